Context: an optimization exercise on an open-source flow, tuned for small area, a short achievable clock period and few clock cycles. The choices shown serve that exercise and are no tape-out recipe. At most, simulation tests tie the RTL to the original design; equivalence was not proved. The runs stand in the order in which they began. Some may have run side by side, so a run need not build on the results above it, and the first need not be the original design. The series may have gaps, and a smaller design here may also do less where the tests do not look. Function not checked in run 2: the RTL went through the layout flow alone. Power is estimated from default activity; no workload was simulated.

## design.v

```verilog
module mini_aes_core (
    input  wire        clk,
    input  wire        rst,           
    input  wire        bus_we,
    input  wire [9:0]  bus_addr,
    input  wire [15:0] bus_wdata,
    output reg  [15:0] bus_rdata,
    input  wire [15:0] rng            
);
    localparam DEPTH = 32;            
    localparam [3:0] ERR_NONE    = 4'd0;
    localparam [3:0] ERR_ALIGN   = 4'd2;
    localparam [3:0] ERR_ILLEGAL = 4'd3;
    localparam [3:0] OP_NOP    = 4'h0, OP_GFMUL  = 4'h1, OP_SUBNIB = 4'h2,
                     OP_ISUB   = 4'h3, OP_SHROWS = 4'h4, OP_MIXCOL = 4'h5,
                     OP_IMIX   = 4'h6, OP_ADDRK  = 4'h7, OP_KEYEXP = 4'h8,
                     OP_ENC    = 4'h9, OP_DEC    = 4'hA, OP_ECBENC = 4'hB,
                     OP_ECBDEC = 4'hC, OP_CBCENC = 4'hD, OP_CBCDEC = 4'hE;
    localparam [2:0] S_IDLE   = 3'd0,
                     S_DECODE = 3'd1,
                     S_LOAD   = 3'd2,
                     S_ROUND  = 3'd3,
                     S_STORE  = 3'd4;
    function [3:0] sbox;
        input [3:0] x;
        case (x)
            4'h0: sbox = 4'hE; 4'h1: sbox = 4'h4; 4'h2: sbox = 4'hD; 4'h3: sbox = 4'h1;
            4'h4: sbox = 4'h2; 4'h5: sbox = 4'hF; 4'h6: sbox = 4'hB; 4'h7: sbox = 4'h8;
            4'h8: sbox = 4'h3; 4'h9: sbox = 4'hA; 4'hA: sbox = 4'h6; 4'hB: sbox = 4'hC;
            4'hC: sbox = 4'h5; 4'hD: sbox = 4'h9; 4'hE: sbox = 4'h0; default: sbox = 4'h7;
        endcase
    endfunction
    function [3:0] inv_sbox;
        input [3:0] x;
        case (x)
            4'h0: inv_sbox = 4'hE; 4'h1: inv_sbox = 4'h3; 4'h2: inv_sbox = 4'h4; 4'h3: inv_sbox = 4'h8;
            4'h4: inv_sbox = 4'h1; 4'h5: inv_sbox = 4'hC; 4'h6: inv_sbox = 4'hA; 4'h7: inv_sbox = 4'hF;
            4'h8: inv_sbox = 4'h7; 4'h9: inv_sbox = 4'hD; 4'hA: inv_sbox = 4'h9; 4'hB: inv_sbox = 4'h6;
            4'hC: inv_sbox = 4'hB; 4'hD: inv_sbox = 4'h2; 4'hE: inv_sbox = 4'h0; default: inv_sbox = 4'h5;
        endcase
    endfunction
    function [3:0] gf_mul;
        input [3:0] a;
        input [3:0] b;
        reg   [3:0] p, aa;
        integer i;
        begin
            p  = 4'h0;
            aa = a;
            for (i = 0; i < 4; i = i + 1) begin
                if (b[i]) p = p ^ aa;
                aa = aa[3] ? ({aa[2:0], 1'b0} ^ 4'h3) : {aa[2:0], 1'b0};
            end
            gf_mul = p;
        end
    endfunction
    function [15:0] sub_nib;
        input [15:0] w;
        sub_nib = {sbox(w[15:12]), sbox(w[11:8]), sbox(w[7:4]), sbox(w[3:0])};
    endfunction
    function [15:0] inv_sub_nib;
        input [15:0] w;
        inv_sub_nib = {inv_sbox(w[15:12]), inv_sbox(w[11:8]), inv_sbox(w[7:4]), inv_sbox(w[3:0])};
    endfunction
    function [15:0] shift_rows;
        input [15:0] w;
        shift_rows = {w[15:12], w[3:0], w[7:4], w[11:8]};
    endfunction
    function [15:0] mix_col;
        input [15:0] w;
        mix_col = {w[15:12] ^ gf_mul(4'h4, w[11:8]),
                   gf_mul(4'h4, w[15:12]) ^ w[11:8],
                   w[7:4] ^ gf_mul(4'h4, w[3:0]),
                   gf_mul(4'h4, w[7:4]) ^ w[3:0]};
    endfunction
    function [15:0] inv_mix_col;
        input [15:0] w;
        inv_mix_col = {gf_mul(4'h9, w[15:12]) ^ gf_mul(4'h2, w[11:8]),
                       gf_mul(4'h2, w[15:12]) ^ gf_mul(4'h9, w[11:8]),
                       gf_mul(4'h9, w[7:4])   ^ gf_mul(4'h2, w[3:0]),
                       gf_mul(4'h2, w[7:4])   ^ gf_mul(4'h9, w[3:0])};
    endfunction
    function [7:0] key_step;
        input [7:0] w2;
        input [7:0] w1;
        input [7:0] rcon;
        key_step = w2 ^ {sbox(w1[3:0]), sbox(w1[7:4])} ^ rcon;
    endfunction
    reg  [15:0] cmd_q;
    reg         busy_q, done_q;
    reg  [3:0]  err_q;
    reg  [15:0] key_q, iv_q, din_q, dout_q;
    reg  [7:0]  w_q [0:7];
    reg  [15:0] in_mem  [0:DEPTH-1];
    reg  [15:0] out_mem [0:DEPTH-1];
    reg  [2:0]  state_q;
    reg  [15:0] rng_q;                
    reg  [15:0] s_q;                  
    reg  [15:0] chain_q;              
    reg  [1:0]  rnd_q;                
    reg  [7:0]  blk_q;                
    reg  [7:0]  nblk_q;               
    wire [3:0] op  = cmd_q[15:12];
    wire [7:0] cnt = cmd_q[7:0];
    reg illegal;
    always @(*) begin
        case (op)
            OP_GFMUL, OP_ECBENC, OP_ECBDEC, OP_CBCDEC: illegal = (cmd_q[11:8] != 4'h0);
            OP_ADDRK:  illegal = (cmd_q[11:2] != 10'h0);
            OP_CBCENC: illegal = (cmd_q[11:9] != 3'h0);
            4'hF:      illegal = 1'b1;
            default:   illegal = (cmd_q[11:0] != 12'h0);
        endcase
    end
    reg count_bad;
    always @(*) begin
        case (op)
            OP_ECBENC, OP_ECBDEC: count_bad = (cnt == 8'd0) || (cnt > DEPTH);
            OP_CBCENC:            count_bad = (cnt == 8'd0) || (cnt > DEPTH - 1);
            OP_CBCDEC:            count_bad = (cnt < 8'd2)  || (cnt > DEPTH);
            default:              count_bad = 1'b0;
        endcase
    end
    wire is_dec = (op == OP_DEC) || (op == OP_ECBDEC) || (op == OP_CBCDEC);
    wire [7:0] kx0 = key_q[15:8];
    wire [7:0] kx1 = key_q[7:0];
    wire [7:0] kx2 = key_step(kx0, kx1, 8'h10);
    wire [7:0] kx3 = kx1 ^ kx2;
    wire [7:0] kx4 = key_step(kx2, kx3, 8'h20);
    wire [7:0] kx5 = kx3 ^ kx4;
    wire [7:0] kx6 = key_step(kx4, kx5, 8'h40);
    wire [7:0] kx7 = kx5 ^ kx6;
    wire [15:0] rk0 = {w_q[0], w_q[1]};
    wire [15:0] rk1 = {w_q[2], w_q[3]};
    wire [15:0] rk2 = {w_q[4], w_q[5]};
    wire [15:0] rk3 = {w_q[6], w_q[7]};
    reg [15:0] rk_addrk;
    always @(*) begin
        case (cmd_q[1:0])
            2'd0:    rk_addrk = rk0;
            2'd1:    rk_addrk = rk1;
            2'd2:    rk_addrk = rk2;
            default: rk_addrk = rk3;
        endcase
    end
    reg [15:0] prim_result;
    always @(*) begin
        case (op)
            OP_GFMUL:  prim_result = {12'h000, gf_mul(cmd_q[7:4], cmd_q[3:0])};
            OP_SUBNIB: prim_result = sub_nib(din_q);
            OP_ISUB:   prim_result = inv_sub_nib(din_q);
            OP_SHROWS: prim_result = shift_rows(din_q);
            OP_MIXCOL: prim_result = mix_col(din_q);
            OP_IMIX:   prim_result = inv_mix_col(din_q);
            default:   prim_result = din_q ^ rk_addrk;
        endcase
    end
    reg [15:0] blk_in;
    always @(*) begin
        case (op)
            OP_ENC, OP_DEC: blk_in = din_q;
            OP_CBCENC:      blk_in = in_mem[blk_q[4:0]] ^ chain_q;
            OP_CBCDEC:      blk_in = in_mem[blk_q[4:0] + 5'd1];
            default:        blk_in = in_mem[blk_q[4:0]];
        endcase
    end
    reg [15:0] rk_round;
    always @(*) begin
        case (is_dec ? (2'd3 - rnd_q) : rnd_q)
            2'd0:    rk_round = rk0;
            2'd1:    rk_round = rk1;
            2'd2:    rk_round = rk2;
            default: rk_round = rk3;
        endcase
    end
    wire [15:0] enc_sr    = shift_rows(sub_nib(s_q));
    wire [15:0] enc_round = ((rnd_q == 2'd3) ? enc_sr : mix_col(enc_sr)) ^ rk_round;
    wire [15:0] dec_pre   = (rnd_q == 2'd1) ? s_q : inv_mix_col(s_q);
    wire [15:0] dec_round = inv_sub_nib(shift_rows(dec_pre)) ^ rk_round;
    reg [15:0] rd_val;
    always @(*) begin
        rd_val = 16'h0000;
        if (bus_addr[9:8] == 2'b01) begin
            if (bus_addr[7:5] == 3'b000) rd_val = in_mem[bus_addr[4:0]];
        end else if (bus_addr[9:8] == 2'b10) begin
            if (bus_addr[7:5] == 3'b000) rd_val = out_mem[bus_addr[4:0]];
        end else if (bus_addr[9:8] == 2'b00) begin
            case (bus_addr[7:0])
                8'h00: rd_val = cmd_q;
                8'h01: rd_val = {8'h00, err_q, 2'b00, done_q, busy_q};
                8'h02: rd_val = key_q;
                8'h03: rd_val = iv_q;
                8'h04: rd_val = din_q;
                8'h05: rd_val = dout_q;
                8'h08: rd_val = {8'h00, w_q[0]};
                8'h09: rd_val = {8'h00, w_q[1]};
                8'h0A: rd_val = {8'h00, w_q[2]};
                8'h0B: rd_val = {8'h00, w_q[3]};
                8'h0C: rd_val = {8'h00, w_q[4]};
                8'h0D: rd_val = {8'h00, w_q[5]};
                8'h0E: rd_val = {8'h00, w_q[6]};
                8'h0F: rd_val = {8'h00, w_q[7]};
                8'h10: rd_val = rk0;
                8'h11: rd_val = rk1;
                8'h12: rd_val = rk2;
                8'h13: rd_val = rk3;
                default: rd_val = 16'h0000;
            endcase
        end
    end
    always @(posedge clk) begin
        if (rst) bus_rdata <= 16'h0000;
        else     bus_rdata <= rd_val;
    end
    wire host_wr = bus_we && !busy_q;
    always @(posedge clk) begin
        if (host_wr && bus_addr[9:5] == 5'b01000)
            in_mem[bus_addr[4:0]] <= bus_wdata;
    end
    reg        out_we;
    reg [4:0]  out_idx;
    reg [15:0] out_val;
    always @(posedge clk) begin
        if (out_we) out_mem[out_idx] <= out_val;
    end
    wire last_blk = (blk_q + 8'd1 == nblk_q);
    always @(*) begin
        out_we  = 1'b0;
        out_idx = blk_q[4:0];
        out_val = s_q;
        if (state_q == S_DECODE && !illegal && !count_bad && op == OP_CBCENC) begin
            out_we  = 1'b1;
            out_idx = 5'd0;
            out_val = cmd_q[8] ? rng_q : iv_q;
        end else if (state_q == S_STORE) begin
            case (op)
                OP_ECBENC, OP_ECBDEC: out_we = 1'b1;
                OP_CBCENC: begin
                    out_we  = 1'b1;
                    out_idx = blk_q[4:0] + 5'd1;
                end
                OP_CBCDEC: begin
                    out_we  = 1'b1;
                    out_val = s_q ^ chain_q;
                end
                default: out_we = 1'b0;
            endcase
        end
    end
    integer i;
    always @(posedge clk) begin
        if (rst) begin
            cmd_q   <= 16'h0000;
            busy_q  <= 1'b0;
            done_q  <= 1'b0;
            err_q   <= ERR_NONE;
            key_q   <= 16'h0000;
            iv_q    <= 16'h0000;
            din_q   <= 16'h0000;
            dout_q  <= 16'h0000;
            for (i = 0; i < 8; i = i + 1) w_q[i] <= 8'h00;
            state_q <= S_IDLE;
            rng_q   <= 16'h0000;
            s_q     <= 16'h0000;
            chain_q <= 16'h0000;
            rnd_q   <= 2'd0;
            blk_q   <= 8'd0;
            nblk_q  <= 8'd0;
        end else begin
            case (state_q)
                S_IDLE: begin
                    if (host_wr) begin
                        case (bus_addr)
                            10'h000: begin
                                cmd_q   <= bus_wdata;
                                busy_q  <= 1'b1;
                                done_q  <= 1'b0;
                                err_q   <= ERR_NONE;
                                rng_q   <= rng;
                                state_q <= S_DECODE;
                            end
                            10'h002: key_q <= bus_wdata;
                            10'h003: iv_q  <= bus_wdata;
                            10'h004: din_q <= bus_wdata;
                            default: ;
                        endcase
                    end
                end
                S_DECODE: begin
                    if (illegal) begin
                        err_q   <= ERR_ILLEGAL;
                        busy_q  <= 1'b0;
                        done_q  <= 1'b1;
                        state_q <= S_IDLE;
                    end else if (count_bad) begin
                        err_q   <= ERR_ALIGN;
                        busy_q  <= 1'b0;
                        done_q  <= 1'b1;
                        state_q <= S_IDLE;
                    end else begin
                        case (op)
                            OP_NOP: begin
                                busy_q  <= 1'b0;
                                done_q  <= 1'b1;
                                state_q <= S_IDLE;
                            end
                            OP_KEYEXP: begin
                                w_q[0] <= kx0; w_q[1] <= kx1; w_q[2] <= kx2; w_q[3] <= kx3;
                                w_q[4] <= kx4; w_q[5] <= kx5; w_q[6] <= kx6; w_q[7] <= kx7;
                                busy_q  <= 1'b0;
                                done_q  <= 1'b1;
                                state_q <= S_IDLE;
                            end
                            OP_ENC, OP_DEC, OP_ECBENC, OP_ECBDEC, OP_CBCENC, OP_CBCDEC: begin
                                w_q[0] <= kx0; w_q[1] <= kx1; w_q[2] <= kx2; w_q[3] <= kx3;
                                w_q[4] <= kx4; w_q[5] <= kx5; w_q[6] <= kx6; w_q[7] <= kx7;
                                blk_q <= 8'd0;
                                case (op)
                                    OP_ENC, OP_DEC: nblk_q <= 8'd1;
                                    OP_CBCDEC:      nblk_q <= cnt - 8'd1;
                                    default:        nblk_q <= cnt;
                                endcase
                                if (op == OP_CBCENC) begin
                                    if (cmd_q[8]) begin
                                        iv_q    <= rng_q;
                                        chain_q <= rng_q;
                                    end else begin
                                        chain_q <= iv_q;
                                    end
                                end else begin
                                    chain_q <= in_mem[0];
                                end
                                state_q <= S_LOAD;
                            end
                            default: begin
                                dout_q  <= prim_result;
                                busy_q  <= 1'b0;
                                done_q  <= 1'b1;
                                state_q <= S_IDLE;
                            end
                        endcase
                    end
                end
                S_LOAD: begin
                    s_q     <= blk_in ^ (is_dec ? rk3 : rk0);
                    rnd_q   <= 2'd1;
                    state_q <= S_ROUND;
                end
                S_ROUND: begin
                    s_q   <= is_dec ? dec_round : enc_round;
                    rnd_q <= rnd_q + 2'd1;
                    if (rnd_q == 2'd3) state_q <= S_STORE;
                end
                S_STORE: begin
                    case (op)
                        OP_ENC, OP_DEC: dout_q <= s_q;
                        OP_CBCENC:      chain_q <= s_q;
                        OP_CBCDEC:      chain_q <= in_mem[blk_q[4:0] + 5'd1];
                        default: ;
                    endcase
                    blk_q <= blk_q + 8'd1;
                    if (last_blk) begin
                        busy_q  <= 1'b0;
                        done_q  <= 1'b1;
                        state_q <= S_IDLE;
                    end else begin
                        state_q <= S_LOAD;
                    end
                end
                default: state_q <= S_IDLE;
            endcase
        end
    end
endmodule
```

## run.sh

```bash
#!/bin/bash
# synth_recipe.tcl (not shown) runs the flow's synth.tcl, then flattens the netlist and writes it again
# the make line also repeats each setting of config.mk as NAME=value (left out here)
make -C /OpenROAD-flow-scripts/flow DESIGN_CONFIG=/design/flow/config.mk WORK_HOME=/design/flow/orfs CLKGATE_MAP_FILE= SYNTH_SCRIPT=/design/flow/synth_recipe.tcl finish
```

## config.mk

```make
export PLATFORM = sky130hd
export DESIGN_NAME = mini_aes_core
export DESIGN_NICKNAME = mini_aes_core
export VERILOG_FILES = /design/flow/design.v
export SDC_FILE = /design/flow/constraint.sdc
export NUM_CORES = 4
export LEC_CHECK = 0
export CAP_MARGIN = 20
export CORE_MARGIN = 2
export CORE_UTILIZATION = 35
export SLEW_MARGIN = 20
export SYNTH_MEMORY_MAX_BITS = 4096
```

## constraint.sdc

```tcl
create_clock -name core_clock -period 6.0 [get_ports {clk}]
set_input_delay 1.2000 -clock core_clock [delete_from_list [all_inputs] [get_ports {clk}]]
set_output_delay 1.2000 -clock core_clock [all_outputs]
set_load 0.01 [all_outputs]
```

==> results of run 1 <==
-- power by group --
part | total, mW | internal [mW] | switching (mW)
registers | 9.76 | 9.76 | 0.00205
logic | 0.759 | 0.298 | 0.460
clock network | 9.14 | 5.18 | 3.96
-- cells by family after synthesis --
group,Yosys count
adders and majority gates,96
xor gates and xnor gates,226
and+or+nand+nor,1144
DFF,1318
muxes,841
buffers and inverters,459
AOI/OAI and AO/OA,786
-- worst max-delay path, stage by stage (launching register included) --
cell and delay [ps]:
dfxtp_1 390, ha_4 820, mux4_1 650, mux4_2 490, or2_1 240, a32oi_1 220, o221ai_1 460, or3_1 520
nand3_1 220, and2_1 240, inv_1 90, ha_1 300, inv_1 40, mux2_1 280, o2bb2ai_1 130
-- area by class of cell --
| type | count | area, sq um | share of cell area (%) |
|---|---|---|---|
| diodes | 7 | 17.52 | 0.02243 |
| repair buffers | 304 | 2603 | 3.333 |
| inverters | 86 | 322.8 | 0.4134 |
| flip-flops and latches | 1318 | 36650 | 46.93 |
| clock buffers | 175 | 3792 | 4.856 |
| clock inverters | 82 | 1075 | 1.376 |
| multi-input cells | 3093 | 30350 | 38.86 |
| well taps | 2624 | 3283 | 4.204 |
-- layer usage --
metal	GRT usage, %	vias up
met2	37.43	2945
met4	12.27	16
met1	32.39	24490
met3	7.149	614
met5	0	-
li1	-	19380
-- final timing paths --
path,depth (start not counted),end
max,14,enc_sr[8]$_DFF_P_
min,2,rng_q[1]$_SDFFE_PP0P_
max reg2reg,14,enc_sr[8]$_DFF_P_
min reg2reg,2,rng_q[1]$_SDFFE_PP0P_
-- per-stage QoR --
stage	total power [mW]	instances
CTS	19.75	7682
floorplan	10.36	4870
global placement	10.70	7424
global route	20.14	7684
finish	19.66	7689
detailed placement	10.70	7425
-- cell usage in the layout, fill, tap and decap left out, drive strengths merged, types with 31 or more instances in the layout --
master / instances
ha: 96
nand3: 84
clkdlybuf4s50: 50
or2: 33
clkbuf: 176
a21oi: 219
a22oi: 49
inv: 84
nor3: 53
dfxtp: 294
a221oi: 31
xnor2: 148
a222oi: 46
o211ai: 32
clkinv: 68
edfxtp: 1024
o22ai: 43
a211oi: 61
mux2i: 197
xor2: 69
mux4: 617
buf: 253
nor2: 339
o21ai: 126
nand2: 486
a31oi: 39
==> run_results.csv, run 1 <==
group,metric,value,unit
yosys,synth_top_area_cell,"edfxtp_1",
setup_path,arrival,5990,ps
yosys,syn_nets,5011,
yosys,synthArstFlopShare,0,%
yosys,synth_edf_count,1024,
floorplan,placementRows,162,
detailed_routing,top_layer,"met5",
sta,layout_setup_ws,693.3,ps
yosys,synth_compound_area_share,7.748,%
clocking,cts_root_buffer,"clkbuf_16",
placed_design,place_ws,788.8,ps
clocking,cts_hold_buf,0,
yosys,avgSynthCellArea,14.10,sq um
layout,final_nets,5089,
setup_path,critPathMaxFanout,40,
detailed_routing,dr_wl_met2,111800,um
detailed_routing,dr_total_vias,47440,
pwr,vdd_drop_max,0.0002524,V
layout,design_area,0.07809,sq mm
placed_design,place_area,0.07320,sq mm
sta,rsz0062_at_grt,"no",
yosys,ys_seq_area_share,53.34,%
setup_path,end_kind,"flip-flop",
placed_design,dp_hpwl,166800,um
sta,hold_viol,0,
yosys,ys_ff_latch,1318,
global_routing,grt_use_total,24.72,%
floorplan,die_h,447.0,um
yosys,synthTopCellsByCount,"edfxtp_1, mux4_2, nand2_1",
yosys,synthCells,4870,
layout,drive_above_1_share,24.10,%
clocking,numCtsBuffers,145,
setup_path,r2r_start,"blk_q[1]$_SDFFE_PP0P_",
yosys,synth_xor_area_share,3.143,%
sta,setup_viol,0,
clocking,cts_tree,"done",
pwr,power.density,251.8,mW/mm^2
sta,timing.fmax,188.4,MHz
detailed_routing,drtIter0Drc,7230,
floorplan,die_x,447.0,um
sta,finalWorstPathRequiredPeriod,5307,ps
clocking,h-tree-depth,4,
sta,tightest_slew,1175,ps
clocking,cts_sinks,1318,
setup_path,critPathKind,"reg -> reg",
placed_design,gp_congestion,1.007,
yosys,synthSimpleGateAreaFrac,7.316,%
global_routing,grt_pass1_vias,45760,
clocking,clk_latency,840,ps
yosys,synth_top_area_share,44.77,%
detailed_routing,first_pass_iters,8,
global_routing,grt_pass1_wl,349700,um
run,cap_violations,0,
sta,worst_hold_slack,456.4,ps
yosys,synth.area.top_cells,"edfxtp_1, mux4_2, dfxtp_1",
yosys,ys.warnings.count,2,
clocking,path_clk_slew,60,ps
layout,syn2layout_area_growth,13.70,%
clocking,cts.path.max_buffers,3,
detailed_routing,wl_per_cell,32.53,um
sta,skew,95.11,ps
setup_path,r2r_slack,690,ps
clocking,post_cts_buffers,0,
yosys,synth_ff_type,"edfxtp_1",
floorplan,start_util,35.22,%
detailed_routing,wl_met3,28760,um
setup_path,required,6690,ps
clocking,cts_resized,0,
setup_path,crit_path_start_kind,"flip-flop",
yosys,synthMostInstantiatedCell,"edfxtp_1",
pwr,p_leak,24.80,nW
sta,min_period_over_period,88.45,%
sta,tns,0,ps
yosys,synthAdderAreaFrac,1.749,%
yosys,muxShareOfSynthArea,23.67,%
setup_path,startpoint,"blk_q[1]$_SDFFE_PP0P_",
detailed_routing,ant_nets,0,
layout,fill_cells,17890,
global_routing,grt_start_max_net_pins,111,
floorplan,io_pins,61,
detailed_routing,wl_met1,95110,um
global_routing,antenna_found_initial,14,
yosys,synth.distinct_cells,100,
detailed_routing,wl,250100,um
run_status,status,"finished clean",
layout,utilization,40.05,%
yosys,synth_comb_area_leader,"multiplexers",
yosys,synth_area,0.06868,sq mm
worst_hold_path,min-delay-start,"rng_q[1]$_SDFFE_PP0P_",
placed_design,portBuffers,60,
worst_hold_path,hp-class,"reg -> reg",
sta,slew_headroom,21.46,%
sta,slew_viol_final,0,
floorplan,core-area,0.1950,sq mm
detailed_routing,drcViolationCount,0,
global_routing,overflow,0,
floorplan,die_area,0.1998,sq mm
detailed_routing,vias_per_cell,6.170,
Testbench counts, summed over its fixed seeds: cycles 28,763.
==> run 2, diff against run 1 <==
--- a/design.v
+++ b/design.v
@@ -7,7 +7,7 @@
     output reg  [15:0] bus_rdata,
     input  wire [15:0] rng            
 );
-    localparam DEPTH = 32;            
+    localparam DEPTH = 32;
     localparam [3:0] ERR_NONE    = 4'd0;
     localparam [3:0] ERR_ALIGN   = 4'd2;
     localparam [3:0] ERR_ILLEGAL = 4'd3;
@@ -16,11 +16,7 @@
                      OP_IMIX   = 4'h6, OP_ADDRK  = 4'h7, OP_KEYEXP = 4'h8,
                      OP_ENC    = 4'h9, OP_DEC    = 4'hA, OP_ECBENC = 4'hB,
                      OP_ECBDEC = 4'hC, OP_CBCENC = 4'hD, OP_CBCDEC = 4'hE;
-    localparam [2:0] S_IDLE   = 3'd0,
-                     S_DECODE = 3'd1,
-                     S_LOAD   = 3'd2,
-                     S_ROUND  = 3'd3,
-                     S_STORE  = 3'd4;
+    localparam [1:0] S_IDLE = 2'd0, S_DECODE = 2'd1, S_RUN = 2'd2;
     function [3:0] sbox;
         input [3:0] x;
         case (x)
@@ -93,13 +89,16 @@
     reg  [7:0]  w_q [0:7];
     reg  [15:0] in_mem  [0:DEPTH-1];
     reg  [15:0] out_mem [0:DEPTH-1];
-    reg  [2:0]  state_q;
-    reg  [15:0] rng_q;                
+    reg  [1:0]  state_q;
+    reg         ph_q;                 
+    reg  [5:0]  rd_q;                 
+    reg  [4:0]  wr_q;                 
+    reg  [15:0] a_q;                  
+    reg         a_v;
     reg  [15:0] s_q;                  
+    reg         s_v;
     reg  [15:0] chain_q;              
-    reg  [1:0]  rnd_q;                
-    reg  [7:0]  blk_q;                
-    reg  [7:0]  nblk_q;               
+    reg  [15:0] prev_q;               
     wire [3:0] op  = cmd_q[15:12];
     wire [7:0] cnt = cmd_q[7:0];
     reg illegal;
@@ -121,15 +120,23 @@
             default:              count_bad = 1'b0;
         endcase
     end
-    wire is_dec = (op == OP_DEC) || (op == OP_ECBDEC) || (op == OP_CBCDEC);
+    wire is_dec    = (op == OP_DEC) || (op == OP_ECBDEC) || (op == OP_CBCDEC);
+    wire is_single = (op == OP_ENC) || (op == OP_DEC);
+    wire is_cbcenc = (op == OP_CBCENC);
+    wire is_cbcdec = (op == OP_CBCDEC);
+    wire uses_key  = (op == OP_KEYEXP) || (op == OP_ENC) || (op == OP_DEC) ||
+                     (op == OP_ECBENC) || (op == OP_ECBDEC) || (op == OP_CBCENC) ||
+                     (op == OP_CBCDEC);
+    wire [5:0] n_rd  = is_single ? 6'd1 : cnt[5:0];
+    wire [4:0] last_wr = is_single ? 5'd0 : is_cbcdec ? cnt[4:0] - 5'd2 : cnt[4:0] - 5'd1;
     wire [7:0] kx0 = key_q[15:8];
     wire [7:0] kx1 = key_q[7:0];
     wire [7:0] kx2 = key_step(kx0, kx1, 8'h10);
     wire [7:0] kx3 = kx1 ^ kx2;
     wire [7:0] kx4 = key_step(kx2, kx3, 8'h20);
     wire [7:0] kx5 = kx3 ^ kx4;
-    wire [7:0] kx6 = key_step(kx4, kx5, 8'h40);
-    wire [7:0] kx7 = kx5 ^ kx6;
+    wire [7:0] kx6 = key_step(w_q[4], w_q[5], 8'h40);
+    wire [7:0] kx7 = w_q[5] ^ kx6;
     wire [15:0] rk0 = {w_q[0], w_q[1]};
     wire [15:0] rk1 = {w_q[2], w_q[3]};
     wire [15:0] rk2 = {w_q[4], w_q[5]};
@@ -155,28 +162,18 @@
             default:   prim_result = din_q ^ rk_addrk;
         endcase
     end
-    reg [15:0] blk_in;
-    always @(*) begin
-        case (op)
-            OP_ENC, OP_DEC: blk_in = din_q;
-            OP_CBCENC:      blk_in = in_mem[blk_q[4:0]] ^ chain_q;
-            OP_CBCDEC:      blk_in = in_mem[blk_q[4:0] + 5'd1];
-            default:        blk_in = in_mem[blk_q[4:0]];
-        endcase
-    end
-    reg [15:0] rk_round;
-    always @(*) begin
-        case (is_dec ? (2'd3 - rnd_q) : rnd_q)
-            2'd0:    rk_round = rk0;
-            2'd1:    rk_round = rk1;
-            2'd2:    rk_round = rk2;
-            default: rk_round = rk3;
-        endcase
-    end
-    wire [15:0] enc_sr    = shift_rows(sub_nib(s_q));
-    wire [15:0] enc_round = ((rnd_q == 2'd3) ? enc_sr : mix_col(enc_sr)) ^ rk_round;
-    wire [15:0] dec_pre   = (rnd_q == 2'd1) ? s_q : inv_mix_col(s_q);
-    wire [15:0] dec_round = inv_sub_nib(shift_rows(dec_pre)) ^ rk_round;
+    wire [15:0] e1_in  = a_q ^ (is_cbcenc ? chain_q : 16'h0000) ^ rk0;
+    wire [15:0] e1_out = mix_col(shift_rows(sub_nib(e1_in))) ^ rk1;
+    wire [15:0] d1_out = inv_mix_col(inv_sub_nib(shift_rows(a_q ^ rk3)) ^ rk2);
+    wire [15:0] e2_out = shift_rows(sub_nib(mix_col(shift_rows(sub_nib(s_q))) ^ rk2)) ^ rk3;
+    wire [15:0] d2_out = inv_sub_nib(shift_rows(inv_mix_col(inv_sub_nib(shift_rows(s_q)) ^ rk1))) ^ rk0;
+    wire [15:0] st2    = is_dec ? (d2_out ^ (is_cbcdec ? prev_q : 16'h0000)) : e2_out;
+    wire run    = (state_q == S_RUN);
+    wire fire1  = run && a_v && (is_dec ? ph_q : 1'b1) && !(is_cbcenc && s_v);
+    wire more   = (rd_q != n_rd);
+    wire load_a = more && (!a_v || fire1);
+    wire last2  = s_v && (wr_q == last_wr);
+    wire [15:0] rd_word = is_single ? din_q : in_mem[rd_q[4:0]];
     reg [15:0] rd_val;
     always @(*) begin
         rd_val = 16'h0000;
@@ -220,33 +217,27 @@
     reg        out_we;
     reg [4:0]  out_idx;
     reg [15:0] out_val;
-    always @(posedge clk) begin
-        if (out_we) out_mem[out_idx] <= out_val;
-    end
-    wire last_blk = (blk_q + 8'd1 == nblk_q);
+    wire dec_ok = (state_q == S_DECODE) && !illegal && !count_bad;
     always @(*) begin
         out_we  = 1'b0;
-        out_idx = blk_q[4:0];
-        out_val = s_q;
-        if (state_q == S_DECODE && !illegal && !count_bad && op == OP_CBCENC) begin
+        out_idx = wr_q + (is_cbcenc ? 5'd1 : 5'd0);
+        out_val = st2;
+        if (dec_ok && is_cbcenc) begin
             out_we  = 1'b1;
             out_idx = 5'd0;
-            out_val = cmd_q[8] ? rng_q : iv_q;
-        end else if (state_q == S_STORE) begin
-            case (op)
-                OP_ECBENC, OP_ECBDEC: out_we = 1'b1;
-                OP_CBCENC: begin
-                    out_we  = 1'b1;
-                    out_idx = blk_q[4:0] + 5'd1;
-                end
-                OP_CBCDEC: begin
-                    out_we  = 1'b1;
-                    out_val = s_q ^ chain_q;
-                end
-                default: out_we = 1'b0;
-            endcase
+            out_val = cmd_q[8] ? chain_q : iv_q;
+        end else if (run && s_v && !is_single) begin
+            out_we  = 1'b1;
         end
     end
+    always @(posedge clk) begin
+        if (out_we) out_mem[out_idx] <= out_val;
+    end
+    always @(posedge clk) begin
+        s_q    <= is_dec ? d1_out : e1_out;
+        prev_q <= chain_q;
+        if (load_a) a_q <= rd_word;
+    end
     integer i;
     always @(posedge clk) begin
         if (rst) begin
@@ -260,15 +251,20 @@
             dout_q  <= 16'h0000;
             for (i = 0; i < 8; i = i + 1) w_q[i] <= 8'h00;
             state_q <= S_IDLE;
-            rng_q   <= 16'h0000;
-            s_q     <= 16'h0000;
+            ph_q    <= 1'b0;
+            rd_q    <= 6'd0;
+            wr_q    <= 5'd0;
+            a_v     <= 1'b0;
+            s_v     <= 1'b0;
             chain_q <= 16'h0000;
-            rnd_q   <= 2'd0;
-            blk_q   <= 8'd0;
-            nblk_q  <= 8'd0;
         end else begin
             case (state_q)
                 S_IDLE: begin
+                    a_v  <= 1'b0;
+                    s_v  <= 1'b0;
+                    rd_q <= 6'd0;
+                    wr_q <= 5'd0;
+                    ph_q <= 1'b0;
                     if (host_wr) begin
                         case (bus_addr)
                             10'h000: begin
@@ -276,7 +272,7 @@
                                 busy_q  <= 1'b1;
                                 done_q  <= 1'b0;
                                 err_q   <= ERR_NONE;
-                                rng_q   <= rng;
+                                chain_q <= rng;
                                 state_q <= S_DECODE;
                             end
                             10'h002: key_q <= bus_wdata;
@@ -297,74 +293,54 @@
                         busy_q  <= 1'b0;
                         done_q  <= 1'b1;
                         state_q <= S_IDLE;
-                    end else begin
-                        case (op)
-                            OP_NOP: begin
-                                busy_q  <= 1'b0;
-                                done_q  <= 1'b1;
-                                state_q <= S_IDLE;
-                            end
-                            OP_KEYEXP: begin
-                                w_q[0] <= kx0; w_q[1] <= kx1; w_q[2] <= kx2; w_q[3] <= kx3;
-                                w_q[4] <= kx4; w_q[5] <= kx5; w_q[6] <= kx6; w_q[7] <= kx7;
-                                busy_q  <= 1'b0;
-                                done_q  <= 1'b1;
-                                state_q <= S_IDLE;
-                            end
-                            OP_ENC, OP_DEC, OP_ECBENC, OP_ECBDEC, OP_CBCENC, OP_CBCDEC: begin
-                                w_q[0] <= kx0; w_q[1] <= kx1; w_q[2] <= kx2; w_q[3] <= kx3;
-                                w_q[4] <= kx4; w_q[5] <= kx5; w_q[6] <= kx6; w_q[7] <= kx7;
-                                blk_q <= 8'd0;
-                                case (op)
-                                    OP_ENC, OP_DEC: nblk_q <= 8'd1;
-                                    OP_CBCDEC:      nblk_q <= cnt - 8'd1;
-                                    default:        nblk_q <= cnt;
-                                endcase
-                                if (op == OP_CBCENC) begin
-                                    if (cmd_q[8]) begin
-                                        iv_q    <= rng_q;
-                                        chain_q <= rng_q;
-                                    end else begin
-                                        chain_q <= iv_q;
-                                    end
-                                end else begin
-                                    chain_q <= in_mem[0];
-                                end
-                                state_q <= S_LOAD;
-                            end
-                            default: begin
-                                dout_q  <= prim_result;
-                                busy_q  <= 1'b0;
-                                done_q  <= 1'b1;
-                                state_q <= S_IDLE;
+                    end else if (uses_key) begin
+                        w_q[0] <= kx0; w_q[1] <= kx1; w_q[2] <= kx2;
+                        w_q[3] <= kx3; w_q[4] <= kx4; w_q[5] <= kx5;
+                        state_q <= S_RUN;
+                        if (op != OP_KEYEXP) begin
+                            a_v  <= !is_cbcdec;
+                            rd_q <= 6'd1;
+                            if (is_cbcenc) begin
+                                if (cmd_q[8]) iv_q <= chain_q;
+                                else          chain_q <= iv_q;
+                            end else begin
+                                chain_q <= rd_word;
                             end
-                        endcase
+                        end
+                    end else begin
+                        if (op != OP_NOP) dout_q <= prim_result;
+                        busy_q  <= 1'b0;
+                        done_q  <= 1'b1;
+                        state_q <= S_IDLE;
                     end
                 end
-                S_LOAD: begin
-                    s_q     <= blk_in ^ (is_dec ? rk3 : rk0);
-                    rnd_q   <= 2'd1;
-                    state_q <= S_ROUND;
-                end
-                S_ROUND: begin
-                    s_q   <= is_dec ? dec_round : enc_round;
-                    rnd_q <= rnd_q + 2'd1;
-                    if (rnd_q == 2'd3) state_q <= S_STORE;
-                end
-                S_STORE: begin
-                    case (op)
-                        OP_ENC, OP_DEC: dout_q <= s_q;
-                        OP_CBCENC:      chain_q <= s_q;
-                        OP_CBCDEC:      chain_q <= in_mem[blk_q[4:0] + 5'd1];
-                        default: ;
-                    endcase
-                    blk_q <= blk_q + 8'd1;
-                    if (last_blk) begin
+                S_RUN: begin
+                    w_q[6] <= kx6;
+                    w_q[7] <= kx7;
+                    ph_q   <= 1'b1;
+                    if (op == OP_KEYEXP) begin
                         busy_q  <= 1'b0;
                         done_q  <= 1'b1;
                         state_q <= S_IDLE;
                     end else begin
-                        state_q <= S_LOAD;
+                        if (load_a) begin
+                            a_v  <= 1'b1;
+                            rd_q <= rd_q + 6'd1;
+                            if (is_cbcdec) chain_q <= a_q;
+                        end else if (fire1) begin
+                            a_v  <= 1'b0;
+                        end
+                        s_v <= fire1;
+                        if (s_v) begin
+                            wr_q <= wr_q + 5'd1;
+                            if (is_cbcenc) chain_q <= st2;
+                            if (is_single) dout_q <= st2;
+                        end
+                        if (last2) begin
+                            busy_q  <= 1'b0;
+                            done_q  <= 1'b1;
+                            state_q <= S_IDLE;
+                        end
                     end
                 end
                 default: state_q <= S_IDLE;
==> run 2 against run 1 <==
Largest power group unchanged. Maximum frequency increased by 10%. Register-to-register slack gained 500 ps. Area after synthesis shrank 1.4%. Critical path depth down 4. Combinational power grew 21%. Via count fell by 4.3%. Largest cell class unchanged. Clock power down 2%. Final cell count is 0.82% lower.
==> run_results.csv, run 2 <==
group,metric,value,unit
clocking,numCtsBuffers,146,
yosys,synth.distinct_cells,97,
placed_design,portBuffers,60,
pwr,power.density,258.2,mW/mm^2
pwr,vdd_drop_max,0.0002299,V
setup_path,critPathKind,"reg -> reg",
setup_path,r2r_end,"out_mem[26][10]$_DFFE_PP_",
sta,slew_headroom,23.65,%
pwr,report.power.total,19.85,mW
sta,rsz0062_at_grt,"no",
sta,min_period_over_period,80.12,%
yosys,synthCells,4917,
floorplan,die_area,0.1971,sq mm
yosys,synthMostInstantiatedCell,"edfxtp_1",
yosys,synthArstFlopShare,0,%
floorplan,core-area,0.1924,sq mm
setup_path,startpoint,"cmd_q[1]$_SDFFE_PP0P_",
detailed_routing,drtIter0Drc,5749,
layout,final_nets,5181,
clocking,clk_latency,810,ps
clocking,cts_hold_buf,0,
yosys,synth.area.top_cells,"edfxtp_1, mux4_2, dfxtp_1",
yosys,avgSynthCellArea,13.78,sq um
setup_path,r2r_start,"cmd_q[1]$_SDFFE_PP0P_",
setup_path,critPathMaxFanout,32,
floorplan,io_pins,61,
sta,timing.fmax,208.0,MHz
detailed_routing,drcViolationCount,0,
yosys,synth_top_area_cell,"edfxtp_1",
layout,utilization,39.95,%
clocking,cts_root_buffer,"clkbuf_16",
detailed_routing,wl,226600,um
sta,hold_viol,0,
yosys,syn_nets,5116,
setup_path,required,6410,ps
floorplan,start_util,35.22,%
yosys,synth_area,0.06775,sq mm
yosys,synth_top_area_share,46.10,%
detailed_routing,ant_nets,0,
clocking,path_clk_slew,60,ps
setup_path,arrival,5220,ps
sta,tightest_slew,1121,ps
setup_path,r2r_slack,1190,ps
run,cap_violations,0,
setup_path,crit_path_end,"out_mem[26][10]$_DFFE_PP_",
setup_path,reg2reg_depth,10,
worst_hold_path,hp-class,"reg -> reg",
yosys,synthTopCellsByCount,"edfxtp_1, mux4_2, nor2_1",
layout,layout_commonest_cell,"edfxtp_1",
sta,slew_viol_final,0,
clocking,h-tree-depth,4,
clocking,post_cts_buffers,0,
placed_design,gp_congestion,0.9965,
layout,syn2layout_area_growth,13.44,%
floorplan,die_h,444.0,um
yosys,ys_ff_latch,1337,
layout,drive_above_1_share,21.03,%
clocking,cts.path.max_buffers,3,
detailed_routing,wl_per_cell,29.71,um
run_status,status,"finished clean",
detailed_routing,dr_total_vias,45410,
sta,setup_viol,0,
sta,tns,0,ps
placed_design,dp_hpwl,152000,um
yosys,ys_seq_area_share,54.87,%
sta,skew,50.00,ps
global_routing,grt_start_max_net_pins,93,
global_routing,antenna_found_initial,9,
yosys,synth_edf_count,1040,
detailed_routing,first_pass_iters,10,
clocking,cts_tree,"done",
global_routing,grt_use_total,22.57,%
sta,finalWorstPathRequiredPeriod,4807,ps
floorplan,die_x,444.0,um
layout,most-common-layout-cells,"edfxtp_1, mux4_2, nand2_1",
pwr,p_leak,24.91,nW
setup_path,end_kind,"flip-flop",
global_routing,grt_pass1_wl,321500,um
floorplan,placementRows,161,
global_routing,overflow,0,
global_routing,grt_pass1_vias,43620,
clocking,cts_resized,0,
setup_path,crit_path_start_kind,"flip-flop",
yosys,ys.warnings.count,2,
clocking,cts_sinks,1337,
detailed_routing,vias_per_cell,5.955,
yosys,synth_ff_type,"edfxtp_1",
==> run 2: logic make-up after synthesis <==
group | after synthesis | synth area share (%)
DFF | 1337 | 54.87
and+or+nand+nor | 1048 | 6.909
buffers and inverters | 478 | 2.787
muxes | 673 | 18.87
adders and majority gates | 155 | 2.859
xor gates and xnor gates | 376 | 5.269
AOI/OAI and AO/OA | 850 | 8.435
==> run 2: layout make-up <==
cell class | count | area, sq um
antenna | 3 | 7.507
clock buffer | 186 | 3865
clock inverter | 77 | 842.1
fill | 17590 | 115500
inverter | 119 | 451.7
multi-input combinational | 3102 | 29040
sequential | 1337 | 37190
tap | 2526 | 3161
timing repair buffer | 276 | 2296
==> run 2: where the power goes <==
part | internal (mW) | total, mW | leakage, nW | switching [mW]
combinational | 0.343 | 0.915 | 10.9 | 0.572
sequential | 9.97 | 9.97 | 11.8 | 0.00689
clock | 5.11 | 8.96 | 2.27 | 3.84
total | 15.4 | 19.8 | 24.9 | 4.42
==> run 2: metal layers <==
metal	part of all wire (%)	global-route usage [%]	vias up
met4	5.7	11.24	2
met1	40	30.44	23340
met2	45	34.58	2381
met5	0.0057	0	-
li1	-	-	19150
met3	9.4	4.688	539
==> run 2: critical path, stage by stage, from the launching register on <==
cell	delay (ps)
dfxtp_1	690
inv_1	320
ha_1	270
buf_4	210
and3_1	200
a222oi_1	370
o22ai_1	240
nor3_1	410
nand2_1	340
buf_4	390
mux2i_4	920
==> run 2: worst min-delay path by stage <==
stage                                         from            endpoint  slack [ps]  cells after the start
after floorplan            chain_q[1]$_SDFFE_PP0P_   prev_q[1]$_DFF_P_         360                      0
after global placement    chain_q[12]$_SDFFE_PP0P_  prev_q[12]$_DFF_P_         410                      0
after detailed placement  chain_q[12]$_SDFFE_PP0P_  prev_q[12]$_DFF_P_         410                      0
after CTS                 chain_q[12]$_SDFFE_PP0P_  prev_q[12]$_DFF_P_         420                      0
after global routing      chain_q[12]$_SDFFE_PP0P_  prev_q[12]$_DFF_P_         440                      0
final                      chain_q[1]$_SDFFE_PP0P_   prev_q[1]$_DFF_P_         420                      0
==> run 2: per-stage QoR <==
stage	setup slack [ps]	hold WS (ps)	instances	instance area [sq um]
after floorplan	1657	363.6	4917	67750
after global placement	722.9	406.0	7358	72080
after detailed placement	616.0	408.3	7358	72100
after CTS	1320	416.8	7621	76810
after global routing	1091	435.1	7623	76840
final	1193	421.2	7626	76850
==> run 3, diff against run 2 <==
==> design.v (replaced) <==
module mini_aes_core (
    input  wire        clk,
    input  wire        rst,           
    input  wire        bus_we,
    input  wire [9:0]  bus_addr,
    input  wire [15:0] bus_wdata,
    output reg  [15:0] bus_rdata,
    input  wire [15:0] rng            
);
    localparam DEPTH = 32;
    localparam [3:0] ERR_NONE    = 4'd0;
    localparam [3:0] ERR_ALIGN   = 4'd2;
    localparam [3:0] ERR_ILLEGAL = 4'd3;
    localparam [3:0] OP_NOP    = 4'h0, OP_GFMUL  = 4'h1, OP_SUBNIB = 4'h2,
                     OP_ISUB   = 4'h3, OP_SHROWS = 4'h4, OP_MIXCOL = 4'h5,
                     OP_IMIX   = 4'h6, OP_ADDRK  = 4'h7, OP_KEYEXP = 4'h8,
                     OP_ENC    = 4'h9, OP_DEC    = 4'hA, OP_ECBENC = 4'hB,
                     OP_ECBDEC = 4'hC, OP_CBCENC = 4'hD, OP_CBCDEC = 4'hE;
    function [3:0] sbox;
        input [3:0] x;
        reg [15:0] m;
        integer j;
        begin
            for (j = 0; j < 16; j = j + 1) m[j] = (x == j);
            sbox[0] = m[2] | m[3] | m[5] | m[6] | m[8] | m[12] | m[13] | m[15];
            sbox[1] = m[0] | m[4] | m[5] | m[6] | m[8] | m[9] | m[10] | m[15];
            sbox[2] = m[0] | m[1] | m[2] | m[5] | m[10] | m[11] | m[12] | m[15];
            sbox[3] = m[0] | m[2] | m[5] | m[6] | m[7] | m[9] | m[11] | m[13];
        end
    endfunction
    function [3:0] inv_sbox;
        input [3:0] x;
        reg [15:0] m;
        integer j;
        begin
            for (j = 0; j < 16; j = j + 1) m[j] = (x == j);
            inv_sbox[0] = m[1] | m[4] | m[7] | m[8] | m[9] | m[10] | m[12] | m[15];
            inv_sbox[1] = m[0] | m[1] | m[6] | m[7] | m[8] | m[11] | m[12] | m[13];
            inv_sbox[2] = m[0] | m[2] | m[5] | m[7] | m[8] | m[9] | m[11] | m[15];
            inv_sbox[3] = m[0] | m[3] | m[5] | m[6] | m[7] | m[9] | m[10] | m[12];
        end
    endfunction
    function [3:0] gf_mul;
        input [3:0] a;
        input [3:0] b;
        reg   [3:0] p, aa;
        integer i;
        begin
            p  = 4'h0;
            aa = a;
            for (i = 0; i < 4; i = i + 1) begin
                if (b[i]) p = p ^ aa;
                aa = aa[3] ? ({aa[2:0], 1'b0} ^ 4'h3) : {aa[2:0], 1'b0};
            end
            gf_mul = p;
        end
    endfunction
    function [15:0] sub_nib;
        input [15:0] w;
        sub_nib = {sbox(w[15:12]), sbox(w[11:8]), sbox(w[7:4]), sbox(w[3:0])};
    endfunction
    function [15:0] inv_sub_nib;
        input [15:0] w;
        inv_sub_nib = {inv_sbox(w[15:12]), inv_sbox(w[11:8]), inv_sbox(w[7:4]), inv_sbox(w[3:0])};
    endfunction
    function [15:0] shift_rows;
        input [15:0] w;
        shift_rows = {w[15:12], w[3:0], w[7:4], w[11:8]};
    endfunction
    function [15:0] mix_col;
        input [15:0] w;
        mix_col = {w[15:12] ^ gf_mul(4'h4, w[11:8]),
                   gf_mul(4'h4, w[15:12]) ^ w[11:8],
                   w[7:4] ^ gf_mul(4'h4, w[3:0]),
                   gf_mul(4'h4, w[7:4]) ^ w[3:0]};
    endfunction
    function [15:0] inv_mix_col;
        input [15:0] w;
        inv_mix_col = {gf_mul(4'h9, w[15:12]) ^ gf_mul(4'h2, w[11:8]),
                       gf_mul(4'h2, w[15:12]) ^ gf_mul(4'h9, w[11:8]),
                       gf_mul(4'h9, w[7:4])   ^ gf_mul(4'h2, w[3:0]),
                       gf_mul(4'h2, w[7:4])   ^ gf_mul(4'h9, w[3:0])};
    endfunction
    function [7:0] key_step;
        input [7:0] w2;
        input [7:0] w1;
        input [7:0] rcon;
        key_step = w2 ^ {sbox(w1[3:0]), sbox(w1[7:4])} ^ rcon;
    endfunction
    reg  [15:0] cmd_q;
    reg         busy_q, done_q;
    reg  [3:0]  err_q;
    reg  [15:0] key_q, iv_q, din_q, dout_q;
    reg  [7:0]  w_q [0:7];
    reg  [15:0] in_w  [0:DEPTH-1];
    reg  [15:0] out_w [0:DEPTH-1];
    reg         st_dec;               
    reg         st_run;               
    reg  [5:0]  rd_q;                 
    reg  [4:0]  wo_q;                 
    reg  [4:0]  lastw_q;              
    reg  [15:0] ks_q;                 
    reg  [15:0] a_q;                  
    reg         a_v;
    reg  [15:0] r1e_q, r1d_q;         
    reg  [15:0] xk_q;                 
    reg         v1;
    reg  [15:0] chain_q;              
    reg  [15:0] p1_q;                 
    reg         f_ill;                
    reg         f_bad;                
    reg         f_go;                 
    reg         f_goenc;              
    reg         f_ivw;                
    reg         f_dec, f_sgl, f_cbce, f_cbcd, f_am, f_cm;
    wire [3:0] wop = bus_wdata[15:12];
    wire [7:0] wcnt = bus_wdata[7:0];
    reg w_ill;
    always @(*) begin
        case (wop)
            OP_GFMUL, OP_ECBENC, OP_ECBDEC, OP_CBCDEC: w_ill = (bus_wdata[11:8] != 4'h0);
            OP_ADDRK:  w_ill = (bus_wdata[11:2] != 10'h0);
            OP_CBCENC: w_ill = (bus_wdata[11:9] != 3'h0);
            4'hF:      w_ill = 1'b1;
            default:   w_ill = (bus_wdata[11:0] != 12'h0);
        endcase
    end
    reg w_bad;
    always @(*) begin
        case (wop)
            OP_ECBENC, OP_ECBDEC: w_bad = (wcnt == 8'd0) || (wcnt > DEPTH);
            OP_CBCENC:            w_bad = (wcnt == 8'd0) || (wcnt > DEPTH - 1);
            OP_CBCDEC:            w_bad = (wcnt < 8'd2)  || (wcnt > DEPTH);
            default:              w_bad = 1'b0;
        endcase
    end
    wire w_dec  = (wop == OP_DEC) || (wop == OP_ECBDEC) || (wop == OP_CBCDEC);
    wire w_sgl  = (wop == OP_ENC) || (wop == OP_DEC);
    wire w_cbce = (wop == OP_CBCENC);
    wire w_cbcd = (wop == OP_CBCDEC);
    wire w_ciph = (wop >= OP_ENC) && (wop <= OP_CBCDEC);
    wire w_go   = w_ciph && !w_ill && !w_bad;
    wire [3:0] op  = cmd_q[15:12];
    wire [7:0] cnt = cmd_q[7:0];
    wire [5:0] n_rd    = f_sgl ? 6'd1 : cnt[5:0];
    wire [4:0] last_wr = f_cbce ? cnt[4:0] : f_cbcd ? cnt[4:0] - 5'd2 : cnt[4:0] - 5'd1;
    wire [7:0] kx0 = key_q[15:8];
    wire [7:0] kx1 = key_q[7:0];
    wire [7:0] kx2 = key_step(kx0, kx1, 8'h10);
    wire [7:0] kx3 = kx1 ^ kx2;
    wire [7:0] kx4 = key_step(kx2, kx3, 8'h20);
    wire [7:0] kx5 = kx3 ^ kx4;
    wire [7:0] kx6 = key_step(ks_q[15:8], ks_q[7:0], 8'h40);
    wire [7:0] kx7 = ks_q[7:0] ^ kx6;
    wire [15:0] rk0 = {w_q[0], w_q[1]};
    wire [15:0] rk1 = {w_q[2], w_q[3]};
    wire [15:0] rk2 = {w_q[4], w_q[5]};
    wire [15:0] rk3 = {w_q[6], w_q[7]};
    reg [15:0] rk_addrk;
    always @(*) begin
        case (cmd_q[1:0])
            2'd0:    rk_addrk = rk0;
            2'd1:    rk_addrk = rk1;
            2'd2:    rk_addrk = rk2;
            default: rk_addrk = rk3;
        endcase
    end
    wire [15:0] sx1, isx1;
    reg [15:0] prim_result;
    always @(*) begin
        case (op)
            OP_GFMUL:  prim_result = {12'h000, gf_mul(cmd_q[7:4], cmd_q[3:0])};
            OP_SUBNIB: prim_result = sx1;                   
            OP_ISUB:   prim_result = shift_rows(isx1);      
            OP_SHROWS: prim_result = shift_rows(din_q);
            OP_MIXCOL: prim_result = mix_col(din_q);
            OP_IMIX:   prim_result = inv_mix_col(din_q);
            default:   prim_result = din_q ^ rk_addrk;
        endcase
    end
    wire host_wr = bus_we && !busy_q;
    wire rg_in   = (bus_addr[9:5] == 5'b01000);
    wire rg_out  = (bus_addr[9:5] == 5'b10000);
    wire rg_reg  = (bus_addr[9:5] == 5'b00000);
    wire [31:0] a_sel  = 32'd1 << bus_addr[4:0];
    wire [31:0] rd_sel = 32'd1 << rd_q[4:0];
    reg [15:0] in_rd, out_rd;
    integer k;
    always @(*) begin
        in_rd  = 16'h0000;
        out_rd = 16'h0000;
        for (k = 0; k < DEPTH; k = k + 1) begin
            in_rd  = in_rd  | (in_w[k]  & {16{(a_sel[k] && !busy_q) || (rd_sel[k] && busy_q)}});
            out_rd = out_rd | (out_w[k] & {16{a_sel[k]}});
        end
    end
    wire        out_we  = (st_dec && f_ivw) || (v1 && !f_sgl);
    wire [31:0] out_sel = 32'd1 << wo_q;
    wire [15:0] st2;
    wire [15:0] out_val = st_dec ? chain_q : st2;
    genvar g;
    generate
        for (g = 0; g < DEPTH; g = g + 1) begin : g_buf
            always @(posedge clk) begin
                if (host_wr && rg_in && a_sel[g]) in_w[g] <= bus_wdata;
                if (out_we && out_sel[g]) out_w[g] <= out_val;
            end
        end
    endgenerate
    wire [15:0] x1 = (a_q & {16{f_am}}) ^ xk_q;
    assign sx1  = sub_nib(x1);
    assign isx1 = inv_sub_nib(shift_rows(x1));
    wire [15:0] e1 = sub_nib(mix_col(shift_rows(sx1)) ^ {kx2, kx3});
    wire [15:0] d1 = inv_sub_nib(shift_rows(inv_mix_col(isx1 ^ rk2)));
    wire [15:0] e2 = shift_rows(sub_nib(mix_col(shift_rows(r1e_q)) ^ rk2)) ^ rk3;
    wire [15:0] d2 = inv_sub_nib(shift_rows(inv_mix_col(r1d_q ^ rk1))) ^ key_q ^ (p1_q & {16{f_cbcd}});
    assign st2 = f_dec ? d2 : e2;
    wire        w_sub = (wop == OP_SUBNIB) || (wop == OP_ISUB);
    wire [15:0] c_in  = (w_sgl || w_sub) ? din_q : bus_wdata[8] ? rng : iv_q;
    wire fire1  = a_v && (st_run || (st_dec && f_goenc)) && !(f_cbce && v1);
    wire more   = (rd_q != n_rd);
    wire load_a = more && (!a_v || fire1 || (st_dec && f_cbcd));
    wire last2  = v1 && (f_sgl || (wo_q == lastw_q));
    always @(posedge clk) begin
        r1e_q <= e1;
        r1d_q <= d1;
        p1_q  <= chain_q;
        ks_q <= {kx4, kx5};
        if (!busy_q || load_a) a_q <= in_rd;
    end
    reg [15:0] reg_val;
    always @(*) begin
        case (bus_addr[4:0])
            5'h00: reg_val = cmd_q;
            5'h01: reg_val = {8'h00, err_q, 2'b00, done_q, busy_q};
            5'h02: reg_val = key_q;
            5'h03: reg_val = iv_q;
            5'h04: reg_val = din_q;
            5'h05: reg_val = dout_q;
            5'h08: reg_val = {8'h00, w_q[0]};
            5'h09: reg_val = {8'h00, w_q[1]};
            5'h0A: reg_val = {8'h00, w_q[2]};
            5'h0B: reg_val = {8'h00, w_q[3]};
            5'h0C: reg_val = {8'h00, w_q[4]};
            5'h0D: reg_val = {8'h00, w_q[5]};
            5'h0E: reg_val = {8'h00, w_q[6]};
            5'h0F: reg_val = {8'h00, w_q[7]};
            5'h10: reg_val = rk0;
            5'h11: reg_val = rk1;
            5'h12: reg_val = rk2;
            5'h13: reg_val = rk3;
            default: reg_val = 16'h0000;
        endcase
    end
    always @(posedge clk) begin
        bus_rdata <= (in_rd & {16{rg_in}}) | (out_rd & {16{rg_out}}) | (reg_val & {16{rg_reg}});
    end
    integer i;
    always @(posedge clk) begin
        if (rst) begin
            cmd_q   <= 16'h0000;
            busy_q  <= 1'b0;
            done_q  <= 1'b0;
            err_q   <= ERR_NONE;
            key_q   <= 16'h0000;
            iv_q    <= 16'h0000;
            din_q   <= 16'h0000;
            dout_q  <= 16'h0000;
            for (i = 0; i < 8; i = i + 1) w_q[i] <= 8'h00;
            st_dec  <= 1'b0;
            st_run  <= 1'b0;
            rd_q    <= 6'd1;
            wo_q    <= 5'd0;
            lastw_q <= 5'd0;
            a_v     <= 1'b0;
            v1      <= 1'b0;
            chain_q <= 16'h0000;
            xk_q    <= 16'h0000;
            f_ill   <= 1'b0;
            f_bad   <= 1'b0;
            f_go    <= 1'b0;
            f_goenc <= 1'b0;
            f_ivw   <= 1'b0;
            f_dec   <= 1'b0;
            f_sgl   <= 1'b0;
            f_cbce  <= 1'b0;
            f_cbcd  <= 1'b0;
            f_am    <= 1'b0;
            f_cm    <= 1'b0;
        end else if (!busy_q) begin
            a_v  <= 1'b1;
            v1   <= 1'b0;
            rd_q <= 6'd1;
            wo_q <= 5'd0;
            if (host_wr) begin
                case (bus_addr)
                    10'h000: begin
                        cmd_q   <= bus_wdata;
                        busy_q  <= 1'b1;
                        done_q  <= 1'b0;
                        err_q   <= ERR_NONE;
                        st_dec  <= 1'b1;
                        chain_q <= c_in;
                        xk_q    <= (c_in & {16{w_sgl || w_cbce || w_sub}}) ^ (key_q & {16{!w_sub}});
                        f_ill   <= w_ill;
                        f_bad   <= !w_ill && w_bad;
                        f_go    <= w_go;
                        f_goenc <= w_go && !w_dec;
                        f_ivw   <= w_go && w_cbce;
                        f_dec   <= w_dec;
                        f_sgl   <= w_sgl;
                        f_cbce  <= w_cbce;
                        f_cbcd  <= w_cbcd;
                        f_am    <= !w_sgl && !w_sub;
                        f_cm    <= w_sgl || w_cbce;
                    end
                    10'h002: key_q <= bus_wdata;
                    10'h003: iv_q  <= bus_wdata;
                    10'h004: din_q <= bus_wdata;
                    default: ;
                endcase
            end
        end else if (st_dec && !f_go) begin
            st_dec <= 1'b0;
            busy_q <= 1'b0;
            done_q <= 1'b1;
            if (f_ill)      err_q <= ERR_ILLEGAL;
            else if (f_bad) err_q <= ERR_ALIGN;
            else if (op == OP_KEYEXP) begin
                w_q[0] <= kx0; w_q[1] <= kx1; w_q[2] <= kx2; w_q[3] <= kx3;
                w_q[4] <= ks_q[15:8]; w_q[5] <= ks_q[7:0]; w_q[6] <= kx6; w_q[7] <= kx7;
            end else if (op != OP_NOP) dout_q <= prim_result;
        end else begin
            if (st_dec) begin
                w_q[0] <= kx0; w_q[1] <= kx1; w_q[2] <= kx2; w_q[3] <= kx3;
                w_q[4] <= ks_q[15:8]; w_q[5] <= ks_q[7:0]; w_q[6] <= kx6; w_q[7] <= kx7;
                if (f_ivw && cmd_q[8]) iv_q <= chain_q;
                lastw_q <= last_wr;
                if (f_dec) xk_q <= (chain_q & {16{f_cm}}) ^ {kx6, kx7};
                st_dec  <= 1'b0;
                st_run  <= 1'b1;
            end
            if (load_a) begin
                a_v  <= 1'b1;
                rd_q <= rd_q + 6'd1;
                if (f_cbcd) chain_q <= a_q;
            end else if (fire1) begin
                a_v  <= 1'b0;
            end
            if (out_we) wo_q <= wo_q + 5'd1;
            v1 <= fire1;
            if (v1) begin
                if (f_cbce) begin
                    chain_q <= st2;
                    xk_q    <= st2 ^ key_q;
                end
                if (f_sgl)  dout_q  <= st2;
            end
            if (last2) begin
                busy_q <= 1'b0;
                done_q <= 1'b1;
                st_run <= 1'b0;
            end
        end
    end
endmodule
--- a/config.mk
+++ b/config.mk
@@ -7,6 +7,8 @@
 export LEC_CHECK = 0
 export CAP_MARGIN = 20
 export CORE_MARGIN = 2
-export CORE_UTILIZATION = 35
+export CORE_UTILIZATION = 55
+export SETUP_SLACK_MARGIN = 3.8
 export SLEW_MARGIN = 20
 export SYNTH_MEMORY_MAX_BITS = 4096
+export TNS_END_PERCENT = 10
==> run 3 against run 2 <==
Still clean. Clock-buffer cell count is 6 lower. Global-route usage is 26 points higher. Synthesized cell count is 1.7% lower. Clock power is 5.4% lower. Sequential share of layout area is 0.47 points lower. Non-clock buffer count is 438 higher. Final cell count is 9.2% lower. Die area is 44% lower. Hold slack better by 54 ps. Clock skew is 4.2 ps lower. Area after synthesis is 12% lower. Sequential power hardly changed. Largest power group unchanged.
==> run_results.csv, run 3 <==
group,metric,value,unit
run_status,status,"finished clean",
sta,hold_viol,0,
yosys,synth_ff_type,"edfxtp_1",
setup_path,r2r_start,"st_dec$_SDFFE_PP0P_",
sta,tightest_slew,1248,ps
layout,most-common-layout-cells,"edfxtp_1, buf_4, nand2_1",
setup_path,crit_path_start_kind,"primary input",
layout,design_area,0.07776,sq mm
clocking,numCtsBuffers,138,
floorplan,io_pins,61,
placed_design,gp_congestion,1.058,
worst_hold_path,min-delay-start,"ks_q[13]$_DFF_P_",
clocking,h-tree-depth,4,
sta,layout_setup_ws,2816,ps
floorplan,core-area,0.1074,sq mm
setup_path,critPathKind,"in -> reg",
floorplan,die_h,333.2,um
global_routing,grt_start_max_net_pins,69,
clocking,clk_latency,800,ps
layout,drive_above_1_share,30.92,%
clocking,cts.path.max_buffers,3,
setup_path,critPathMaxFanout,9,
detailed_routing,ant_nets,0,
setup_path,required,6720,ps
detailed_routing,dr_total_vias,50960,
floorplan,start_util,55.52,%
placed_design,portBuffers,60,
yosys,synthArstFlopShare,0,%
yosys,synth.distinct_cells,95,
pwr,power.density,254.0,mW/mm^2
global_routing,grt_pass1_vias,46560,
sta,skew,45.77,ps
global_routing,antenna_found_initial,18,
yosys,ys.warnings.count,4,
layout,final_nets,5468,
run,cap_violations,0,
placed_design,place_ws,935.8,ps
yosys,ys_seq_area_share,62.17,%
pwr,vdd_drop_max,0.0003315,V
floorplan,die_x,333.2,um
sta,setup_viol,0,
detailed_routing,drcViolationCount,0,
yosys,synthTopCellsByCount,"edfxtp_1, nand2_1, a22oi_1",
sta,min_period_over_period,53.06,%
detailed_routing,first_pass_iters,15,
sta,rsz0062_at_grt,"yes",
yosys,synthCells,4835,
layout,syn2layout_area_growth,30.47,%
clocking,cts_tree,"done",
sta,finalWorstPathRequiredPeriod,3184,ps
global_routing,grt_pass1_wl,371000,um
yosys,synth_edf_count,1040,
placed_design,dp_hpwl,161100,um
clocking,cts_hold_buf,0,
yosys,synthMostInstantiatedCell,"edfxtp_1",
layout,utilization,72.44,%
global_routing,grt_use_total,48.43,%
clocking,path_clk_slew,60,ps
sta,slew_headroom,16.71,%
setup_path,startpoint,"bus_addr[1]",
sta,timing.fmax,314.1,MHz
yosys,synth_area,0.05960,sq mm
sta,slew_viol_final,0,
yosys,ys_ff_latch,1331,
clocking,cts_root_buffer,"clkbuf_16",
clocking,cts_sinks,1331,
pwr,p_leak,26.26,nW
setup_path,end_kind,"flip-flop",
yosys,synth_top_area_share,52.40,%
detailed_routing,vias_per_cell,7.356,
detailed_routing,drtIter0Drc,9265,
setup_path,arrival,3910,ps
yosys,avgSynthCellArea,12.33,sq um
yosys,syn_nets,4899,
placed_design,place_area,0.06328,sq mm
detailed_routing,wl_per_cell,39.95,um
floorplan,placementRows,120,
worst_hold_path,hp-class,"reg -> reg",
detailed_routing,wl,276700,um
global_routing,overflow,0,
floorplan,die_area,0.1110,sq mm
sta,worst_hold_slack,474.9,ps
sta,tns,0,ps
yosys,synth_top_area_cell,"edfxtp_1",
layout,layout_commonest_cell,"edfxtp_1",
yosys,synth.area.top_cells,"edfxtp_1, dfxtp_1, a22oi_1",
-- run 3: cell count changes in the layout (fill, tap and decap cells not counted), sizes merged, moves of 52 or more --
cell / change
xnor2: +52
nand4: +68
buf: +445
mux4: -480
nand3: +77
nand2: +64
a221oi: +95
a22oi: +327
inv: -92
ha: -135
a22o: +89
mux2i: -80
-- run 3: layout make-up --
class | count | area (sq um)
fill | 6994 | 29590
inverter | 36 | 165.2
timing repair inverter | 1 | 5.005
timing repair buffer | 714 | 7635
clock inverter | 71 | 724.4
tap | 1403 | 1755
sequential | 1331 | 37260
multi-input combinational | 3182 | 26520
antenna | 9 | 22.52
clock buffer | 180 | 3672
-- run 3: power by group --
part	switching [mW]	leakage, nW	total (mW)	internal (mW)
sequential	0.0357	11.9	10.0	9.96
combinational	0.828	12.3	1.27	0.439
clock	3.80	2.14	8.48	4.68
total	4.67	26.3	19.7	15.1
-- run 3: routing by layer --
metal  global-route usage (%)  up-vias  wire (um)  part of all wire (%)
met4                    37.34       34      27870                    10
met2                    69.15     4817     115200                    42
met5                   0.4776        -        583                  0.21
met3                    20.73     1411      42860                    15
met1                    57.72    24740      90180                    33
li1                         -    19960          -                     -
-- run 3: cell families (layout without fill, tap and decap cells) --
family / Yosys count / after routing / synth area share, %
flip-flops: 1331 / 1331 / 62.17
multiplexers: 117 / 133 / 2.017
AND/OR/NAND/NOR: 1250 / 1256 / 9.883
buffers and inverters: 350 / 1002 / 2.307
adder cells (fa/ha/maj): 30 / 30 / 0.5836
AO/OA/AOI/OAI: 1353 / 1357 / 16.36
other: 0 / 9 / 0
XOR/XNOR: 404 / 406 / 6.680
-- run 3: critical path, stage by stage --
cell	delay, ps
buf_12	110
buf_6	110
buf_6	120
or2_2	370
buf_4	170
nor2_4	400
buf_4	310
a222oi_1	110
a31oi_1	790
a221o_1	200
-- run 3: what timing repair did --
item                       in CTS  in global routing
setup endpoints to repair    1821               1834
cloned                         28                 11
pin swaps                     262                 89
gates resized for setup       825                230
setup buffers                 375                 95
-- run 3: stage by stage --
step | total power [mW] | std cells
final | 19.75 | 6927
after global routing | 20.05 | 6919
after CTS | 19.54 | 6812
after detailed placement | 11.05 | 6158
after global placement | 11.04 | 6158
after floorplan | 10.59 | 4835
-- run 3: worst paths after layout --
kind / to / slack (ps) / depth (start not counted)
worst max register to register: out_w[22][13]$_DFFE_PP_ / 2870 / 4
worst min-delay path: w_q[4][5]$_SDFFE_PP0P_ / 470 / 2
worst max-delay path: bus_rdata[14]$_DFF_P_ / 2820 / 10
worst min register to register: w_q[4][5]$_SDFFE_PP0P_ / 470 / 2
Testbench counts for the RTL of run 3, summed over its fixed seeds: cycles 14,446.
==> run 4, diff against run 3 <==
--- a/config.mk
+++ b/config.mk
@@ -5,10 +5,11 @@
 export SDC_FILE = /design/flow/constraint.sdc
 export NUM_CORES = 4
 export LEC_CHECK = 0
+export ABC_AREA = 1
 export CAP_MARGIN = 20
 export CORE_MARGIN = 2
-export CORE_UTILIZATION = 55
+export CORE_UTILIZATION = 62
 export SETUP_SLACK_MARGIN = 3.8
 export SLEW_MARGIN = 20
 export SYNTH_MEMORY_MAX_BITS = 4096
-export TNS_END_PERCENT = 10
+export TNS_END_PERCENT = 5
==> run 4 against run 3 <==
The run now fails in global routing. Synthesized cell count increased by 39%. Area after synthesis increased by 5.7%.
==> run_results.csv, run 4 <==
group,metric,value,unit
floorplan,die_h,322.7,um
yosys,avgSynthCellArea,9.366,sq um
run_status,error,"[ERROR GRT-0232] Routing congestion too high. Check the congestion heatmap in the GUI.",
yosys,synth.area.top_cells,"edfxtp_1, nand2_1, dfxtp_1",
placed_design,gp_congestion,1.149,
yosys,synthCells,6725,
yosys,synth_top_area_share,49.58,%
yosys,synthTopCellsByCount,"nand2_1, edfxtp_1, inv_1",
run_status,haltStage,"global routing",
clocking,h-tree-depth,4,
floorplan,placementRows,116,
sta,crit_endpoint,"bus_rdata[11]$_DFF_P_/D",
clocking,cts_root_buffer,"clkbuf_16",
placed_design,place_ws,1037,ps
placed_design,portBuffers,60,
yosys,synthMostInstantiatedCell,"nand2_1",
yosys,synth_edf_count,1040,
clocking,cts_sinks,1331,
clocking,cts_hold_buf,0,
yosys,ys.warnings.count,4,
clocking,numCtsBuffers,137,
global_routing,grt_start_max_net_pins,98,
yosys,synthArstFlopShare,0,%
yosys,ys_seq_area_share,58.83,%
yosys,ys_ff_latch,1331,
yosys,synth_ff_type,"edfxtp_1",
yosys,synth_area,0.06299,sq mm
run_status,status,"stopped before the end",
sta,worst_endpoint_kind,"register input",
floorplan,io_pins,61,
global_routing,grt_use_total,70.75,%
yosys,synth_top_area_cell,"edfxtp_1",
global_routing,overflow,2,
yosys,syn_nets,6789,
yosys,synth.distinct_cells,62,
placed_design,dp_hpwl,180500,um
clocking,cts.path.max_buffers,3,
floorplan,die_x,322.7,um
floorplan,start_util,62.71,%
-- run 4: cell count changes after synthesis, sizes merged, moves of 68 or more --
cell and change:
o21ai +280, inv +583, a22oi -359, a221oi -68, xnor2 -236, nand3 +322, mux2i -95, nor2 +112
nand2 +1606, clkbuf -80, a22o +95
-- run 4: kinds of logic after synthesis --
| logic type | synth area share [%] |
|---|---|
| compound gates | 12.04 |
| xor+xnor | 2.491 |
| fa+ha+maj | 0.3774 |
| buf+inv | 5.320 |
| flops | 58.83 |
| simple gates | 20.94 |
-- run 4: power groups by stage --
stage | Sequential (mW) | Combinational, mW | Clock, mW
2_1_floorplan | 10.4 | 0.646 | 0
3_3_place_gp | 10.4 | 1.26 | 0
3_5_place_dp | 10.4 | 1.29 | 0
4_1_cts | 10.2 | 1.59 | 8.56
-- run 4: how the worst max path moves through the flow --
stage                                        to  cells after the start
after floorplan           in_w[20][0]$_DFFE_PP_                      6
after global placement    bus_rdata[11]$_DFF_P_                     10
after detailed placement  bus_rdata[11]$_DFF_P_                     10
after CTS                 bus_rdata[11]$_DFF_P_                     15
-- run 4: metrics by stage --
step	instances	power, mW	instance area, sq um	hold slack [ps]
after floorplan	6725	11.02	63350	373.0
after global placement	8060	11.68	65940	440.5
after detailed placement	8060	11.71	65960	435.7
after CTS	8724	20.34	77990	451.1
-- run 4: per-layer routing --
layer / global-route usage, % / overflow
met5: 30.32 / 0
met4: 67.59 / 1
met3: 51.79 / 0
met2: 88.32 / 1
met1: 73.00 / 0
-- run 4: timing repair --
item                                    in CTS
pin swaps                                  226
gates resized for setup                   1047
cloned                                      21
setup buffers                              400
endpoints found under the setup margin    1857
==> run 5, diff against run 4 <==
--- a/design.v
+++ b/design.v
@@ -98,6 +98,8 @@
     reg         st_run;               
     reg  [5:0]  rd_q;                 
     reg  [4:0]  wo_q;                 
+    reg         ow_q;                 
+    reg  [15:0] res_q;                
     reg  [4:0]  lastw_q;              
     reg  [15:0] ks_q;                 
     reg  [15:0] a_q;                  
@@ -194,16 +196,15 @@
             out_rd = out_rd | (out_w[k] & {16{a_sel[k]}});
         end
     end
-    wire        out_we  = (st_dec && f_ivw) || (v1 && !f_sgl);
+    wire        out_req = (st_dec && f_ivw) || (v1 && !f_sgl);
     wire [31:0] out_sel = 32'd1 << wo_q;
     wire [15:0] st2;
-    wire [15:0] out_val = st_dec ? chain_q : st2;
     genvar g;
     generate
         for (g = 0; g < DEPTH; g = g + 1) begin : g_buf
             always @(posedge clk) begin
                 if (host_wr && rg_in && a_sel[g]) in_w[g] <= bus_wdata;
-                if (out_we && out_sel[g]) out_w[g] <= out_val;
+                if (ow_q && out_sel[g]) out_w[g] <= res_q;
             end
         end
     endgenerate
@@ -220,11 +221,12 @@
     wire fire1  = a_v && (st_run || (st_dec && f_goenc)) && !(f_cbce && v1);
     wire more   = (rd_q != n_rd);
     wire load_a = more && (!a_v || fire1 || (st_dec && f_cbcd));
-    wire last2  = v1 && (f_sgl || (wo_q == lastw_q));
+    wire last2  = f_sgl ? v1 : (ow_q && (wo_q == lastw_q));
     always @(posedge clk) begin
         r1e_q <= e1;
         r1d_q <= d1;
         p1_q  <= chain_q;
+        res_q <= st_dec ? chain_q : st2;
         ks_q <= {kx4, kx5};
         if (!busy_q || load_a) a_q <= in_rd;
     end
@@ -271,6 +273,7 @@
             st_run  <= 1'b0;
             rd_q    <= 6'd1;
             wo_q    <= 5'd0;
+            ow_q    <= 1'b0;
             lastw_q <= 5'd0;
             a_v     <= 1'b0;
             v1      <= 1'b0;
@@ -292,6 +295,7 @@
             v1   <= 1'b0;
             rd_q <= 6'd1;
             wo_q <= 5'd0;
+            ow_q <= 1'b0;
             if (host_wr) begin
                 case (bus_addr)
                     10'h000: begin
@@ -347,7 +351,8 @@
             end else if (fire1) begin
                 a_v  <= 1'b0;
             end
-            if (out_we) wo_q <= wo_q + 5'd1;
+            ow_q <= out_req;
+            if (ow_q) wo_q <= wo_q + 5'd1;
             v1 <= fire1;
             if (v1) begin
                 if (f_cbce) begin
==> run 5 against run 4 <==
Now clean on timing, DRC and antenna. Synthesized cell count down 1.6%. Area after synthesis down 0.63%.
==> run_results.csv, run 5 <==
group,metric,value,unit
run_status,status,"finished clean",
floorplan,core-area,0.1001,sq mm
yosys,ys.warnings.count,4,
yosys,synth_top_area_cell,"edfxtp_1",
pwr,power.density,261.4,mW/mm^2
placed_design,portBuffers,60,
clocking,cts.path.max_buffers,3,
setup_path,cp_top_family,"simple AND/OR/NAND/NOR gates",
worst_hold_path,hold_depth,0,
yosys,synth.area.top_cells,"edfxtp_1, nand2_1, dfxtp_1",
sta,skew,44.07,ps
run,cap_violations,0,
layout,most-common-layout-cells,"nand2_1, edfxtp_1, buf_4",
setup_path,critPathMaxFanout,8,
setup_path,critPathKind,"in -> reg",
clocking,clk_latency,820,ps
floorplan,die_area,0.1035,sq mm
setup_path,crit_path_start_kind,"primary input",
global_routing,grt_use_total,54.28,%
setup_path,crit_buf_inv,4,
clocking,cts_hold_buf,0,
setup_path,r2r_slack,2460,ps
sta,slew_headroom,17.35,%
setup_path,arrival,4130,ps
yosys,ys_seq_area_share,59.75,%
yosys,synth_area,0.06259,sq mm
clocking,cts_root_buffer,"clkbuf_16",
setup_path,path_cells,"buf_12 -> inv_2 -> nand2_4 -> nor2_1 -> nand2_2 -> nand2_1 -> nand2_2 -> clkinvlp_4 -> a22o_1 -> nor2_1 -> nand4_1 -> nor2_2 -> nand3_2 -> buf_6",
detailed_routing,wl_per_cell,34.48,um
yosys,synthArstFlopShare,0,%
detailed_routing,ant_nets,0,
detailed_routing,drcViolationCount,0,
setup_path,required,6530,ps
yosys,synthMostInstantiatedCell,"nand2_1",
floorplan,placementRows,116,
yosys,avgSynthCellArea,9.456,sq um
global_routing,antenna_found_initial,20,
global_routing,grt_start_max_net_pins,115,
detailed_routing,drtIter0Drc,12930,
clocking,numCtsBuffers,137,
sta,finalWorstPathRequiredPeriod,3604,ps
sta,tightest_slew,1232,ps
sta,slew_viol_final,0,
placed_design,place_ws,1073,ps
floorplan,start_util,62.50,%
yosys,synth_top_area_share,49.90,%
setup_path,cpMaxStageDelayCell,"nand4_1",
layout,layout_commonest_cell,"nand2_1",
detailed_routing,wl,297700,um
worst_hold_path,hold-path-endpoint,"p1_q[10]$_DFF_P_",
setup_path,reg2reg_depth,14,
worst_hold_path,hp-class,"reg -> reg",
clocking,cts_tree,"done",
global_routing,grt_pass1_vias,54690,
yosys,synth_ff_type,"edfxtp_1",
sta,layout_setup_ws,2396,ps
layout,syn2layout_area_growth,26.86,%
yosys,syn_nets,6683,
floorplan,die_h,321.7,um
floorplan,die_x,321.7,um
sta,min_period_over_period,60.07,%
yosys,synth_edf_count,1040,
pwr,p_leak,30.39,nW
global_routing,grt_pass1_wl,393100,um
setup_path,max_stage_delay,740,ps
setup_path,r2r_end,"a_q[6]$_DFFE_PP_",
sta,tns,0,ps
sta,rsz0062_at_grt,"yes",
yosys,synthCells,6619,
detailed_routing,vias_per_cell,7.120,
layout,regArea,0.03758,sq mm
yosys,synthTopCellsByCount,"nand2_1, edfxtp_1, inv_1",
placed_design,dp_hpwl,173400,um
setup_path,r2r_start,"busy_q$_SDFF_PP0_",
global_routing,overflow,0,
sta,timing.fmax,277.5,MHz
detailed_routing,dr_total_vias,61470,
yosys,synth.distinct_cells,54,
detailed_routing,first_pass_iters,17,
worst_hold_path,min-delay-start,"chain_q[10]$_SDFFE_PP0P_",
pwr,vdd_drop_max,0.0004963,V
clocking,cts_sinks,1348,
placed_design,gp_congestion,1.101,
clocking,path_clk_slew,60,ps
sta,setup_viol,0,
layout,final_nets,7260,
floorplan,io_pins,61,
layout,fill_cells,5987,
yosys,ys_ff_latch,1348,
clocking,h-tree-depth,4,
sta,worst_hold_slack,447.0,ps
layout,drive_above_1_share,24.88,%
layout,multi_input_area,0.02611,sq mm
setup_path,end_kind,"flip-flop",
sta,hold_viol,0,
==> run 5: cell types whose count changed after synthesis, sizes merged, moves of 16 or more <==
cell	previous run	this run
a21oi	275	291
a22o	188	204
a32o	17	1
buf	51	35
dfxtp	291	308
inv	616	589
nand2	2021	1914
nor2	458	425
xor2	109	134
==> run 5: worst max-delay path by stage <==
| stage | from | endpoint | slack, ps | cells past startpoint |
|---|---|---|---|---|
| CTS | bus_addr[2] | a_q[4]$_DFFE_PP_ | 3350 | 12 |
| global placement | bus_addr[1] | a_q[4]$_DFFE_PP_ | 1140 | 12 |
| floorplan | bus_addr[4] | a_q[10]$_DFFE_PP_ | 3150 | 16 |
| finish | bus_addr[1] | a_q[6]$_DFFE_PP_ | 2400 | 14 |
| detailed placement | bus_addr[0] | a_q[4]$_DFFE_PP_ | 1070 | 12 |
| global route | bus_addr[1] | bus_rdata[6]$_DFF_P_ | 2470 | 16 |
==> run 5: layout make-up <==
| class | instances | share of cell area (%) |
|---|---|---|
| flip-flops and latches | 1348 | 47.33 |
| clock buffers | 177 | 4.688 |
| clock inverters | 72 | 0.8746 |
| inverters | 606 | 3.388 |
| multi-input cells | 4425 | 32.88 |
| repair inverters | 4 | 0.03624 |
| well taps | 1298 | 2.045 |
| diodes | 30 | 0.09455 |
| repair buffers | 674 | 8.659 |
==> run 5: per-stage QoR <==
step	power, mW	area, sq um	cells	utilization [%]
after global routing	21.01	79340	8610	79.23
after detailed placement	11.83	65510	7883	65.42
final	20.75	79400	8634	79.29
after global placement	11.81	65490	7883	65.39
after floorplan	11.16	63040	6619	-
after CTS	20.25	75490	8428	75.38
==> run 5: timing repair <==
action,in CTS,in global routing
setup buffers,279,175
pin swaps,146,205
gates cloned,17,1
endpoints found under the setup margin,900,900
gates resized for setup,731,660
==> run 5: where the power goes <==
| part | switching (mW) | internal [mW] | leakage [nW] |
|---|---|---|---|
| clock network | 3.91 | 4.77 | 2.15 |
| registers | 0.279 | 10.3 | 12.0 |
| logic | 1.09 | 0.417 | 16.3 |
==> run 5: cell families after synthesis <==
family          synth area share, %
simple gates                  19.88
flops                         59.75
xor+xnor                      2.789
compound gates                12.05
fa+ha+maj                    0.3798
buf+inv                       5.146
==> run 5: routing by layer <==
layer | global-route usage, % | share of wire, % | up-vias
met4 | 47.59 | 12 | 24
met3 | 25.96 | 18 | 2326
li1 | - | - | 24120
met2 | 77.03 | 40 | 6551
met1 | 60.55 | 30 | 28450
met5 | 4.208 | 0.20 | -
Testbench counts for the RTL of run 5, summed over its fixed seeds: cycles 14,684.
==> run 6, diff against run 5 <==
--- a/config.mk
+++ b/config.mk
@@ -8,7 +8,7 @@
 export ABC_AREA = 1
 export CAP_MARGIN = 20
 export CORE_MARGIN = 2
-export CORE_UTILIZATION = 62
+export CORE_UTILIZATION = 50
 export SETUP_SLACK_MARGIN = 3.8
 export SLEW_MARGIN = 20
 export SYNTH_MEMORY_MAX_BITS = 4096
==> run 6 against run 5 <==
Utilization decreased by 13 points. Worst setup slack gained 660 ps. Area after synthesis is the same. Combinational power up 9%. Synthesized cell count did not move. Highest routed layer unchanged.
==> run_results.csv, run 6 <==
group,metric,value,unit
layout,most-common-layout-cells,"nand2_1, edfxtp_1, buf_4",
yosys,syn_nets,6683,
setup_path,required,6680,ps
setup_path,r2r_start,"rd_q[0]$_SDFFE_PP1P_",
setup_path,end_kind,"flip-flop",
detailed_routing,drcViolationCount,0,
pwr,pwr-share-clk,43.1,%
worst_hold_path,min-delay-start,"chain_q[8]$_SDFFE_PP0P_",
global_routing,overflow,0,
floorplan,die_x,357.8,um
pwr,vdd_drop_max,0.0002962,V
sta,layout_setup_ws,3053,ps
floorplan,start_util,50.49,%
yosys,avgSynthCellArea,9.456,sq um
placed_design,dp_hpwl,186300,um
yosys,ys_seq_area_share,59.75,%
setup_path,r2r_slack,3050,ps
yosys,synthMostInstantiatedCell,"nand2_1",
setup_path,r2r_end,"bus_rdata[0]$_DFF_P_",
yosys,ys_ff_latch,1348,
clocking,cts_tree,"done",
floorplan,die_h,357.8,um
layout,layout_commonest_cell,"nand2_1",
floorplan,placementRows,129,
placed_design,gp_congestion,1.087,
sta,tightest_slew,1193,ps
layout,fill_cells,9610,
pwr,pwr-share-comb,7.7,%
yosys,synth.area.top_cells,"edfxtp_1, nand2_1, dfxtp_1",
clocking,cts_sinks,1348,
sta,hold_viol,0,
setup_path,arrival,3630,ps
detailed_routing,dr_total_vias,58500,
placed_design,place_area,0.06610,sq mm
yosys,synthTopCellsByCount,"nand2_1, edfxtp_1, inv_1",
sta,worst_hold_slack,471.3,ps
floorplan,io_pins,61,
pwr,cellInternalPower,15.84,mW
layout,design_area,0.08214,sq mm
sta,slew_headroom,20.25,%
detailed_routing,wl_per_cell,32.83,um
worst_hold_path,hold-path-endpoint,"p1_q[8]$_DFF_P_",
clocking,path_clk_slew,60,ps
global_routing,antenna_found_initial,20,
run_status,status,"finished clean",
global_routing,grt_use_total,44.28,%
setup_path,critPathKind,"reg -> reg",
yosys,synthCells,6619,
detailed_routing,ant_nets,0,
pwr,p_leak,31.35,nW
layout,syn2layout_area_growth,31.23,%
sta,skew,67.79,ps
sta,rsz0062_at_grt,"yes",
sta,timing.fmax,339.3,MHz
detailed_routing,first_pass_iters,7,
pwr,power.density,258.4,mW/mm^2
yosys,synth_area,0.06259,sq mm
worst_hold_path,hp-class,"reg -> reg",
floorplan,core-area,0.1240,sq mm
clocking,clk_latency,840,ps
floorplan,die_area,0.1280,sq mm
sta,setup_viol,0,
setup_path,reg2reg_depth,14,
global_routing,grt_start_max_net_pins,83,
yosys,synth_edf_count,1040,
yosys,ys.warnings.count,4,
layout,regArea,0.03756,sq mm
yosys,synth_top_area_cell,"edfxtp_1",
global_routing,grt_pass1_wl,394200,um
placed_design,portBuffers,60,
layout,utilization,66.26,%
pwr,switching_power,5.385,mW
setup_path,critPathMaxFanout,5,
sta,tns,0,ps
clocking,cts_root_buffer,"clkbuf_16",
layout,drive_above_1_share,26.81,%
sta,min_period_over_period,49.12,%
clocking,h-tree-depth,4,
layout,multi_input_area,0.02668,sq mm
clocking,numCtsBuffers,148,
detailed_routing,drtIter0Drc,8848,
setup_path,crit_path_start_kind,"flip-flop",
placed_design,place_ws,714.8,ps
yosys,synth_top_area_share,49.90,%
pwr,p_sw_share,25.37,%
detailed_routing,wl,297900,um
worst_hold_path,hold_depth,0,
yosys,synth_ff_type,"edfxtp_1",
detailed_routing,vias_per_cell,6.447,
clocking,cts.path.max_buffers,3,
yosys,synthArstFlopShare,0,%
layout,final_nets,7378,
run,cap_violations,0,
yosys,synth.distinct_cells,54,
pwr,power_frac_seq,49.2,%
sta,slew_viol_final,0,
global_routing,grt_pass1_vias,51780,
sta,finalWorstPathRequiredPeriod,2947,ps
run 6: cell counts after synthesis:
Identical to the previous run, type by type.
run 6: worst max-delay path by stage:
stage	startpoint	endpoint	slack, ps	depth (start not counted)
floorplan	bus_addr[4]	a_q[10]$_DFFE_PP_	3150	16
global placement	bus_addr[4]	bus_rdata[14]$_DFF_P_	780	13
CTS	bus_rdata[12]$_DFF_P_	bus_rdata[12]	3310	1
finish	rd_q[0]$_SDFFE_PP1P_	bus_rdata[0]$_DFF_P_	3050	14
global route	rd_q[0]$_SDFFE_PP1P_	bus_rdata[8]$_DFF_P_	3080	14
detailed placement	bus_addr[4]	bus_rdata[14]$_DFF_P_	710	13
run 6: power groups by stage:
stage / logic, mW / registers (mW) / clock network [mW]
after floorplan: 0.533 / 10.6 / 0
after global placement: 1.24 / 10.7 / 0
after detailed placement: 1.25 / 10.7 / 0
after CTS: 1.41 / 10.4 / 9.13
after global routing: 1.68 / 10.4 / 9.52
final: 1.64 / 10.5 / 9.14
run 6: worst max-delay path, cell delays in order (launching register included):
cell and delay (ps):
dfxtp_4 370, buf_4 150, ha_4 180, nand3_1 180
o21ai_1 180, nand2_2 150, clkinvlp_4 160, buf_4 220
a22o_1 200, nor2_1 150, nand4_1 260, nor2_2 280
nand2_2 130, nand2_2 120, nand3_1 80
run 6: repair_timing:
| action | 4_1_cts | 5_1_grt |
|---|---|---|
| endpoints found under the setup margin | 1094 | 1095 |
| hold buffers | 0 | 0 |
| gates cloned | 16 | 14 |
| gates resized for setup | 764 | 870 |
| pin swaps | 177 | 259 |
| setup buffers | 299 | 228 |
run 6: metal layers:
metal,up-vias,global-route usage (%),wire length [um]
li1,24390,-,-
met1,28180,53.87,101500
met2,4537,65.89,127200
met3,1375,13.67,39070
met4,16,34.23,30010
met5,-,0,97
run 6: cell families after synthesis:
kind of cell / count (synthesis) / synth area share (%)
AOI/OAI and AO/OA: 1216 / 12.05
xor gates and xnor gates: 177 / 2.789
adders and majority gates: 19 / 0.3798
buffers and inverters: 847 / 5.146
DFF: 1348 / 59.75
and+or+nand+nor: 3012 / 19.88
run 6: metrics by stage:
step                power (mW)  std cells
floorplan                11.16       6619
global placement         11.89       8243
detailed placement       11.90       8244
CTS                      20.99       8826
global route             21.65       9069
finish                   21.22       9074
run 6: layout make-up:
| type | instances | share of cell area, % |
|---|---|---|
| Timing Repair inverter | 7 | 0.06246 |
| Inverter | 606 | 3.403 |
| Multi-Input combinational cell | 4432 | 32.48 |
| Clock buffer | 191 | 4.841 |
| Timing Repair Buffer | 771 | 9.894 |
| Sequential cell | 1348 | 45.73 |
| Antenna cell | 6 | 0.01828 |
| Clock inverter | 76 | 1.075 |
| Tap cell | 1637 | 2.494 |
==> run 7, diff against run 6 <==
--- a/config.mk
+++ b/config.mk
@@ -8,7 +8,7 @@
 export ABC_AREA = 1
 export CAP_MARGIN = 20
 export CORE_MARGIN = 2
-export CORE_UTILIZATION = 50
+export CORE_UTILIZATION = 56
 export SETUP_SLACK_MARGIN = 3.8
 export SLEW_MARGIN = 20
 export SYNTH_MEMORY_MAX_BITS = 4096
==> run 7 against run 6 <==
Sequential power about the same. Register-to-register slack worse by 30 ps. Utilization up 7.6 points. Global-route usage up 5.2 points. Hold slack worse by 33 ps. Critical path type is now in -> reg. Highest routed layer unchanged.
==> run_results.csv, run 7 <==
group,metric,value,unit
layout,design_area,0.08185,sq mm
yosys,synthAdderAreaFrac,0.3798,%
sta,setup_viol,0,
yosys,synthArstFlopShare,0,%
layout,final_nets,7391,
detailed_routing,wl_per_cell,33.69,um
floorplan,io_pins,61,
detailed_routing,dr_total_vias,59730,
detailed_routing,wl,301300,um
worst_hold_path,min-delay-start,"chain_q[13]$_SDFFE_PP0P_",
layout,syn2layout_area_growth,30.77,%
clocking,cts_root_buffer,"clkbuf_16",
layout,drive_above_1_share,27.63,%
sta,rsz0062_at_grt,"yes",
worst_hold_path,hold_depth,0,
yosys,synth_top_area_share,49.90,%
clocking,h-tree-depth,4,
setup_path,r2r_slack,3020,ps
sta,slew_viol_final,0,
layout,multi_input_area,0.02689,sq mm
sta,tightest_slew,1151,ps
global_routing,grt_use_met3,18.54,%
setup_path,max_stage_delay,450,ps
setup_path,end_kind,"flip-flop",
setup_path,crit_path_start_kind,"primary input",
layout,utilization,73.85,%
detailed_routing,vias_per_cell,6.678,
sta,skew,65.28,ps
yosys,ys_seq_area_share,59.75,%
yosys,synth.distinct_cells,54,
yosys,synthMostInstantiatedCell,"nand2_1",
clocking,cts_sinks,1348,
setup_path,critPathMaxFanout,8,
yosys,synth.area.top_cells,"edfxtp_1, nand2_1, dfxtp_1",
setup_path,r2r_start,"rd_q[1]$_SDFFE_PP0P_",
sta,tns,0,ps
global_routing,grt_start_max_net_pins,79,
clocking,cts_tree,"done",
global_routing,busiest_layer,"met2",
yosys,synthCells,6619,
setup_path,reg2reg_depth,15,
global_routing,grt_use_total,49.50,%
yosys,synthSimpleGateAreaFrac,19.88,%
pwr,p_leak,31.38,nW
layout,layout_commonest_cell,"nand2_1",
global_routing,grt_pass1_vias,53440,
global_routing,overflow,0,
worst_hold_path,hold-path-endpoint,"p1_q[13]$_DFF_P_",
placed_design,dp_hpwl,185200,um
clocking,numCtsBuffers,142,
setup_path,path_cells,"buf_12 -> buf_4 -> nor2_4 -> nand2_2 -> nor2_2 -> inv_1 -> o22ai_4 -> buf_6 -> nand2_1 -> o2111ai_1 -> nor3_2 -> nand2_2 -> nand2_1 -> nand2_1",
clocking,cts.path.max_buffers,3,
pwr,power.density,256.1,mW/mm^2
detailed_routing,drcViolationCount,0,
setup_path,crit_buf_inv,4,
yosys,synth_comb_area_leader,"simple AND/OR/NAND/NOR gates",
placed_design,gp_congestion,1.064,
global_routing,grt_pass1_wl,398200,um
sta,min_period_over_period,51.15,%
layout,most-common-layout-cells,"nand2_1, edfxtp_1, buf_4",
detailed_routing,drtIter0Drc,10530,
setup_path,required,6680,ps
sta,hold_viol,0,
yosys,synth_compound_area_share,12.05,%
sta,timing.fmax,325.9,MHz
yosys,synth_ff_type,"edfxtp_1",
setup_path,cpMaxStageDelayCell,"o2111ai_1",
detailed_routing,ant_nets,0,
clocking,cts_hold_buf,0,
sta,finalWorstPathRequiredPeriod,3069,ps
setup_path,arrival,3750,ps
run,cap_violations,0,
sta,slew_headroom,23.11,%
yosys,synth_edf_count,1040,
pwr,vdd_drop_max,0.0003634,V
detailed_routing,first_pass_iters,9,
sta,worst_hold_slack,438.0,ps
floorplan,start_util,56.48,%
clocking,path_clk_slew,60,ps
yosys,synth_xor_area_share,2.789,%
setup_path,cp_top_family,"simple AND/OR/NAND/NOR gates",
setup_path,r2r_end,"bus_rdata[3]$_DFF_P_",
run_status,status,"finished clean",
floorplan,die_h,338.3,um
yosys,synth_area,0.06259,sq mm
pwr,report.power.total,20.96,mW
yosys,ys_ff_latch,1348,
floorplan,die_x,338.3,um
yosys,synth_top_area_cell,"edfxtp_1",
setup_path,critPathKind,"in -> reg",
yosys,synthTopCellsByCount,"nand2_1, edfxtp_1, inv_1",
worst_hold_path,hp-class,"reg -> reg",
floorplan,core-area,0.1108,sq mm
yosys,muxShareOfSynthArea,0,%
global_routing,antenna_found_initial,21,
global_routing,use_met2,71.37,%
yosys,ys.warnings.count,4,
yosys,syn_nets,6683,
setup_path,crit_top_cell,"nand2_1",
yosys,avgSynthCellArea,9.456,sq um
floorplan,placementRows,122,
floorplan,die_area,0.1145,sq mm
layout,fill_cells,7362,
placed_design,place_area,0.06577,sq mm
placed_design,portBuffers,60,
layout,regArea,0.03759,sq mm
clocking,clk_latency,810,ps
global_routing,use_met1,58.08,%
run 7: cell counts after synthesis:
No cell type changed its count.
run 7: power by group:
group	total, mW	switching, mW	internal (mW)	leakage [nW]
sequential	10.6	0.303	10.3	12.0
clock	8.88	3.96	4.92	2.22
combinational	1.49	1.05	0.434	17.2
run 7: layout make-up:
type | count | share of cell area, %
antenna | 16 | 0.04892
clock buffer | 190 | 4.698
clock inverter | 68 | 0.9753
inverter | 606 | 3.375
multi-input combinational | 4430 | 32.86
sequential | 1348 | 45.93
tap | 1488 | 2.275
timing repair buffer | 792 | 9.772
timing repair inverter | 7 | 0.06268
run 7: timing repair:
item	CTS	global route
endpoints found under the setup margin	1050	1090
pin swaps	156	296
resized for setup	810	850
setup buffers	327	237
cloned	16	8
run 7: per-layer routing:
layer / part of all wire (%) / up-vias
li1: - / 24400
met1: 31 / 28070
met2: 41 / 5534
met3: 15 / 1706
met4: 12 / 22
met5: 0.10 / -
run 7: logic make-up (layout without fill, tap and decap cells):
| kind of cell | after synthesis | after routing |
|---|---|---|
| and+or+nand+nor | 3012 | 3018 |
| AOI/OAI and AO/OA | 1216 | 1216 |
| DFF | 1348 | 1348 |
| adders and majority gates | 19 | 19 |
| buffers and inverters | 847 | 1663 |
| xor gates and xnor gates | 177 | 177 |
| other | 0 | 16 |
run 7: worst max-delay path by stage:
| stage | slack (ps) | cells past startpoint | start | to |
|---|---|---|---|---|
| 2_1_floorplan | 3150 | 16 | bus_addr[4] | a_q[10]$_DFFE_PP_ |
| 3_3_place_gp | 900 | 11 | bus_addr[4] | bus_rdata[4]$_DFF_P_ |
| 3_5_place_dp | 790 | 11 | bus_addr[4] | bus_rdata[4]$_DFF_P_ |
| 4_1_cts | 3400 | 16 | bus_addr[1] | bus_rdata[3]$_DFF_P_ |
| 5_1_grt | 2800 | 14 | rd_q[1]$_SDFFE_PP0P_ | bus_rdata[6]$_DFF_P_ |
| 6_report | 2930 | 14 | bus_addr[2] | bus_rdata[2]$_DFF_P_ |
run 7: metrics by stage:
stage          setup WS, ps  std cells
3_5_place_dp          789.3       8081
6_report               2931       8945
4_1_cts                3397       8682
3_3_place_gp          898.9       8080
2_1_floorplan          3152       6619
5_1_grt                2802       8937

afterwards: timing with drivers on the ports:
How much do the figures lean on ideal ports? The routed layouts below were timed once more, with nothing changed but the port constraints. Step 1: set_driving_cell puts a clkbuf_16 on clk and a buf_2 on each other input, an assumption about the parent block. Step 2 adds t to the input delays and takes it off the output delays; t is the mean of the earliest and latest rising clock arrival at the registers after step 1. Input paths then give back, and output paths get back, about the clock's delay inside the block. Slacks: no drivers / after step 1 / after step 2; pairs: no drivers / after step 1.
run | t (ns) | setup slack, ns | hold WS [ns] | worst setup path at the end
run 1 | 0.888 | 0.693 / 0.693 / 0.693 | 0.456 / 0.456 / 0.456 | register to register
run 2 | 0.877 | 1.193 / 1.193 / 0.528 | 0.421 / 0.421 / 0.421 | input to register
run 3 | 0.850 | 2.816 / 2.759 / 1.909 | 0.475 / 0.475 / 0.475 | input to register
run 5 | 0.873 | 2.396 / 2.375 / 1.502 | 0.447 / 0.447 / 0.447 | input to register
run 6 | 0.887 | 3.053 / 3.053 / 2.215 | 0.471 / 0.471 / 0.471 | input to register
run 7 | 0.853 | 2.931 / 2.940 / 2.088 | 0.438 / 0.438 / 0.438 | input to register
After both steps every run listed still meets setup and hold. For run 3, which loses most, drivers alone change the setup slack by -0.057 ns; drivers and shift together by -0.907 ns.
